This is an optimization exercise on Yosys and OpenROAD, whose aim is small area, not a production implementation.
Function was checked by simulation only, so behaviour that the tests miss may differ from the original.
Runs are listed by start time; runs that overlapped did not see each other's results, and the first one shown may already differ from the original design.
Not every run is shown, and edits may drop behaviour that the tests do not exercise.
The clock cells of runs 6 and 7 come from the design's own scripts or RTL, not from TritonCTS.
No driver is modelled on the clock port, so clock power and skew are understated where the tree is cut down; a real chip needs a root buffer or a tree.

[flow/design.v]
module mucom_codec (
    input  wire        clk,
    input  wire        rst,
    input  wire        rx_valid,
    input  wire [7:0]  rx_byte,
    input  wire        rx_clear,
    output reg         disp_valid,
    output reg  [1:0]  disp_kind,
    output reg  [3:0]  disp_dcnt,
    output reg  [71:0] disp_data,
    output reg         rsp_done,
    output reg  [3:0]  rsp_dcnt,
    output reg  [71:0] rsp_data,
    input  wire        tx_valid,
    output wire        tx_ready,
    input  wire [1:0]  tx_kind,
    input  wire [2:0]  tx_cntf,
    input  wire [71:0] tx_data,
    output wire        out_valid,
    output wire [7:0]  out_byte,
    input  wire        out_ready
);
    localparam [1:0] K_WREQ = 2'b00;
    localparam [1:0] K_RREQ = 2'b01;
    localparam [1:0] K_RRSP = 2'b10;
    localparam [1:0] K_EXEC = 2'b11;
    function [3:0] rawlen;
        input [3:0] n;
        begin
            case (n)
                4'd1:    rawlen = 4'd2;
                4'd2:    rawlen = 4'd3;
                4'd3:    rawlen = 4'd5;
                4'd4:    rawlen = 4'd6;
                4'd5:    rawlen = 4'd7;
                4'd6:    rawlen = 4'd8;
                4'd7:    rawlen = 4'd9;
                4'd8:    rawlen = 4'd10;
                default: rawlen = 4'd11;
            endcase
        end
    endfunction
    reg  [3:0] cnt;           
    reg  [1:0] kind;
    reg  [3:0] dcnt;          
    reg  [7:0] raw [0:10];
    wire       rx_start = rx_byte[7];
    wire [3:0] need     = (kind == K_RREQ) ? 4'd2 :
                          (dcnt == 4'd1)   ? 4'd3 : dcnt + 4'd3;
    wire       rx_cont  = rx_valid && !rx_clear && !rx_start && (cnt != 4'd0);
    wire       complete = rx_cont && (cnt + 4'd1 >= need);
    reg  [7:0] raw_now [0:10];
    integer j;
    always @(*) begin
        for (j = 0; j < 11; j = j + 1)
            raw_now[j] = (j == cnt) ? rx_byte : raw[j];
    end
    wire [71:0] stream = {raw_now[0][1:0],
                          raw_now[1][6:0], raw_now[2][6:0], raw_now[3][6:0],
                          raw_now[4][6:0], raw_now[5][6:0], raw_now[6][6:0],
                          raw_now[7][6:0], raw_now[8][6:0], raw_now[9][6:0],
                          raw_now[10][6:0]};
    reg  [71:0] unpacked;     
    integer i;
    always @(*) begin
        for (i = 0; i < 9; i = i + 1)
            unpacked[8*i +: 8] = stream[71 - 8*i -: 8];
    end
    always @(posedge clk) begin
        if (rst) begin
            cnt        <= 4'd0;
            disp_valid <= 1'b0;
            rsp_done   <= 1'b0;
        end else begin
            disp_valid <= 1'b0;
            rsp_done   <= 1'b0;
            if (rx_clear) begin
                cnt <= 4'd0;
            end else if (rx_valid) begin
                if (rx_start) begin
                    raw[0] <= rx_byte;
                    cnt    <= 4'd1;
                    kind   <= rx_byte[6:5];
                    dcnt   <= {1'b0, rx_byte[4:2]} + 4'd1;
                end else if (cnt != 4'd0) begin
                    raw[cnt] <= rx_byte;
                    if (complete) begin
                        cnt <= 4'd0;
                        if (kind == K_RRSP) begin
                            rsp_done <= 1'b1;
                            rsp_dcnt <= dcnt;
                            rsp_data <= unpacked;
                        end else begin
                            disp_valid <= 1'b1;
                            disp_kind  <= kind;
                            disp_dcnt  <= dcnt;
                            disp_data  <= unpacked;
                        end
                    end else begin
                        cnt <= cnt + 4'd1;
                    end
                end
            end
        end
    end
    reg        busy;
    reg  [3:0] txlen;
    reg  [3:0] txidx;
    reg  [7:0] txbuf [0:10];
    wire [3:0]  tx_n = (tx_kind == K_RREQ) ? 4'd1 : {1'b0, tx_cntf} + 4'd2;
    reg  [71:0] tx_stream;    
    integer k;
    always @(*) begin
        for (k = 0; k < 9; k = k + 1)
            tx_stream[71 - 8*k -: 8] = (k < tx_n) ? tx_data[8*k +: 8] : 8'h00;
    end
    assign tx_ready  = !busy;
    assign out_valid = busy;
    assign out_byte  = txbuf[txidx];
    integer m;
    always @(posedge clk) begin
        if (rst) begin
            busy <= 1'b0;
        end else if (!busy) begin
            if (tx_valid) begin
                busy     <= 1'b1;
                txidx    <= 4'd0;
                txlen    <= rawlen(tx_n);
                txbuf[0] <= {1'b1, tx_kind, tx_cntf, tx_stream[71:70]};
                for (m = 1; m < 11; m = m + 1)
                    txbuf[m] <= {1'b0, tx_stream[71 - 2 - 7*(m-1) -: 7]};
            end
        end else if (out_ready) begin
            if (txidx == txlen - 4'd1)
                busy <= 1'b0;
            else
                txidx <= txidx + 4'd1;
        end
    end
endmodule
[flow/run.sh]
#!/bin/bash
# synth_recipe.tcl (not shown) runs the flow's synth.tcl, then flattens the netlist and writes it again
# the make line also repeats each setting of config.mk as NAME=value (left out here)
make -C /OpenROAD-flow-scripts/flow DESIGN_CONFIG=/design/flow/config.mk WORK_HOME=/design/flow/orfs CLKGATE_MAP_FILE= SYNTH_SCRIPT=/design/flow/synth_recipe.tcl finish
[flow/config.mk]
export PLATFORM = sky130hd
export DESIGN_NAME = mucom_codec
export DESIGN_NICKNAME = mucom_codec
export VERILOG_FILES = /design/flow/design.v
export SDC_FILE = /design/flow/constraint.sdc
export NUM_CORES = 4
export LEC_CHECK = 0
export CAP_MARGIN = 20
export CORE_MARGIN = 2
export CORE_UTILIZATION = 40
export SLEW_MARGIN = 20
[flow/constraint.sdc]
create_clock -name core_clock -period 10.0 [get_ports {clk}]
set_input_delay 2.0000 -clock core_clock [delete_from_list [all_inputs] [get_ports {clk}]]
set_output_delay 2.0000 -clock core_clock [all_outputs]
set_load 0.01 [all_outputs]
==> results of run 1 <==
final timing paths:
path	endpoint	slack [ns]
worst max-delay path	out_byte[1]	4.61
worst max register to register	rsp_data[30]	6.73
worst min-delay path	disp_dcnt[1]	0.53
worst min register to register	disp_dcnt[1]	0.53
cell type report:
class                           instances  share of cell area (%)
Sequential cell                       324                    57.9
Multi-Input combinational cell        369                    16.5
Timing Repair Buffer                  262                    15.6
Clock buffer                           36                    5.15
Tap cell                              396                    2.97
Clock inverter                         24                    1.43
Inverter                               17                   0.383
metrics by stage:
step / setup slack (ns) / utilization, % / hold WS, ns / cell area (um2) / cells
finish: 4.61 / 54.2 / 0.535 / 16700 / 1428
global route: 4.40 / 54.2 / 0.560 / 16700 / 1428
CTS: 4.63 / 54.2 / 0.541 / 16700 / 1428
detailed placement: 5.18 / 50.7 / 0.521 / 15600 / 1368
global placement: 5.27 / 50.7 / 0.510 / 15600 / 1368
floorplan: 1.08 / - / 0.463 / 12600 / 735
registers in the layout, indices dropped and copies added, names as in the netlist:
| signal | count |
|---|---|
| txbuf | 77 |
| rsp_done | 1 |
| busy | 1 |
| rsp_data | 72 |
| cnt | 4 |
| raw | 72 |
| disp_valid | 1 |
| disp_kind | 2 |
| disp_data | 72 |
| kind | 2 |
| disp_dcnt | 4 |
| dcnt | 4 |
| txidx | 4 |
| txlen | 4 |
| rsp_dcnt | 4 |
placed cells by master (no fill, tap or decap), drive strengths merged, types with 16 or more instances in the layout:
cell type and n:
a21oi 16, and2 62, clkbuf 36, clkdlybuf4s50 256, clkinv 16, edfxtp 317, ha 17, inv 18
mux2 65, nand2 30, nor2 24, o21ai 21
logic make-up after synthesis:
kind of cell / Yosys count / share of synthesized area [%]
compound gates: 90 / 4.99
xor+xnor: 11 / 0.767
fa+ha+maj: 17 / 1.69
buf+inv: 42 / 1.48
flops: 324 / 76.9
mux: 68 / 6.06
simple gates: 183 / 8.14
per-layer routing:
| layer | GRT usage [%] | vias to the layer above |
|---|---|---|
| met2 | 28.5 | 291 |
| met3 | 3.49 | 42 |
| met5 | 0 | - |
| met1 | 25.1 | 3570 |
| met4 | 5.27 | 0 |
| li1 | - | 3367 |
worst max-delay path: cells and delay by family (launching register included):
| family | cells | cell delay, ns |
|---|---|---|
| DFF | 1 | 0.48 |
| adders and majority gates | 1 | 0.70 |
| and+or+nand+nor | 1 | 0.08 |
| buffers and inverters | 2 | 0.64 |
| AOI/OAI and AO/OA | 3 | 0.97 |
==> flow_summary.yaml, run 1 <==
worst_setup_path:
  cp_cell_sequence: "inv_1 > ha_1 > nor2_1 > a32o_1 > a222oi_1 > o21ai_1 > clkdlybuf4s50_1"
  cp_max_fo: 20
  r2r_start: "dcnt[0]"
  cp_slowest_cell: "ha_1"
  crit_start: "txidx[0]"
  r2r_cells: 10
  worstSetupEndpointType: "output pin"
  cp.arrival_ns: 3.39
  cp_data_required_time_ns: 8.00
  crit_type: "flip-flop to output pin"
  critPathMaxStageDelay_ns: 0.70
  start_kind: "flip-flop"
cts:
  ctsResizeCount: 0
  cts_hold_buffers: 0
  clock_latency_ns: 0.52
  post-cts-setup-buffers: 0
  cts_root_buf: "clkbuf_16"
  clkTransAtPathRegs_ns: 0.06
  cts_tree: "done"
  cts_buffers: 34
  cts_sinks: 324
  cts_max_path_buffers: 3
  htree_levels: 2
detailed_routing:
  drc: 0
  wl_met3_um: 1920
  firstDrtPassIters: 7
  routed_wl_um: 29300
  ant_nets: 0
  drt-met1-wl_um: 13000
  via_per_inst: 5.09
  first_iter_violations: 621
  wl_met2_um: 13800
  routed.top_layer: "met4"
  vias: 7270
  wire_per_inst_um: 20.5
logic_synthesis:
  ys_ff_latch: 324
  synth_area_leaders: "edfxtp_1, mux2_2, and2_1"
  synth.distinct_cells: 55
  ys_seq_area_share_pct: 76.9
  post-synth-top-area-fraction_pct: 75.8
  yosysMostFrequentCell: "edfxtp_1"
  synth-edff-count: 317
  synth_cells: 735
  ys_warn_count: 3
  ys.flop_type: "edfxtp_1"
  synthArstFlopShare_pct: 0
  syn_avg_cell_area_um2: 17.1
  synthTopCellsByCount: "edfxtp_1, mux2_2, and2_1"
  yosys.area.top_type: "edfxtp_1"
  syn-num-nets: 843
  synth_area_um2: 12600
global_route:
  grt_overflow: 0
  grt_usage_pct: 17.9
  grt_max_degree: 83
  grt_pass1_wl_um: 44700
  antenna_found_initial: 0
  grt_pass1_vias: 7356
sta:
  finalHoldViolCount: 0
  finalSetupViolCount: 0
  slew_violations: 0
  relSlewSlack_pct: 29.9
  rsz0062_at_grt: "false"
  fin_skew_ns: 0.0179
  period_share_pct: 53.9
  period_needed_ns: 5.39
  max_freq_mhz: 186
  final.setup.tns_ns: 0
  tightest_slew_ns: 1.05
run_status:
  outcome: "complete, no violations"
finish:
  fillCellCount: 2517
  syn_to_final_growth_pct: 32.7
  nNetsFinal: 1116
  diodes: 0
  multi_input_area_um2: 2750
  layout-drive-gt1-share_pct: 12.6
  seqCellArea_um2: 9660
die:
  die_h_um: 181
  dieArea_um2: 32800
  start_util_pct: 40.9
  io_pins: 257
  die_w_um: 181
  rows: 64
  coreArea_um2: 30700
flow_run:
  drv_cap: 0
placement:
  place_hpwl_um: 20200
  place_congestion: 0.869
  portBuffers: 256
min_path:
  hold_depth: 0
  worstHoldStart: "dcnt[1]"
  holdCritPathClass: "flip-flop to flip-flop"
Power of run 1 is not shown: the default activity estimate is doubtful for this run.
==> inputs of run 2 (changes only) <==
==> flow/design.v (replaced) <==
module mucom_codec (
    input  wire        clk,
    input  wire        rst,
    input  wire        rx_valid,
    input  wire [7:0]  rx_byte,
    input  wire        rx_clear,
    output reg         disp_valid,
    output wire [1:0]  disp_kind,
    output wire [3:0]  disp_dcnt,
    output wire [71:0] disp_data,
    output reg         rsp_done,
    output wire [3:0]  rsp_dcnt,
    output wire [71:0] rsp_data,
    input  wire        tx_valid,
    output wire        tx_ready,
    input  wire [1:0]  tx_kind,
    input  wire [2:0]  tx_cntf,
    input  wire [71:0] tx_data,
    output wire        out_valid,
    output wire [7:0]  out_byte,
    input  wire        out_ready
);
    reg  [3:0]  cnt;          
    reg  [76:0] w;            
    reg  [71:0] rsp_s;        
    reg  [2:0]  rsp_cntf;
    wire [1:0]  kind = w[76:75];
    wire [2:0]  cntf = w[74:72];
    wire [3:0]  last = (kind == 2'b01)  ? 4'd1 :
                       (cntf == 3'd0)   ? 4'd2 : {1'b0, cntf} + 4'd3;
    wire        take     = rx_valid & ~rx_clear;
    wire        rx_start = take & rx_byte[7];
    wire        rx_cont  = take & ~rx_byte[7] & (cnt != 4'd0);
    wire        complete = rx_cont & (cnt == last);
    wire        is_rsp   = (kind == 2'b10);
    reg  [76:0] w_next;
    integer j;
    always @(*) begin
        for (j = 0; j < 11; j = j + 1) begin
            if (j == 0)
                w_next[76 -: 7] = ({7{rx_start}} & rx_byte[6:0]) |
                                  ({7{~rx_start}} & w[76 -: 7]);
            else
                w_next[76 - 7*j -: 7] = ({7{rx_cont & (cnt == j)}} & rx_byte[6:0]) |
                                        ({7{~(rx_cont & (cnt == j))}} & w[76 - 7*j -: 7]);
        end
    end
    always @(posedge clk) begin
        w <= w_next;
        if (complete & is_rsp) begin
            rsp_s    <= w_next[71:0];
            rsp_cntf <= cntf;
        end
    end
    always @(posedge clk) begin
        if (rst) begin
            cnt        <= 4'd0;
            disp_valid <= 1'b0;
            rsp_done   <= 1'b0;
        end else begin
            disp_valid <= complete & ~is_rsp;
            rsp_done   <= complete & is_rsp;
            if (rx_clear | complete)
                cnt <= 4'd0;
            else if (rx_start)
                cnt <= 4'd1;
            else if (rx_cont)
                cnt <= cnt + 4'd1;
        end
    end
    assign disp_kind = kind;
    assign disp_dcnt = {1'b0, cntf} + 4'd1;
    assign rsp_dcnt  = {1'b0, rsp_cntf} + 4'd1;
    genvar g;
    generate
        for (g = 0; g < 9; g = g + 1) begin : unpack
            assign disp_data[8*g +: 8] = w[71 - 8*g -: 8];
            assign rsp_data[8*g +: 8]  = rsp_s[71 - 8*g -: 8];
        end
    endgenerate
    reg         busy;
    reg  [3:0]  txidx;
    reg  [76:0] t;            
    wire [1:0]  t_kind = t[76:75];
    wire [2:0]  t_cntf = t[74:72];
    wire [3:0]  t_last = (t_kind == 2'b01) ? 4'd1 :
                         (t_cntf == 3'd0)  ? 4'd2 : {1'b0, t_cntf} + 4'd3;
    wire        at_last = (txidx == t_last);
    wire [71:0] tx_s;
    generate
        for (g = 0; g < 9; g = g + 1) begin : pack
            assign tx_s[71 - 8*g -: 8] = tx_data[8*g +: 8];
        end
    endgenerate
    always @(posedge clk) begin
        if (!busy)
            t <= {tx_kind, tx_cntf, tx_s};
    end
    reg  [6:0]  chunk;
    reg  [6:0]  padmask;      
    integer c;
    always @(*) begin
        chunk = 7'd0;
        for (c = 0; c < 11; c = c + 1)
            if (txidx == c)
                chunk = t[76 - 7*c -: 7];
        padmask = 7'h7f;
        if (at_last) begin
            case (txidx)
                4'd1:    padmask = 7'h7e;    
                4'd4:    padmask = 7'h40;    
                4'd5:    padmask = 7'h60;    
                4'd6:    padmask = 7'h70;    
                4'd7:    padmask = 7'h78;    
                4'd8:    padmask = 7'h7c;    
                4'd9:    padmask = 7'h7e;    
                default: padmask = 7'h7f;
            endcase
        end
    end
    assign tx_ready  = !busy;
    assign out_valid = busy;
    assign out_byte  = {txidx == 4'd0, chunk & padmask};
    always @(posedge clk) begin
        if (rst) begin
            busy <= 1'b0;
        end else if (!busy) begin
            if (tx_valid) begin
                busy  <= 1'b1;
                txidx <= 4'd0;
            end
        end else if (out_ready) begin
            if (at_last)
                busy <= 1'b0;
            else
                txidx <= txidx + 4'd1;
        end
    end
endmodule
--- a/flow/config.mk
+++ b/flow/config.mk
@@ -7,2 +7,3 @@
 export LEC_CHECK = 0
+export ABC_AREA = 1
 export CAP_MARGIN = 20
==> run 2 against run 1 <==
  * Setup slack worse by 0.16 ns
  * Area after synthesis down 28%
  * Count of clock-buffer cells in the layout is 5 higher
  * Cell count is 7.1% lower
  * First-iteration DRC count decreased by 56%
  * Via count is 13% lower
  * Sequential share of layout area fell by 7.2 points
  * Critical path type unchanged
==> flow_summary.yaml, run 2 <==
worst_setup_path:
  cp_data_required_time_ns: 8.00
  crit_start: "txidx[0]"
  cp_max_fo: 11
  start_kind: "flip-flop"
  r2r_start: "cnt[0]"
  cp.arrival_ns: 3.55
  worstSetupEndpointType: "output pin"
  crit_type: "flip-flop to output pin"
detailed_routing:
  ant_nets: 0
  routed_wl_um: 23900
  via_per_inst: 4.75
  firstDrtPassIters: 4
  wire_per_inst_um: 18.0
  first_iter_violations: 273
  drc: 0
  vias: 6302
finish:
  final_common_cell: "clkdlybuf4s50_1"
  layout-drive-gt1-share_pct: 7.46
  syn_to_final_growth_pct: 40.3
  nNetsFinal: 1130
  instances_no_fill: 1327
  largest_reg_flops: 77
  reg.largest.list: "t (77), rsp_s (72), w (72)"
  postLayoutCoreUtil_pct: 57.6
  regMostFlops: "t"
  layout_common_cells: "clkdlybuf4s50_1, nand2_1, edfxtp_1, dfxtp_1, o21ai_0"
sta:
  max_freq_mhz: 180
  finalSetupViolCount: 0
  slew_violations: 0
  tightest_slew_ns: 1.01
  fin_skew_ns: 0.0133
  period_needed_ns: 5.55
  rsz0062_at_grt: "false"
  finalHoldViolCount: 0
  relSlewSlack_pct: 32.6
  final.setup.tns_ns: 0
  period_share_pct: 55.5
logic_synthesis:
  synthMuxAreaShare_pct: 0
  yosysMostFrequentCell: "nand2_1"
  synth_compound_area_share_pct: 7.03
  synthTopCellsByCount: "nand2_1, edfxtp_1, dfxtp_1"
  ys_ff_latch: 240
  syn-num-nets: 865
  ys.flop_type: "edfxtp_1"
  synth_cells: 760
  synth_area_leaders: "edfxtp_1, dfxtp_1, nand2_1"
  syn_avg_cell_area_um2: 11.9
  synth_comb_area_leader: "simple AND/OR/NAND/NOR gates"
  ys_seq_area_share_pct: 71.1
  synth_area_um2: 9020
  yosys.area_share.simple_pct: 14.5
  synth-edff-count: 161
  yosys.area.top_type: "edfxtp_1"
  synthArstFlopShare_pct: 0
  yosys.area_share.adder_pct: 1.94
  synth.distinct_cells: 36
  ys_warn_count: 1
  post-synth-top-area-fraction_pct: 53.6
  synth_xor_area_share_pct: 1.07
placement:
  place_hpwl_um: 16600
  place_congestion: 0.797
  place_inst: 1277
  portBuffers: 256
die:
  io_pins: 257
  coreArea_um2: 22000
  start_util_pct: 41.1
  dieArea_um2: 23800
  die_w_um: 154
  rows: 54
  die_h_um: 154
cts:
  cts_root_buf: "clkbuf_16"
  cts_max_path_buffers: 3
  cts_hold_buffers: 0
  ctsResizeCount: 0
  clkTransAtPathRegs_ns: 0.06
  post-cts-setup-buffers: 0
  clock_latency_ns: 0.53
  cts_tree: "done"
  htree_levels: 1
  cts_buffers: 26
  cts_sinks: 240
min_path:
  worstHoldStart: "w[36]"
  holdCritPathClass: "flip-flop to flip-flop"
global_route:
  grt_overflow: 0
  antenna_found_initial: 1
  grt_usage_pct: 19.8
  grt_max_degree: 80
  grt_pass1_wl_um: 36000
  grt_pass1_vias: 6364
flow_run:
  drv_cap: 0
run_status:
  outcome: "complete, no violations"
run 2: layout make-up:
cell class	instances	area, um2
diodes	2	5.00
clock buffers	41	777
clock inverters	7	72.6
fillers	1827	9300
inverters	61	233
multi-input cells	438	2220
flip-flops and latches	240	6420
well taps	280	350
repair buffers	258	2580
run 2: logic make-up (layout without fill, tap and decap cells):
kind of cell	after synthesis	in the layout
buf+inv	82	367
compound gates	118	118
other cells	0	2
fa+ha+maj	14	14
simple gates	295	295
xor+xnor	11	11
flops	240	240
run 2: final timing paths:
check | end | slack [ns] | depth (start not counted)
worst min register to register | w[36] | 0.48 | 2
worst min-delay path | w[36] | 0.48 | 2
worst max register to register | rsp_s[36] | 6.81 | 8
worst max-delay path | out_byte[2] | 4.45 | 13
run 2: routing by layer:
layer,track usage [%],vias to the layer above,wire (um)
li1,-,3128,-
met1,23.2,2887,9270
met2,31.4,247,10800
met3,10.4,40,3090
met4,6.54,0,763
met5,0,-,0
run 2: stage by stage:
step	setup slack (ns)	hold slack, ns	area [um2]
floorplan	1.64	0.471	9020
CTS	4.41	0.486	12600
detailed placement	4.98	0.475	11800
finish	4.45	0.483	12700
global route	4.12	0.512	12700
global placement	5.00	0.465	11800
run 2: critical path: stages (launching register included):
cell,delay (ns)
edfxtp_1,0.46
inv_1,0.15
ha_1,0.33
inv_1,0.09
nor2_1,0.56
inv_1,0.28
nand2_1,0.13
a31oi_1,0.04
nand2_1,0.07
nand2_1,0.04
nand3_1,0.06
nand2_1,0.05
a21oi_1,0.18
clkdlybuf4s50_1,0.57
Power of run 2 is not shown: the default activity estimate is doubtful for this run.
==> inputs of run 3 (changes only) <==
--- a/flow/design.v
+++ b/flow/design.v
@@ -6,3 +6,3 @@
     input  wire        rx_clear,
-    output reg         disp_valid,
+    output wire        disp_valid,
     output wire [1:0]  disp_kind,
@@ -10,3 +10,3 @@
     output wire [71:0] disp_data,
-    output reg         rsp_done,
+    output wire        rsp_done,
     output wire [3:0]  rsp_dcnt,
@@ -22,3 +22,52 @@
 );
+    function [3:0] lastidx;
+        input [1:0] k;
+        input [2:0] c;
+        begin
+            if (k == 2'b01)
+                lastidx = 4'd1;
+            else
+                case (c)
+                    3'd0: lastidx = 4'd2;
+                    3'd1: lastidx = 4'd4;
+                    3'd2: lastidx = 4'd5;
+                    3'd3: lastidx = 4'd6;
+                    3'd4: lastidx = 4'd7;
+                    3'd5: lastidx = 4'd8;
+                    3'd6: lastidx = 4'd9;
+                    default: lastidx = 4'd10;
+                endcase
+        end
+    endfunction
+    function [3:0] dcnt;
+        input [2:0] c;
+        case (c)
+            3'd0: dcnt = 4'd1;
+            3'd1: dcnt = 4'd2;
+            3'd2: dcnt = 4'd3;
+            3'd3: dcnt = 4'd4;
+            3'd4: dcnt = 4'd5;
+            3'd5: dcnt = 4'd6;
+            3'd6: dcnt = 4'd7;
+            default: dcnt = 4'd8;
+        endcase
+    endfunction
+    function [3:0] inc;
+        input [3:0] n;
+        case (n)
+            4'd0: inc = 4'd1;
+            4'd1: inc = 4'd2;
+            4'd2: inc = 4'd3;
+            4'd3: inc = 4'd4;
+            4'd4: inc = 4'd5;
+            4'd5: inc = 4'd6;
+            4'd6: inc = 4'd7;
+            4'd7: inc = 4'd8;
+            4'd8: inc = 4'd9;
+            4'd9: inc = 4'd10;
+            default: inc = 4'd0;
+        endcase
+    endfunction
     reg  [3:0]  cnt;          
+    reg         done;         
     reg  [76:0] w;            
@@ -28,4 +77,3 @@
     wire [2:0]  cntf = w[74:72];
-    wire [3:0]  last = (kind == 2'b01)  ? 4'd1 :
-                       (cntf == 3'd0)   ? 4'd2 : {1'b0, cntf} + 4'd3;
+    wire [3:0]  last = lastidx(kind, cntf);
     wire        take     = rx_valid & ~rx_clear;
@@ -57,7 +105,5 @@
             cnt        <= 4'd0;
-            disp_valid <= 1'b0;
-            rsp_done   <= 1'b0;
+            done       <= 1'b0;
         end else begin
-            disp_valid <= complete & ~is_rsp;
-            rsp_done   <= complete & is_rsp;
+            done       <= complete;
             if (rx_clear | complete)
@@ -67,8 +113,10 @@
             else if (rx_cont)
-                cnt <= cnt + 4'd1;
+                cnt <= inc(cnt);
         end
     end
-    assign disp_kind = kind;
-    assign disp_dcnt = {1'b0, cntf} + 4'd1;
-    assign rsp_dcnt  = {1'b0, rsp_cntf} + 4'd1;
+    assign disp_valid = done & ~is_rsp;
+    assign rsp_done   = done & is_rsp;
+    assign disp_kind  = kind;
+    assign disp_dcnt  = dcnt(cntf);
+    assign rsp_dcnt   = dcnt(rsp_cntf);
     genvar g;
@@ -85,4 +133,3 @@
     wire [2:0]  t_cntf = t[74:72];
-    wire [3:0]  t_last = (t_kind == 2'b01) ? 4'd1 :
-                         (t_cntf == 3'd0)  ? 4'd2 : {1'b0, t_cntf} + 4'd3;
+    wire [3:0]  t_last = lastidx(t_kind, t_cntf);
     wire        at_last = (txidx == t_last);
@@ -135,3 +182,3 @@
             else
-                txidx <= txidx + 4'd1;
+                txidx <= inc(txidx);
         end
==> flow/flow/run.sh (new file) <==
#!/bin/bash
# Layout flow: the standard flow, with three changes to how the layout is
# made (the design, clock and constraints are the design's):
#  1. after the standard synthesis, combinational cells that ABC sized up are
#     set back to their smallest drive strength and ABC's buffers removed
#     (registers untouched); placement's repair_design re-buffers where needed;
#  2. each port gets a buf_1 as its port buffer;
#  3. the clock tree is built from clkbuf_4 cells with small sink clusters.
# Each tool's output goes to a log file of its own in this folder.
set -euo pipefail
R=orfs/results/${FLOW_PLATFORM}/mucom_codec/base
bash standard.sh synth > log_synth.txt 2>&1
openroad -no_init -exit flow/downsize.tcl > log_downsize.txt 2>&1
touch $R/1_synth.sdc
bash standard.sh finish \
  "BUFFER_PORTS_ARGS=-buffer_cell sky130_fd_sc_hd__buf_1" \
  "CTS_ARGS=-sink_clustering_enable -repair_clock_nets -dont_use_dummy_load -buf_list sky130_fd_sc_hd__clkbuf_4 -sink_clustering_size 10 -sink_clustering_max_diameter 50" \
  > log_finish.txt 2>&1
==> flow/flow/downsize.tcl (new file) <==
# Set every combinational cell of the synthesized netlist to the smallest
# drive strength of its function, and remove ABC's buffers. Registers keep
# their cells.
set plat /OpenROAD-flow-scripts/flow/platforms/sky130hd
if {[info exists ::env(FLOW_HOME)]} { set plat $::env(FLOW_HOME)/platforms/sky130hd }
read_liberty $plat/lib/sky130_fd_sc_hd__tt_025C_1v80.lib
set R orfs/results/$::env(FLOW_PLATFORM)/mucom_codec/base
read_db $R/1_synth.odb
read_sdc $R/1_synth.sdc
remove_buffers
set n 0
foreach inst [get_cells *] {
  set m [get_property $inst ref_name]
  if {[regexp {^(sky130_fd_sc_hd__[a-z0-9]+)_([0-9]+)$} $m -> base drive]} {
    if {[string match "*df*" $base] || [string match "*dl*" $base] || [string match "*conb*" $base]} { continue }
    foreach d {1 0} {
      if {$d >= $drive} { break }
      set lc [get_lib_cells -quiet */${base}_$d]
      if {[llength $lc] > 0 && [get_property [lindex $lc 0] area] <= [get_property [get_lib_cells */$m] area]} {
        if {![catch {replace_cell $inst [lindex $lc 0]}]} { incr n; break }
      }
    }
  }
}
puts "downsized $n cells"
write_db $R/1_synth.odb
==> flow/standard.sh (new file) <==
#!/bin/bash
# synth_recipe.tcl (not shown) runs the flow's synth.tcl, then flattens the netlist and writes it again
# the make line also repeats each setting of config.mk as NAME=value (left out here)
make -C /OpenROAD-flow-scripts/flow DESIGN_CONFIG=/design/flow/config.mk WORK_HOME=/design/flow/orfs CLKGATE_MAP_FILE= SYNTH_SCRIPT=/design/flow/synth_recipe.tcl "${@:-finish}"
removed: flow/run.sh
==> run 3 against run 2 <==
  * Register-to-register slack worse by 0.18 ns
  * Clock skew is 0.093 ns higher
  * Synthesized cell count is 5.8% lower
  * Critical path depth is 1 lower
  * Worst hold slack better by 0.0034 ns
  * Core utilization is 9.2 points lower
  * Cell count is 3.2% lower
  * Sequential share of layout area is 13 points higher
  * Area after synthesis is 4.6% lower
  * First-iteration DRC count is 42% higher
  * Setup slack better by 0.63 ns
  * Largest cell class unchanged
  * Highest routed layer unchanged
==> flow_summary.yaml, run 3 <==
die:
  rows: 53
  die_h_um: 151
  coreArea_um2: 21100
  start_util_pct: 40.8
  die_w_um: 151
  io_pins: 257
  dieArea_um2: 22700
placement:
  place_hpwl_um: 16000
  portBuffers: 256
  place_congestion: 0.811
  place_inst: 1249
global_route:
  grt_pass1_vias: 6124
  grt_pass1_wl_um: 32900
  grt_overflow: 0
  grt_max_degree: 80
  grt_usage_pct: 19.2
  antenna_found_initial: 1
cts:
  cts_tree: "done"
  cts_buffers: 35
  cts_hold_buffers: 0
  ctsResizeCount: 0
  clkTransAtPathRegs_ns: 0.10
  clock_latency_ns: 0.64
  cts_sinks: 243
  cts_max_path_buffers: 3
  cts_root_buf: "clkbuf_4"
  htree_levels: 2
  post-cts-setup-buffers: 0
worst_setup_path:
  cp_data_required_time_ns: 8.00
  cp_max_fo: 9
  crit_type: "flip-flop to output pin"
  start_kind: "flip-flop"
  cp.arrival_ns: 2.92
  cp_top_family: "simple AND/OR/NAND/NOR gates"
  cp_cell_sequence: "nor2_1 > inv_1 > nor2_1 > nand2_1 > o211ai_1 > a21oi_1 > nand4_1 > nand2_1 > nand3_1 > o21ai_1 > inv_1 > buf_1"
  path_buf_inv: 3
  r2r_slack_ns: 6.63
  cp_slowest_cell: "nor2_1"
  worstSetupEndpointType: "output pin"
  critPathMaxStageDelay_ns: 0.51
logic_synthesis:
  ys_warn_count: 1
  synth_cells: 716
  syn-num-nets: 813
  syn_avg_cell_area_um2: 12.0
  synth_area_um2: 8610
detailed_routing:
  ant_nets: 0
  via_per_inst: 4.87
  first_iter_violations: 388
  vias: 6255
  drc: 0
  firstDrtPassIters: 5
  routed_wl_um: 22500
  wire_per_inst_um: 17.5
sta:
  finalSetupViolCount: 0
  tightest_slew_ns: 1.00
  period_needed_ns: 4.92
  final.setup.tns_ns: 0
  hold_slack_ns: 0.486
  slew_violations: 0
  finalHoldViolCount: 0
  rsz0062_at_grt: "false"
  relSlewSlack_pct: 32.9
  max_freq_mhz: 203
  fin_skew_ns: 0.107
  period_share_pct: 49.2
finish:
  largest_reg_flops: 77
  layout_common_cells: "buf_1, nand2_1, edfxtp_1, dfxtp_1, inv_1"
  layout-drive-gt1-share_pct: 3.87
  reg.largest.list: "t (77), rsp_s (72), w (72)"
  final_common_cell: "buf_1"
  syn_to_final_growth_pct: 18.5
  nNetsFinal: 1108
  instances_no_fill: 1285
  regMostFlops: "t"
min_path:
  holdCritPathClass: "flip-flop to flip-flop"
flow_run:
  drv_cap: 0
run_status:
  outcome: "complete, no violations"
[run 3: path summary, 6_finish.rpt]
check,end,start,cells after the start
worst max-delay path,out_byte[4],txidx[2],12
worst min register to register,w[22],w[22],2
worst max register to register,rsp_cntf[1],cnt[1],8
worst min-delay path,w[22],w[22],2
[run 3: layout make-up]
cell class,count,area (um2)
Fill cell,2013,10900
Sequential cell,243,6480
Multi-Input combinational cell,405,1890
Timing Repair Buffer,258,976
Tap cell,275,344
Clock buffer,35,263
Inverter,68,255
Antenna cell,1,2.50
[run 3: metal layers]
layer,global-route usage (%),up-vias,part of all wire (%)
li1,-,3075,-
met1,23.0,2910,39
met2,30.7,228,47
met3,8.30,42,11
met4,7.20,0,2.4
met5,0,-,0
[run 3: metrics by stage]
| stage | area [um2] | utilization, % | worst slack (ns) |
|---|---|---|---|
| 3_5_place_dp | 9940 | 47.1 | 5.19 |
| 3_3_place_gp | 9940 | 47.1 | 5.24 |
| 2_1_floorplan | 8610 | - | 3.70 |
| 6_report | 10200 | 48.4 | 5.08 |
| 5_1_grt | 10200 | 48.4 | 4.74 |
| 4_1_cts | 10200 | 48.4 | 5.06 |
[run 3: tightest hold or removal path, cell delays in order, from the launching register on]
cell	delay, ns
dfxtp_1	0.32
nand2_1	0.05
o21ai_1	0.07
Power of run 3 is not shown: the default activity estimate is doubtful for this run.
==> inputs of run 4 (changes only) <==
==> flow/design.v (replaced) <==
module mucom_codec (
    input  wire        clk,
    input  wire        rst,
    input  wire        rx_valid,
    input  wire [7:0]  rx_byte,
    input  wire        rx_clear,
    output wire        disp_valid,
    output wire [1:0]  disp_kind,
    output wire [3:0]  disp_dcnt,
    output wire [71:0] disp_data,
    output wire        rsp_done,
    output wire [3:0]  rsp_dcnt,
    output wire [71:0] rsp_data,
    input  wire        tx_valid,
    output wire        tx_ready,
    input  wire [1:0]  tx_kind,
    input  wire [2:0]  tx_cntf,
    input  wire [71:0] tx_data,
    output wire        out_valid,
    output wire [7:0]  out_byte,
    input  wire        out_ready
);
    function [3:0] pos;
        input integer j;
        integer k;
        begin
            pos = 4'b0110;
            for (k = 0; k < j; k = k + 1)
                pos = step(pos);
        end
    endfunction
    function [3:0] step;
        input [3:0] s;
        step = {s[2:0], ~(s[3] & s[2])};
    endfunction
    function [3:0] lastpos;
        input [1:0] k;
        input [2:0] c;
        begin
            if (k == 2'b01)
                lastpos = 4'b1101;            
            else
                case (c)
                    3'd0:    lastpos = 4'b1010;    
                    3'd1:    lastpos = 4'b1011;    
                    3'd2:    lastpos = 4'b0111;    
                    3'd3:    lastpos = 4'b1111;    
                    3'd4:    lastpos = 4'b1110;    
                    3'd5:    lastpos = 4'b1100;    
                    3'd6:    lastpos = 4'b1000;    
                    default: lastpos = 4'b0001;    
                endcase
        end
    endfunction
    localparam [3:0] RX_IDLE = 4'b0000;
    localparam [3:0] RX_DONE = 4'b0010;    
    reg  [3:0]  cnt;          
    reg  [76:0] w;            
    reg  [71:0] rsp_s;        
    reg  [2:0]  rsp_cntf;
    wire [1:0]  kind = w[76:75];
    wire [2:0]  cntf = w[74:72];
    wire        open     = cnt[3] | cnt[2] | cnt[0];
    wire        done     = cnt[1] & ~open;
    wire        take     = rx_valid & ~rx_clear;
    wire        rx_start = take & rx_byte[7];
    wire        rx_cont  = take & ~rx_byte[7] & open;
    wire        complete = rx_cont & (cnt == lastpos(kind, cntf));
    wire        is_rsp   = (kind == 2'b10);
    reg  [76:0] w_next;
    integer j;
    always @(*) begin
        for (j = 0; j < 11; j = j + 1) begin
            if (j == 0)
                w_next[76 -: 7] = ({7{rx_start}} & rx_byte[6:0]) |
                                  ({7{~rx_start}} & w[76 -: 7]);
            else
                w_next[76 - 7*j -: 7] = ({7{rx_cont & (cnt == pos(j))}} & rx_byte[6:0]) |
                                        ({7{~(rx_cont & (cnt == pos(j)))}} & w[76 - 7*j -: 7]);
        end
    end
    always @(posedge clk) begin
        w <= w_next;
        if (complete & is_rsp) begin
            rsp_s    <= w_next[71:0];
            rsp_cntf <= cntf;
        end
    end
    always @(posedge clk) begin
        if (rst | rx_clear)
            cnt <= RX_IDLE;
        else if (rx_start)
            cnt <= pos(1);
        else if (rx_cont)
            cnt <= complete ? RX_DONE : step(cnt);
        else if (!open)
            cnt <= RX_IDLE;
    end
    assign disp_valid = done & ~is_rsp;
    assign rsp_done   = done & is_rsp;
    assign disp_kind  = kind;
    assign disp_dcnt  = {1'b0, cntf} + 4'd1;
    assign rsp_dcnt   = {1'b0, rsp_cntf} + 4'd1;
    genvar g;
    generate
        for (g = 0; g < 9; g = g + 1) begin : unpack
            assign disp_data[8*g +: 8] = w[71 - 8*g -: 8];
            assign rsp_data[8*g +: 8]  = rsp_s[71 - 8*g -: 8];
        end
    endgenerate
    reg  [3:0]  txpos;        
    reg  [76:0] t;            
    wire        busy    = |txpos;
    wire [1:0]  t_kind  = t[76:75];
    wire [2:0]  t_cntf  = t[74:72];
    wire        at_last = (txpos == lastpos(t_kind, t_cntf));
    wire [71:0] tx_s;
    generate
        for (g = 0; g < 9; g = g + 1) begin : pack
            assign tx_s[71 - 8*g -: 8] = tx_data[8*g +: 8];
        end
    endgenerate
    always @(posedge clk) begin
        if (!busy)
            t <= {tx_kind, tx_cntf, tx_s};
    end
    reg  [6:0]  chunk;
    reg  [6:0]  padmask;      
    integer c;
    always @(*) begin
        chunk = 7'd0;
        for (c = 0; c < 11; c = c + 1)
            if (txpos == pos(c))
                chunk = t[76 - 7*c -: 7];
        padmask = 7'h7f;
        if (at_last) begin
            if (txpos == pos(1)) padmask = 7'h7e;    
            if (txpos == pos(4)) padmask = 7'h40;    
            if (txpos == pos(5)) padmask = 7'h60;    
            if (txpos == pos(6)) padmask = 7'h70;    
            if (txpos == pos(7)) padmask = 7'h78;    
            if (txpos == pos(8)) padmask = 7'h7c;    
            if (txpos == pos(9)) padmask = 7'h7e;    
        end
    end
    assign tx_ready  = !busy;
    assign out_valid = busy;
    assign out_byte  = {txpos == pos(0), chunk & padmask};
    always @(posedge clk) begin
        if (rst)
            txpos <= 4'd0;
        else if (!busy) begin
            if (tx_valid)
                txpos <= pos(0);
        end else if (out_ready)
            txpos <= at_last ? 4'd0 : step(txpos);
    end
endmodule
==> flow/flow/run.sh (replaced) <==
#!/bin/bash
# Layout flow: the standard flow, with these changes to how the layout is
# made (the design, clock and constraints are the design's):
#  1. after the standard synthesis, its combinational logic is mapped again
#     with an area-oriented ABC script (resynth.tcl); registers are kept as
#     the standard synthesis made them, with their names and cells;
#  2. combinational cells are set to their smallest drive strength and
#     buffers removed (downsize.tcl); placement's repair_design re-buffers
#     where needed;
#  3. each port gets a buf_1 as its port buffer;
#  4. the clock tree is built from clkbuf_4 cells with small sink clusters.
# Each tool's output goes to a log file of its own in this folder.
set -euo pipefail
R=orfs/results/${FLOW_PLATFORM}/mucom_codec/base
bash standard.sh synth > log_synth.txt 2>&1
cp $R/1_2_yosys.v $R/1_2_yosys_std.v
yosys -c flow/resynth.tcl > log_resynth.txt 2>&1
rm -f $R/1_synth.odb
bash standard.sh synth > log_synth_odb.txt 2>&1
openroad -no_init -exit flow/downsize.tcl > log_downsize.txt 2>&1
touch $R/1_synth.sdc
bash standard.sh finish \
  "BUFFER_PORTS_ARGS=-buffer_cell sky130_fd_sc_hd__buf_1" \
  "CTS_ARGS=-sink_clustering_enable -repair_clock_nets -dont_use_dummy_load -buf_list sky130_fd_sc_hd__clkbuf_4 -sink_clustering_size 10 -sink_clustering_max_diameter 50" \
  > log_finish.txt 2>&1
--- a/flow/flow/downsize.tcl
+++ b/flow/flow/downsize.tcl
@@ -3,4 +3,3 @@
 # their cells.
-set plat /OpenROAD-flow-scripts/flow/platforms/sky130hd
-if {[info exists ::env(FLOW_HOME)]} { set plat $::env(FLOW_HOME)/platforms/sky130hd }
+set plat $::env(FLOW_HOME)/platforms/sky130hd
 read_liberty $plat/lib/sky130_fd_sc_hd__tt_025C_1v80.lib
==> flow/flow/resynth.abc (new file) <==
strash
ifraig
dch -f
map -a
strash
dch -f
map -a
strash
dch -f
map -a
topo
==> flow/flow/resynth.tcl (new file) <==
# Re-map the combinational logic of the standard synthesis netlist with an
# area-oriented ABC script. Registers (and their instance names and cells) are
# kept as they are: their cell modules stay separate while the rest of the
# cells are flattened into logic for ABC.
yosys -import
set lib $::env(FLOW_HOME)/platforms/sky130hd/lib/sky130_fd_sc_hd__tt_025C_1v80.lib
set R orfs/results/$::env(FLOW_PLATFORM)/mucom_codec/base
read_liberty -ignore_miss_func $lib
read_verilog $R/1_2_yosys_std.v
hierarchy -top $::env(FLOW_TOP)
setattr -mod -set keep_hierarchy 1 sky130_fd_sc_hd__*df* sky130_fd_sc_hd__*dl* sky130_fd_sc_hd__conb_*
flatten
yosys rename -hide w:*.*
opt_clean -purge
abc -liberty $lib -script [pwd]/flow/resynth.abc \
  -dont_use sky130_fd_sc_hd__probe_p_8 -dont_use sky130_fd_sc_hd__probec_p_8 \
  -dont_use sky130_fd_sc_hd__lpflow_*
opt_clean -purge
splitnets
opt_clean -purge
hilomap -singleton -hicell sky130_fd_sc_hd__conb_1 HI -locell sky130_fd_sc_hd__conb_1 LO
insbuf -buf sky130_fd_sc_hd__buf_4 A X
blackbox sky130_fd_sc_hd__*
stat -liberty $lib
write_verilog -noattr -nohex -nodec $R/1_2_yosys.v
==> run 4 against run 3 <==
  * Still clean
  * Critical path depth shrank 1
  * Via count fell by 8.9%
  * Register-to-register slack got worse by 0.17 ns
  * Cell count shrank 9.7%
  * Global-route usage rose by 0.56 points
  * Sequential share of layout area increased by 2.0 points
  * Setup slack got worse by 0.40 ns
  * Die area is 6.1% lower
  * Area after synthesis decreased by 6.2%
  * Critical endpoint is now out_byte[1]
==> flow_summary.yaml, run 4 <==
run_status:
  outcome: "complete, no violations"
placement:
  place_inst: 1128
  place_ws_ns: 4.77
  portBuffers: 256
  place_congestion: 0.851
  place_hpwl_um: 15200
die:
  die_w_um: 146
  coreArea_um2: 19700
  dieArea_um2: 21300
  start_util_pct: 41.1
  rows: 51
  io_pins: 257
  die_h_um: 146
sta:
  final.setup.tns_ns: 0
  tightest_slew_ns: 1.00
  timing.final.ws_setup_ns: 4.67
  fin_skew_ns: 0.0726
  finalHoldViolCount: 0
  rsz0062_at_grt: "false"
  finalSetupViolCount: 0
  max_freq_mhz: 188
  period_share_pct: 53.3
  relSlewSlack_pct: 33.2
  slew_violations: 0
  period_needed_ns: 5.33
min_path:
  worstHoldStart: "w[29]"
  holdCritPathClass: "flip-flop to flip-flop"
cts:
  post-cts-setup-buffers: 0
  cts_tree: "done"
  cts_hold_buffers: 0
  cts_root_buf: "clkbuf_4"
  clkTransAtPathRegs_ns: 0.11
  htree_levels: 1
  cts_buffers: 30
  ctsResizeCount: 0
  clock_latency_ns: 0.68
  cts_sinks: 237
  cts_max_path_buffers: 3
global_route:
  grt_pass1_wl_um: 32700
  grt_usage_pct: 19.7
  grt_pass1_vias: 5789
  grt_max_degree: 81
  grt_overflow: 0
  antenna_found_initial: 2
finish:
  largest_reg_flops: 77
  instances_no_fill: 1160
  syn_to_final_growth_pct: 19.4
  reg.largest.list: "t (77), rsp_s (72), w (72)"
  final_common_cell: "buf_1"
  layout_common_cells: "buf_1, edfxtp_1, nand2_1, dfxtp_1, o21ai_0"
  regMostFlops: "t"
  layout-drive-gt1-share_pct: 4.14
  nNetsFinal: 986
detailed_routing:
  first_iter_violations: 397
  wire_per_inst_um: 18.6
  vias: 5701
  routed_wl_um: 21500
  firstDrtPassIters: 5
  via_per_inst: 4.91
  ant_nets: 0
  drc: 0
worst_setup_path:
  start_kind: "flip-flop"
  cp_data_required_time_ns: 8.00
  cp_max_fo: 8
  crit_start: "txpos[2]"
  worstSetupEndpointType: "output pin"
  r2r_start: "cnt[0]"
  cp.arrival_ns: 3.33
  crit_type: "flip-flop to output pin"
flow_run:
  drv_cap: 0
logic_synthesis:
  ys_warn_count: 1
  synth_cells: 602
  synth_area_um2: 8070
  syn-num-nets: 693
  syn_avg_cell_area_um2: 13.4
-- run 4: layout make-up --
| class | count | area, um2 |
|---|---|---|
| fillers | 1820 | 10000 |
| flip-flops and latches | 237 | 6320 |
| multi-input cells | 318 | 1590 |
| repair buffers | 261 | 998 |
| well taps | 265 | 332 |
| clock buffers | 30 | 225 |
| inverters | 47 | 176 |
| diodes | 2 | 5.00 |
-- run 4: path summary, 6_finish.rpt --
kind         depth (start not counted)  slack (ns)           to
max                                 11        4.67  out_byte[1]
min                                  2        0.50        w[29]
max reg2reg                         10        6.46     rsp_s[4]
min reg2reg                          2        0.50        w[29]
-- run 4: per-stage QoR --
| step | cell area [um2] | utilization (%) | hold slack (ns) |
|---|---|---|---|
| 2_1_floorplan | 8070 | - | 0.459 |
| 3_3_place_gp | 9410 | 47.9 | 0.469 |
| 3_5_place_dp | 9410 | 47.9 | 0.481 |
| 4_1_cts | 9640 | 49.0 | 0.504 |
| 5_1_grt | 9640 | 49.1 | 0.531 |
| 6_report | 9640 | 49.1 | 0.501 |
-- run 4: metal layers --
layer  vias to the layer above  track usage (%)  routed length [um]
li1                       2794                -                   -
met1                      2643             25.5                9090
met2                       217             31.4                9870
met3                        47             6.53                1780
met4                         0             6.89                 784
met5                         -                0                   0
-- run 4: critical path, stage by stage, from the launching register on --
cell and delay, ns:
dfxtp_1 0.50, clkinv_1 0.22, nor2_1 0.26, clkinv_1 0.21, nor2_1 0.52, a22oi_1 0.14
nand3_1 0.17, a21oi_1 0.06, nand4_1 0.08, o21ai_0 0.09, a211oi_1 0.25, buf_1 0.18
Power of run 4 is not shown: the default activity estimate is doubtful for this run.
==> inputs of run 5 (changes only) <==
--- a/flow/flow/run.sh
+++ b/flow/flow/run.sh
@@ -4,3 +4,3 @@
 #  1. after the standard synthesis, its combinational logic is mapped again
-#     with an area-oriented ABC script (resynth.tcl); registers are kept as
+#     with an area-oriented ABC script (resynth.tcl, resynth.abc); registers are kept as
 #     the standard synthesis made them, with their names and cells;
==> flow/flow/resynth.abc (replaced) <==
strash
ifraig
dch -f
amap
strash
dch -f
amap
strash
dch -f
amap
strash
dch -f
amap
topo
--- a/flow/config.mk
+++ b/flow/config.mk
@@ -10,3 +10,4 @@
 export CORE_MARGIN = 2
-export CORE_UTILIZATION = 40
+export CORE_UTILIZATION = 60
+export GPL_TIMING_DRIVEN = 0
 export SLEW_MARGIN = 20
==> run 5 against run 4 <==
  * Register-to-register slack got worse by 0.15 ns
  * First-iteration DRC count grew 45%
  * Final area about the same
  * Core utilization up 24 points
  * Area after synthesis fell by 0.57%
  * Global-route usage rose by 7.9 points
  * Count of clock-buffer cells in the layout is 3 lower
  * Flip-flop and latch count stayed put
  * Synthesized cell count shrank 4.3%
  * Die area fell by 33%
  * Sequential share of layout area up 0.051 points
  * Critical endpoint unchanged
==> flow_summary.yaml, run 5 <==
logic_synthesis:
  syn-num-nets: 667
  synth_cells: 576
  ys_warn_count: 1
  syn_avg_cell_area_um2: 13.9
  synth_area_um2: 8030
worst_setup_path:
  r2r-end: "rsp_s[29]"
  crit_type: "flip-flop to output pin"
  cp_max_fo: 6
  start_kind: "flip-flop"
  worstSetupEndpointType: "output pin"
  cp_data_required_time_ns: 8.00
  r2r_cells: 11
  endpoint: "out_byte[1]"
  r2r_slack_ns: 6.31
  crit_start: "t[72]"
  cp.arrival_ns: 3.62
cts:
  cts_hold_buffers: 0
  cts_buffers: 27
  clkTransAtPathRegs_ns: 0.10
  htree_levels: 1
  cts_sinks: 237
  ctsResizeCount: 0
  post-cts-setup-buffers: 0
  cts_max_path_buffers: 3
  cts_tree: "done"
  clock_latency_ns: 0.63
  cts_root_buf: "clkbuf_4"
die:
  die_w_um: 120
  io_pins: 257
  rows: 42
  dieArea_um2: 14300
  start_util_pct: 61.1
  coreArea_um2: 13100
  die_h_um: 120
sta:
  finalSetupViolCount: 0
  tightest_slew_ns: 1.04
  slew_violations: 0
  period_needed_ns: 5.62
  max_freq_mhz: 178
  timing.final.ws_setup_ns: 4.38
  fin_skew_ns: 0.0262
  period_share_pct: 56.2
  finalHoldViolCount: 0
  relSlewSlack_pct: 30.5
  rsz0062_at_grt: "false"
finish:
  fillCellCount: 952
  nNetsFinal: 966
  syn_to_final_growth_pct: 20.0
  layout_common_cells: "buf_1, edfxtp_1, nor2_1, dfxtp_1, a21oi_1"
  regMostFlops: "t"
  final_common_cell: "buf_1"
  largest_reg_flops: 77
  layout-drive-gt1-share_pct: 6.41
  reg.largest.list: "t (77), rsp_s (72), w (72)"
detailed_routing:
  wire_per_inst_um: 19.1
  ant_nets: 0
  first_iter_violations: 576
  vias: 5819
  via_per_inst: 5.54
  firstDrtPassIters: 5
  drc: 0
  routed_wl_um: 20100
placement:
  place_hpwl_um: 14400
  place_ws_ns: 4.37
  portBuffers: 256
  place_congestion: 0.891
global_route:
  antenna_found_initial: 1
  grt_pass1_wl_um: 29900
  grt_max_degree: 29
  grt_pass1_vias: 5726
  grt_usage_pct: 27.6
  grt_overflow: 0
min_path:
  holdCritPathClass: "flip-flop to flip-flop"
flow_run:
  drv_cap: 0
run_status:
  outcome: "complete, no violations"
[run 5: critical path: stages (launching register included)]
cell and delay [ns]:
edfxtp_1 0.47, clkinv_1 0.09, o21ai_0 0.22, nor2b_1 0.09, nand2_1 0.07, o21ai_0 0.09, nor4_1 0.84, clkinv_1 0.40
nor2_1 0.31, a41oi_1 0.07, a21boi_0 0.14, buf_1 0.19
[run 5: final cells by class]
type / count / area (um2) / share of cell area [%]
Sequential cell: 237 / 6320 / 65.6
Tap cell: 176 / 220 / 2.29
Clock buffer: 27 / 203 / 2.10
Multi-Input combinational cell: 300 / 1650 / 17.1
Timing Repair Buffer: 270 / 1100 / 11.4
Antenna cell: 1 / 2.50 / 0.0260
Inverter: 39 / 146 / 1.52
[run 5: through the flow]
step,util [%],setup TNS (ns),hold slack (ns),cells,cell area [um2]
global placement,70.1,-0.948,0.481,1008,9210
detailed placement,71.7,0,0.484,1022,9420
global route,73.3,0,0.528,1050,9630
floorplan,-,0,0.459,576,8030
CTS,73.2,0,0.506,1049,9620
finish,73.3,0,0.506,1050,9630
[run 5: how the worst min path moves through the flow]
stage,from,slack [ns],end,cells after the start
after floorplan,flip-flop,0.46,rsp_cntf[0],0
after global routing,w[23],0.53,w[23],2
final,w[70],0.51,w[70],2
after global placement,flip-flop,0.48,rsp_cntf[0],0
after detailed placement,w[70],0.48,w[70],2
after CTS,w[13],0.51,w[13],2
[run 5: layer usage]
layer | track usage, % | vias to the layer above | wire length (um)
met5 | 0 | - | 0
li1 | - | 2745 | -
met4 | 8.82 | 0 | 470
met1 | 37.2 | 2756 | 7770
met3 | 7.18 | 35 | 2200
met2 | 44.6 | 283 | 9660
Power of run 5 is not shown: the default activity estimate is doubtful for this run.
==> inputs of run 6 (changes only) <==
==> flow/flow/run.sh (replaced) <==
#!/bin/bash
# Layout flow: the standard flow, with these changes to how the layout is
# made (the design, clock and constraints are the design's):
#  1. after the standard synthesis, its combinational logic is mapped again
#     with an area-oriented ABC script (resynth.tcl, resynth.abc); registers
#     are kept as the standard synthesis made them, with their names and cells;
#  2. combinational cells are set to their smallest drive strength and
#     buffers removed (downsize.tcl); placement's repair_design re-buffers
#     where needed;
#  3. each port gets a buf_1 as its port buffer;
#  4. the clock tree is built by cts.tcl in place of TritonCTS: balanced
#     groups of register clock pins, each driven by a clkbuf_4, all driven by
#     one clkbuf_16 root on the clock port.
# Each tool's output goes to a log file of its own in this folder.
set -euo pipefail
R=orfs/results/${FLOW_PLATFORM}/mucom_codec/base
bash standard.sh synth > log_synth.txt 2>&1
cp $R/1_2_yosys.v $R/1_2_yosys_std.v
yosys -c flow/resynth.tcl > log_resynth.txt 2>&1
rm -f $R/1_synth.odb
bash standard.sh synth > log_synth_odb.txt 2>&1
openroad -no_init -exit flow/downsize.tcl > log_downsize.txt 2>&1
touch $R/1_synth.sdc
bash standard.sh place "BUFFER_PORTS_ARGS=-buffer_cell sky130_fd_sc_hd__buf_1" > log_place.txt 2>&1
CTS_GROUP=11 CTS_SLEW=0.115 openroad -no_init -exit flow/cts.tcl > log_cts.txt 2>&1
bash standard.sh finish "BUFFER_PORTS_ARGS=-buffer_cell sky130_fd_sc_hd__buf_1" > log_finish.txt 2>&1
==> flow/flow/cts.tcl (new file) <==
# Clock tree: the register clock pins are split by recursive bisection of
# their placed positions into balanced groups of at most CTS_GROUP pins; each
# group is driven by a clkbuf_4 placed at the group's centroid (a clkbuf_8
# where the clkbuf_4 would leave the pins' slew above CTS_SLEW), and all these
# leaf buffers by one clkbuf_16 root at their centroid, driven by the clock
# port. Every register sees the same two buffer levels.
set plat $::env(FLOW_HOME)/platforms/$::env(FLOW_PLATFORM)
read_liberty $plat/lib/sky130_fd_sc_hd__tt_025C_1v80.lib
set R orfs/results/$::env(FLOW_PLATFORM)/mucom_codec/base
read_db $R/3_place.odb
read_sdc $R/3_place.sdc
source $plat/setRC.tcl
set group [expr {[info exists ::env(CTS_GROUP)] ? $::env(CTS_GROUP) : 12}]

set db [ord::get_db]
set block [ord::get_db_block]
set clk [$block findNet clk]

set sinks {}
foreach it [$clk getITerms] {
  set inst [$it getInst]
  set m [$inst getMaster]
  set loc [$inst getLocation]
  lappend sinks [list [expr {[lindex $loc 0] + [$m getWidth] / 2}] \
                      [expr {[lindex $loc 1] + [$m getHeight] / 2}] $it]
}

proc spread {pts idx} {
  set v [lsort -integer [lmap p $pts {lindex $p $idx}]]
  return [expr {[lindex $v end] - [lindex $v 0]}]
}
proc part {pts k} {
  if {$k <= 1} { return [list $pts] }
  set idx [expr {[spread $pts 0] >= [spread $pts 1] ? 0 : 1}]
  set s [lsort -integer -index $idx $pts]
  set k1 [expr {$k / 2}]
  set n1 [expr {int(round(double([llength $pts]) * $k1 / $k))}]
  return [concat [part [lrange $s 0 [expr {$n1 - 1}]] $k1] \
                 [part [lrange $s $n1 end] [expr {$k - $k1}]]]
}
set k [expr {([llength $sinks] + $group - 1) / $group}]
set clusters [part $sinks $k]

set leafm [$db findMaster sky130_fd_sc_hd__clkbuf_4]
set rootm [$db findMaster sky130_fd_sc_hd__clkbuf_16]
set trunk [odb::dbNet_create $block clknet_root]
$trunk setSigType CLOCK
set i 0
set sx 0; set sy 0
foreach cl $clusters {
  set cx 0; set cy 0
  foreach p $cl { incr cx [lindex $p 0]; incr cy [lindex $p 1] }
  set cx [expr {$cx / [llength $cl]}]; set cy [expr {$cy / [llength $cl]}]
  incr sx $cx; incr sy $cy
  set b [odb::dbInst_create $block $leafm clkbuf_leaf_$i]
  $b setLocation [expr {$cx - [$leafm getWidth] / 2}] [expr {$cy - [$leafm getHeight] / 2}]
  $b setPlacementStatus PLACED
  set n [odb::dbNet_create $block clknet_leaf_$i]
  $n setSigType CLOCK
  foreach p $cl {
    set it [lindex $p 2]
    $it disconnect
    $it connect $n
  }
  [$b findITerm X] connect $n
  [$b findITerm A] connect $trunk
  puts "leaf $i: [llength $cl] sinks at ($cx, $cy)"
  incr i
}
set r [odb::dbInst_create $block $rootm clkbuf_root]
$r setLocation [expr {$sx / $i - [$rootm getWidth] / 2}] [expr {$sy / $i - [$rootm getHeight] / 2}]
$r setPlacementStatus PLACED
[$r findITerm A] connect $clk
[$r findITerm X] connect $trunk

global_connect
detailed_placement
check_placement -verbose
set_propagated_clock [all_clocks]
estimate_parasitics -placement

# a leaf whose register clock pins come out slower than CTS_SLEW (ns) at
# this estimate gets a clkbuf_8 instead
set limit [expr {[info exists ::env(CTS_SLEW)] ? $::env(CTS_SLEW) : 0.110}]
set bigm [$db findMaster sky130_fd_sc_hd__clkbuf_8]
for {set j 0} {$j < $i} {incr j} {
  set worst 0
  foreach it [[$block findNet clknet_leaf_$j] getITerms] {
    if {[[$it getMTerm] getName] != "CLK"} { continue }
    set p [get_pins [[$it getInst] getName]/CLK]
    set s [get_property $p slew_max]
    if {$s > $worst} { set worst $s }
  }
  if {$worst > $limit} {
    puts "leaf $j: clock-pin slew $worst, using clkbuf_8"
    [$block findInst clkbuf_leaf_$j] swapMaster $bigm
  }
}
detailed_placement
check_placement -verbose
estimate_parasitics -placement
set mx 0
foreach p [get_pins -hierarchical */CLK] {
  set s [get_property $p slew_max]
  if {$s > $mx} { set mx $s }
}
puts "leaf buffers: $i, largest register clock-pin slew (placement estimate): $mx"
report_clock_skew
report_worst_slack -max
report_worst_slack -min
unset_propagated_clock [all_clocks]
write_db $R/4_1_cts.odb
write_sdc -no_timestamp $R/4_cts.sdc
==> flow/flow/resynth.abc (replaced) <==
strash
ifraig
dch -f
map -a
strash
dch -f
map -a
strash
dch -f
map -a
topo
--- a/flow/config.mk
+++ b/flow/config.mk
@@ -11,3 +11,2 @@
 export CORE_UTILIZATION = 60
-export GPL_TIMING_DRIVEN = 0
 export SLEW_MARGIN = 20
==> run 6 against run 5 <==
  * Die area up 0.55%
  * Critical path depth up 1
  * Register-to-register slack worse by 0.02 ns
  * Flip-flop and latch count unchanged
  * Clock skew up 0.010 ns
  * Cell count up 1.1%
  * Still clean
  * Global-route usage down 1.2 points
  * Worst hold slack worse by 0.0065 ns
  * Synthesized cell count up 4.5%
  * Fmax up 7.8%
  * Area after synthesis up 0.58%
==> flow_summary.yaml, run 6 <==
global_route:
  grt_pass1_vias: 5583
  grt_usage_pct: 26.4
  grt_max_degree: 81
  grt_overflow: 0
  grt_pass1_wl_um: 29400
  antenna_found_initial: 0
worst_setup_path:
  worstSetupEndpointType: "flip-flop"
  crit_type: "input port to flip-flop"
  cp_cell_sequence: "buf_1 > clkinv_1 > nand2_1 > nor2_1 > clkinv_1 > nor2_1 > clkinv_1 > a21oi_1 > o221ai_1 > a2111o_1 > nor2_4 > buf_4"
  critPathMaxStageDelay_ns: 0.72
  cp_data_required_time_ns: 10.03
  cp_slowest_cell: "nor2_4"
  cp.arrival_ns: 5.24
  start_kind: "input port"
  cp_max_fo: 45
  crit_top_cell: "clkinv_1"
placement:
  portBuffers: 256
  place_ws_ns: 4.40
  place_congestion: 0.909
  place_hpwl_um: 14100
  dpl_cell_area_um2: 9300
  place_inst: 1039
die:
  die_w_um: 120
  start_util_pct: 61.2
  dieArea_um2: 14400
  io_pins: 257
  die_h_um: 120
  rows: 42
  coreArea_um2: 13200
min_path:
  holdCritPathClass: "flip-flop to flip-flop"
sta:
  slew_violations: 0
  tightest_slew_ns: 0.976
  final.setup.tns_ns: 0
  relSlewSlack_pct: 35.0
  period_needed_ns: 5.22
  finalSetupViolCount: 0
  rsz0062_at_grt: "false"
  timing.final.ws_setup_ns: 4.78
  finalHoldViolCount: 0
  max_freq_mhz: 192
  period_share_pct: 52.2
  fin_skew_ns: 0.0363
finish:
  regMostFlops: "t"
  largest_reg_flops: 77
  layout-drive-gt1-share_pct: 3.39
  design_area_um2: 9500
  nNetsFinal: 979
  diodes: 0
  fillCellCount: 1022
  instances_no_fill: 1062
  reg.largest.list: "t (77), rsp_s (72), w (72)"
  layout_common_cells: "buf_1, edfxtp_1, nand2_1, dfxtp_1, o21ai_0"
  syn_to_final_growth_pct: 17.7
  final_common_cell: "buf_1"
detailed_routing:
  drc: 0
  firstDrtPassIters: 5
  ant_nets: 0
  routed_wl_um: 19700
  vias: 5909
  first_iter_violations: 521
  via_per_inst: 5.56
  wire_per_inst_um: 18.5
run_status:
  outcome: "complete, no violations"
flow_run:
  drv_cap: 0
cts:
  clkTransAtPathRegs_ns: 0.08
  clock_latency_ns: 0.42
logic_synthesis:
  synth_cells: 602
  ys_warn_count: 1
  synth_area_um2: 8070
  syn-num-nets: 693
  syn_avg_cell_area_um2: 13.4
-- run 6: final timing paths --
check | slack [ns] | depth (start not counted) | to | startpoint
worst max-delay path | 4.78 | 12 | rsp_s[51] | rx_clear
worst min register to register | 0.50 | 2 | w[69] | w[69]
worst min-delay path | 0.50 | 2 | w[69] | w[69]
worst max register to register | 6.29 | 10 | rsp_s[51] | cnt[0]
-- run 6: cell type report --
class	count	area (um2)	area share, %
multi-input cells	318	1590	16.7
plain buffers	23	203	2.13
well taps	176	220	2.32
inverters	47	176	1.86
flip-flops and latches	237	6320	66.5
repair buffers	261	998	10.5
-- run 6: per-layer routing --
| layer | track usage (%) | routed length (um) | vias up |
|---|---|---|---|
| met1 | 37.4 | 7990 | 2800 |
| li1 | - | - | 2762 |
| met3 | 5.80 | 2050 | 31 |
| met5 | 0 | 0 | - |
| met4 | 5.88 | 533 | 0 |
| met2 | 42.6 | 9100 | 316 |
-- run 6: per-stage QoR --
stage | hold slack [ns] | utilization [%]
finish | 0.499 | 72.0
global route | 0.527 | 72.0
detailed placement | 0.481 | 70.5
global placement | 0.465 | 70.5
floorplan | 0.459 | -
-- run 6: worst max-delay path, delay by kind of cell --
| family | cells | cell delay, ns |
|---|---|---|
| buf+inv | 5 | 1.09 |
| simple gates | 4 | 1.41 |
| compound gates | 3 | 0.71 |
Power of run 6 is not shown: the default activity estimate is doubtful for this run.
==> inputs of run 7 (changes only) <==
--- a/flow/design.v
+++ b/flow/design.v
@@ -126,5 +126,37 @@
     end
+    wire        p0 = txpos[0];
+    wire        p1 = txpos[1];
+    wire        p2 = txpos[2];
+    wire        p3 = txpos[3];
+    wire [10:0] sel;
+    assign sel[0]  = ~p3 &  p2 & ~p0;           
+    assign sel[1]  =  p3 & ~p1 &  p0;           
+    assign sel[2]  = ~p2 &  p1 & ~p0;           
+    assign sel[3]  = ~p3 &  p2 & ~p1;           
+    assign sel[4]  =  p3 & ~p2 &  p0;           
+    assign sel[5]  = ~p3 &  p1 &  p0;           
+    assign sel[6]  =  p3 &  p2 &  p1 &  p0;     
+    assign sel[7]  =  p3 &  p2 &  p1 & ~p0;     
+    assign sel[8]  =  p2 & ~p1 & ~p0;           
+    assign sel[9]  =  p3 & ~p2 & ~p1;           
+    assign sel[10] = ~p3 & ~p2 &  p0;           
+    wire        t_rreq = (t_kind == 2'b01);
+    wire [10:0] lastis;
+    assign lastis[0]  = 1'b0;
+    assign lastis[1]  = t_rreq;                         
+    assign lastis[2]  = 1'b0;
+    assign lastis[3]  = 1'b0;
+    assign lastis[4]  = ~t_rreq & (t_cntf == 3'd1);     
+    assign lastis[5]  = ~t_rreq & (t_cntf == 3'd2);     
+    assign lastis[6]  = ~t_rreq & (t_cntf == 3'd3);     
+    assign lastis[7]  = ~t_rreq & (t_cntf == 3'd4);     
+    assign lastis[8]  = ~t_rreq & (t_cntf == 3'd5);     
+    assign lastis[9]  = ~t_rreq & (t_cntf == 3'd6);     
+    assign lastis[10] = 1'b0;
+    wire [10:0] selx = sel & ~lastis;
+    localparam [76:0] PADCAN = {7'b0000000, 7'b0000001, 7'b0000000, 7'b0000000,
+                                7'b0111111, 7'b0011111, 7'b0001111, 7'b0000111,
+                                7'b0000011, 7'b0000001, 7'b0000000};
     reg  [6:0]  chunk;
-    reg  [6:0]  padmask;      
-    integer c;
+    integer c, b;
     always @(*) begin
@@ -132,14 +164,5 @@
         for (c = 0; c < 11; c = c + 1)
-            if (txpos == pos(c))
-                chunk = t[76 - 7*c -: 7];
-        padmask = 7'h7f;
-        if (at_last) begin
-            if (txpos == pos(1)) padmask = 7'h7e;    
-            if (txpos == pos(4)) padmask = 7'h40;    
-            if (txpos == pos(5)) padmask = 7'h60;    
-            if (txpos == pos(6)) padmask = 7'h70;    
-            if (txpos == pos(7)) padmask = 7'h78;    
-            if (txpos == pos(8)) padmask = 7'h7c;    
-            if (txpos == pos(9)) padmask = 7'h7e;    
-        end
+            for (b = 0; b < 7; b = b + 1)
+                chunk[b] = chunk[b] | ((PADCAN[76 - 7*c - 6 + b] ? selx[c] : sel[c])
+                                       & t[76 - 7*c - 6 + b]);
     end
@@ -147,3 +170,3 @@
     assign out_valid = busy;
-    assign out_byte  = {txpos == pos(0), chunk & padmask};
+    assign out_byte  = {sel[0], chunk};
     always @(posedge clk) begin
==> flow/flow/run.sh (replaced) <==
#!/bin/bash
# Layout flow: the standard flow, with these changes to how the layout is
# made (the design, clock and constraints are the design's):
#  1. after the standard synthesis, out_byte[6:0] is hand-mapped as an AND-OR
#     array of a222oi/a22oi/nand4 cells (omux.py) and the rest of the
#     combinational logic is mapped again with an area-oriented ABC script
#     (resynth.tcl, resynth.abc); registers are kept as the standard
#     synthesis made them, with their names and cells; the result is proved
#     equal to the standard netlist (equiv.tcl) before it is used;
#  2. combinational cells are set to their smallest drive strength and
#     buffers removed (downsize.tcl); placement's repair_design re-buffers
#     where needed;
#  3. each port gets a buf_1 as its port buffer;
#  4. the clock tree is built by cts.tcl in place of TritonCTS: balanced
#     groups of register clock pins, each driven by a clkbuf_4, all driven by
#     one clkbuf_8 root on the clock port.
# Each tool's output goes to a log file of its own in this folder.
set -euo pipefail
R=orfs/results/${FLOW_PLATFORM}/mucom_codec/base
bash standard.sh synth > log_synth.txt 2>&1
cp $R/1_2_yosys.v $R/1_2_yosys_std.v
if python3 flow/omux.py $R/1_2_yosys_std.v $R/1_2_yosys_om.v > log_omux.txt 2>&1 &&
   RESYNTH_IN=$R/1_2_yosys_om.v yosys -c flow/resynth.tcl > log_resynth.txt 2>&1 &&
   yosys -c flow/equiv.tcl > log_equiv.txt 2>&1; then
  :
else
  # without the hand-mapped out_byte array; failing that, the standard netlist
  yosys -c flow/resynth.tcl > log_resynth_plain.txt 2>&1
  yosys -c flow/equiv.tcl > log_equiv_plain.txt 2>&1 || cp $R/1_2_yosys_std.v $R/1_2_yosys.v
fi
rm -f $R/1_synth.odb
bash standard.sh synth > log_synth_odb.txt 2>&1
openroad -no_init -exit flow/downsize.tcl > log_downsize.txt 2>&1
touch $R/1_synth.sdc
bash standard.sh place "BUFFER_PORTS_ARGS=-buffer_cell sky130_fd_sc_hd__buf_1" > log_place.txt 2>&1
CTS_GROUP=11 CTS_SLEW=0.115 CTS_ROOT=sky130_fd_sc_hd__clkbuf_8 openroad -no_init -exit flow/cts.tcl > log_cts.txt 2>&1
bash standard.sh finish "BUFFER_PORTS_ARGS=-buffer_cell sky130_fd_sc_hd__buf_1" > log_finish.txt 2>&1
--- a/flow/flow/cts.tcl
+++ b/flow/flow/cts.tcl
@@ -4,4 +4,4 @@
 # where the clkbuf_4 would leave the pins' slew above CTS_SLEW), and all these
-# leaf buffers by one clkbuf_16 root at their centroid, driven by the clock
-# port. Every register sees the same two buffer levels.
+# leaf buffers by one root buffer (clkbuf_16, or CTS_ROOT) at their centroid,
+# driven by the clock port. Every register sees the same two buffer levels.
 set plat $::env(FLOW_HOME)/platforms/$::env(FLOW_PLATFORM)
@@ -44,3 +44,3 @@
 set leafm [$db findMaster sky130_fd_sc_hd__clkbuf_4]
-set rootm [$db findMaster sky130_fd_sc_hd__clkbuf_16]
+set rootm [$db findMaster [expr {[info exists ::env(CTS_ROOT)] ? $::env(CTS_ROOT) : "sky130_fd_sc_hd__clkbuf_16"}]]
 set trunk [odb::dbNet_create $block clknet_root]
==> flow/flow/equiv.tcl (new file) <==
# Prove the re-mapped netlist equal to the standard synthesis netlist (the
# registers are the same cells with the same names).
yosys -import
set lib $::env(FLOW_HOME)/platforms/sky130hd/lib/sky130_fd_sc_hd__tt_025C_1v80.lib
set R orfs/results/$::env(FLOW_PLATFORM)/mucom_codec/base
read_liberty -ignore_miss_func $lib
read_verilog $R/1_2_yosys_std.v
yosys rename $::env(FLOW_TOP) gold
read_verilog $R/1_2_yosys.v
yosys rename $::env(FLOW_TOP) gate
flatten gold gate
opt_clean
equiv_make gold gate eq
hierarchy -top eq
equiv_simple -seq 2
equiv_induct
equiv_status -assert
==> flow/flow/omux.py (new file) <==
#!/usr/bin/env python3
"""Hand-map out_byte[6:0] of the standard synthesis netlist.

The RTL computes out_byte[6:0] as an AND-OR of chunk selects and register
bits t[...]. ABC maps that as a mux tree; here it is replaced by its direct
form: per output bit three a222oi_1, one a22oi_1 and one nand4_1 over the
eleven (select, t bit) pairs. The selects themselves (module omsel, written
as RTL) are left for ABC to map. The old drivers of out_byte[6:0] are cut
off and removed as dead logic by resynth.tcl.

usage: omux.py IN.v OUT.v
"""
import re
import sys

src, dst = sys.argv[1], sys.argv[2]
s = open(src).read()

# chunk j's low PADS[j] bits can be pad bits (they use selx[j])
PADS = {1: 1, 4: 6, 5: 5, 6: 4, 7: 3, 8: 2, 9: 1}

top_end = s.index('endmodule')
top = s[:top_end]
for k in range(7):
    pat = re.compile(r'\.(Y|X)\(out_byte\[%d\]\)' % k)
    if len(pat.findall(top)) != 1:
        sys.exit('out_byte[%d]: expected one driver' % k)
    top = pat.sub(r'.\1(_obdead_%d_)' % k, top)

# the net on the Q pin of register bit NAME[i] (instance \\NAME[i]$...)
def qnet(name, i):
    m = re.search(r'\\%s\[%d\]\$\S*\s*\((.*?)\);' % (re.escape(name), i), top, re.S)
    if not m:
        sys.exit('register %s[%d] not found' % (name, i))
    q = re.search(r'\.Q\(([^()]*)\)', m.group(1))
    if not q:
        sys.exit('register %s[%d] has no Q' % (name, i))
    n = q.group(1).strip()
    return n + ' ' if n.startswith('\\') else n
T = [qnet('t', i) for i in range(77)]
P = [qnet('txpos', i) for i in range(4)]

decl = ''.join('  wire _obdead_%d_;\n' % k for k in range(7))
decl += '  wire [10:0] _oms_sel_;\n  wire [10:0] _oms_selx_;\n'
tbus = ', '.join(T[i] for i in range(76, -1, -1))
inst = (
    '  omsel u_omsel (.p({%s, %s, %s, %s}),\n' % (P[3], P[2], P[1], P[0]) +
    '    .t_kind({%s, %s}), .t_cntf({%s, %s, %s}),\n' % (T[76], T[75], T[74], T[73], T[72]) +
    '    .sel(_oms_sel_), .selx(_oms_selx_));\n'
    '  omarr u_omarr (.sel(_oms_sel_), .selx(_oms_selx_), .t({%s}),\n'
    '    .y({out_byte[6], out_byte[5], out_byte[4], out_byte[3], out_byte[2], out_byte[1], out_byte[0]}));\n'
    % tbus)
hdr_end = top.index(';') + 1          # end of the module header
top = top[:hdr_end] + '\n' + decl + top[hdr_end:] + inst

omsel = '''
module omsel(input [3:0] p, input [1:0] t_kind, input [2:0] t_cntf,
             output [10:0] sel, output [10:0] selx);
  assign sel[0]  = ~p[3] &  p[2] & ~p[0];
  assign sel[1]  =  p[3] & ~p[1] &  p[0];
  assign sel[2]  = ~p[2] &  p[1] & ~p[0];
  assign sel[3]  = ~p[3] &  p[2] & ~p[1];
  assign sel[4]  =  p[3] & ~p[2] &  p[0];
  assign sel[5]  = ~p[3] &  p[1] &  p[0];
  assign sel[6]  =  p[3] &  p[2] &  p[1] &  p[0];
  assign sel[7]  =  p[3] &  p[2] &  p[1] & ~p[0];
  assign sel[8]  =  p[2] & ~p[1] & ~p[0];
  assign sel[9]  =  p[3] & ~p[2] & ~p[1];
  assign sel[10] = ~p[3] & ~p[2] &  p[0];
  wire rreq = (t_kind == 2'b01);
  wire [10:0] lastis = {1'b0,
                        ~rreq & (t_cntf == 3'd6), ~rreq & (t_cntf == 3'd5),
                        ~rreq & (t_cntf == 3'd4), ~rreq & (t_cntf == 3'd3),
                        ~rreq & (t_cntf == 3'd2), ~rreq & (t_cntf == 3'd1),
                        1'b0, 1'b0, rreq, 1'b0};
  assign selx = sel & ~lastis;
endmodule
'''

cells = []
for b in range(7):
    terms = []
    for j in range(11):
        sname = ('selx[%d]' if b < PADS.get(j, 0) else 'sel[%d]') % j
        terms.append((sname, 't[%d]' % (70 - 7 * j + b)))
    ys = []
    for g, grp in enumerate([terms[0:3], terms[3:6], terms[6:9]]):
        y = 'n%d_%d' % (b, g)
        ys.append(y)
        cells.append('  sky130_fd_sc_hd__a222oi_1 g%d_%d (.A1(%s), .A2(%s), .B1(%s), .B2(%s), .C1(%s), .C2(%s), .Y(%s));'
                     % (b, g, grp[0][0], grp[0][1], grp[1][0], grp[1][1], grp[2][0], grp[2][1], y))
    y = 'n%d_3' % b
    ys.append(y)
    cells.append('  sky130_fd_sc_hd__a22oi_1 g%d_3 (.A1(%s), .A2(%s), .B1(%s), .B2(%s), .Y(%s));'
                 % (b, terms[9][0], terms[9][1], terms[10][0], terms[10][1], y))
    cells.append('  sky130_fd_sc_hd__nand4_1 g%d_4 (.A(%s), .B(%s), .C(%s), .D(%s), .Y(y[%d]));'
                 % (b, ys[0], ys[1], ys[2], ys[3], b))
wires = ''.join('  wire n%d_%d;\n' % (b, g) for b in range(7) for g in range(4))
omarr = ('\nmodule omarr(input [10:0] sel, input [10:0] selx, input [76:0] t, output [6:0] y);\n'
         + wires + '\n'.join(cells) + '\nendmodule\n')

open(dst, 'w').write(top + 'endmodule\n' + s[top_end + len('endmodule'):] + omsel + omarr)
--- a/flow/flow/resynth.tcl
+++ b/flow/flow/resynth.tcl
@@ -3,3 +3,5 @@
 # kept as they are: their cell modules stay separate while the rest of the
-# cells are flattened into logic for ABC.
+# cells are flattened into logic for ABC. The input may also hold the
+# hand-mapped out_byte array from omux.py (module omarr), which ABC does not
+# touch, and its selects (module omsel), which ABC maps with the rest.
 yosys -import
@@ -7,7 +9,12 @@
 set R orfs/results/$::env(FLOW_PLATFORM)/mucom_codec/base
+set in $R/1_2_yosys_std.v
+if {[info exists ::env(RESYNTH_IN)]} { set in $::env(RESYNTH_IN) }
 read_liberty -ignore_miss_func $lib
-read_verilog $R/1_2_yosys_std.v
+read_verilog $in
 hierarchy -top $::env(FLOW_TOP)
-setattr -mod -set keep_hierarchy 1 sky130_fd_sc_hd__*df* sky130_fd_sc_hd__*dl* sky130_fd_sc_hd__conb_*
-flatten
+setattr -mod -set keep_hierarchy 1 sky130_fd_sc_hd__*df* sky130_fd_sc_hd__*dl* sky130_fd_sc_hd__conb_* omarr
+flatten $::env(FLOW_TOP)
+yosys proc
+yosys techmap
+opt_clean
 yosys rename -hide w:*.*
@@ -16,3 +23,9 @@
   -dont_use sky130_fd_sc_hd__probe_p_8 -dont_use sky130_fd_sc_hd__probec_p_8 \
-  -dont_use sky130_fd_sc_hd__lpflow_*
+  -dont_use sky130_fd_sc_hd__lpflow_* $::env(FLOW_TOP)
+opt_clean -purge
+setattr -mod -unset keep_hierarchy omarr
+blackbox sky130_fd_sc_hd__*
+flatten
+yosys rename -hide w:*.*
+yosys rename -hide c:*.*
 opt_clean -purge
@@ -22,3 +35,2 @@
 insbuf -buf sky130_fd_sc_hd__buf_4 A X
-blackbox sky130_fd_sc_hd__*
 stat -liberty $lib
==> run 7 against run 6 <==
  * Highest routed layer unchanged
  * Cell count decreased by 2.7%
  * Fmax grew 5.5%
  * Final area decreased by 1.1%
==> flow_summary.yaml, run 7 <==
logic_synthesis:
  syn-num-nets: 666
  syn_avg_cell_area_um2: 13.9
  ys_warn_count: 1
  synth_cells: 575
  synth_area_um2: 7990
sta:
  rsz0062_at_grt: "false"
  fin_skew_ns: 0.0374
  max_freq_mhz: 202
  finalSetupViolCount: 0
  hold_slack_ns: 0.505
  period_needed_ns: 4.94
  slew_violations: 0
  finalHoldViolCount: 0
  relSlewSlack_pct: 30.7
  tightest_slew_ns: 1.03
  period_share_pct: 49.4
  timing.final.ws_setup_ns: 5.06
  final.setup.tns_ns: 0
die:
  io_pins: 257
  start_util_pct: 60.8
  coreArea_um2: 13100
  die_w_um: 119
  die_h_um: 119
  dieArea_um2: 14300
  rows: 42
detailed_routing:
  first_iter_violations: 558
  vias: 5734
  via_per_inst: 5.55
  drc: 0
  routed_wl_um: 19400
  wire_per_inst_um: 18.8
  ant_nets: 0
  firstDrtPassIters: 6
cts:
  clkTransAtPathRegs_ns: 0.11
  clock_latency_ns: 0.51
placement:
  portBuffers: 256
  place_congestion: 0.925
  place_ws_ns: 4.86
  place_hpwl_um: 13800
  dpl_cell_area_um2: 9220
worst_setup_path:
  cp_data_required_time_ns: 8.00
  crit_type: "flip-flop to output pin"
  cp_max_fo: 5
  worst-path-stages: 9
  start_kind: "flip-flop"
  path_buf_inv: 3
  r2r_cells: 11
  cp_cell_sequence: "clkinv_1 > nor2_1 > nor2_1 > nand2_1 > clkinv_1 > nor4_1 > a222oi_1 > nand4_1 > buf_1"
  cp_slowest_cell: "nor4_1"
  cp.arrival_ns: 2.94
  critPathMaxStageDelay_ns: 0.79
  worstSetupEndpointType: "output pin"
  cp_top_family: "simple AND/OR/NAND/NOR gates"
finish:
  layout_common_cells: "buf_1, edfxtp_1, nand2_1, dfxtp_1, o21ai_0"
  reg.largest.list: "t (77), rsp_s (72), w (72)"
  largest_reg_flops: 77
  final_common_cell: "buf_1"
  syn_to_final_growth_pct: 17.7
  diodes: 0
  regMostFlops: "t"
  nNetsFinal: 950
  multi_input_area_um2: 1570
  design_area_um2: 9400
  seqCellArea_um2: 6320
  fillCellCount: 989
  layout-drive-gt1-share_pct: 3.27
global_route:
  grt_pass1_wl_um: 29400
  grt_overflow: 0
  grt_pass1_vias: 5621
  grt_usage_pct: 26.6
  antenna_found_initial: 0
  grt_max_degree: 61
run_status:
  outcome: "complete, no violations"
min_path:
  hold_depth: 2
  holdCritPathClass: "flip-flop to flip-flop"
flow_run:
  drv_cap: 0
-- run 7: worst paths after layout --
kind | startpoint | end | slack, ns
max | t[75] | out_byte[0] | 5.06
min | w[42] | w[42] | 0.50
max reg2reg | flip-flop | rsp_s[11] | 6.25
min reg2reg | w[42] | w[42] | 0.50
-- run 7: through the flow --
step                      std cells  utilization [%]
after detailed placement       1010             70.2
after floorplan                 575                -
after global routing           1033             71.6
after global placement         1010             70.2
final                          1033             71.6
-- run 7: layout make-up --
cell class | instances | share of cell area [%]
flip-flops and latches | 237 | 67.2
well taps | 176 | 2.34
repair buffers | 259 | 10.5
multi-input cells | 303 | 16.7
plain buffers | 23 | 1.97
inverters | 35 | 1.40
-- run 7: worst register-to-register path: stages, from the launching register on --
cell and delay, ns:
edfxtp_1 0.40, clkinv_1 0.10, nor2_1 0.19, clkinv_1 0.14, nor2_1 0.20, nor2_1 0.11
nor3_1 0.25, xor2_1 0.12, nor4_1 0.28, clkinv_1 0.25, nor2_4 0.61, buf_4 0.69
-- run 7: per-layer routing --
layer	vias up	GRT usage [%]	share of wire, %
met2	313	42.0	46
met3	37	6.37	11
met5	-	0	0
li1	2703	-	-
met4	0	6.76	2.6
met1	2681	37.9	40
Power of run 7 is not shown: the default activity estimate is doubtful for this run.

-- afterwards: timing with drivers on the ports --
The flow's constraints put no driver on any port. The routed layouts listed below were extracted and timed again, unchanged, in two steps.
Step 1 sets driving cells, clkbuf_16 on the clock port and buf_2 on the other inputs (assumed; they add their load-dependent delay and slew).
Step 2 adds t to the input delays and takes it off the output delays; t is the mean of the earliest and latest rising clock arrival at the registers after step 1. Input paths then give back, and output paths get back, about the clock's delay inside the block.
Three values: no drivers, after step 1, after step 2; two values: the first two.
| run | t (ns) | setup slack, ns | worst setup path at the end |
|---|---|---|---|
| run 1 | 0.556 | 4.613 / 4.563 / 5.119 | register to output |
| run 2 | 0.573 | 4.450 / 4.403 / 4.976 | register to output |
| run 3 | 0.618 | 5.078 / 5.037 / 5.203 | input to register |
| run 4 | 0.687 | 4.673 / 4.630 / 4.672 | input to register |
| run 5 | 0.655 | 4.378 / 4.338 / 4.637 | input to register |
| run 6 | 0.443 | 4.785 / 4.803 / 4.360 | input to register |
| run 7 | 0.526 | 5.055 / 5.018 / 4.774 | input to register |
After both steps every run listed still meets setup and hold. For run 6, which loses most, drivers alone change the setup slack by +0.018 ns; drivers and shift together by -0.425 ns.
